This is an optimization exercise on Yosys and OpenROAD, whose aim is small area, a short achievable clock period and few clock cycles per item, not a production implementation. In this exercise RTL edits were held to simulation tests only and were not proved equivalent to the original. Runs are listed by start time; runs that overlapped did not see each other's results, and the first one shown may already differ from the original design. Not every run is shown, and edits may drop behaviour that the tests do not exercise. Power and IR drop assume default switching activity.

==> flow/design.v <==
module fp32_mul (
    input  wire [31:0] a,
    input  wire [31:0] b,
    output reg  [31:0] y
);
    wire        sa = a[31];
    wire        sb = b[31];
    wire [7:0]  ea = a[30:23];
    wire [7:0]  eb = b[30:23];
    wire [22:0] fa = a[22:0];
    wire [22:0] fb = b[22:0];
    wire a_nan  = (ea == 8'hFF) && (fa != 0);
    wire b_nan  = (eb == 8'hFF) && (fb != 0);
    wire a_inf  = (ea == 8'hFF) && (fa == 0);
    wire b_inf  = (eb == 8'hFF) && (fb == 0);
    wire a_zero = (ea == 8'h00) && (fa == 0);
    wire b_zero = (eb == 8'h00) && (fb == 0);
    wire sign   = sa ^ sb;
    wire [23:0] ma = {ea != 0, fa};
    wire [23:0] mb = {eb != 0, fb};
    wire [9:0]  xa = (ea == 0) ? 10'd1 : {2'b00, ea};
    wire [9:0]  xb = (eb == 0) ? 10'd1 : {2'b00, eb};
    wire [47:0] prod = ma * mb;
    reg [5:0] lz;
    integer i;
    always @* begin
        lz = 6'd48;
        for (i = 0; i < 48; i = i + 1)
            if (prod[i]) lz = 47 - i;
    end
    reg signed [11:0] e_res;     
    reg [47:0]        pn;        
    reg [47:0]        ps;        
    reg               lost;      
    reg [11:0]        rsh;
    reg [23:0]        sig;
    reg               guard, sticky, rnd;
    reg [7:0]         efield;
    reg [30:0]        mag;
    always @* begin
        e_res = $signed({2'b00, xa}) + $signed({2'b00, xb}) - 12'sd126 - $signed({6'b0, lz});
        pn    = prod << lz;
        if (e_res >= 1) begin
            rsh = 12'd0;
        end else begin
            rsh = 12'd1 - e_res;
            if (rsh > 12'd49) rsh = 12'd49;
        end
        ps   = pn >> rsh;
        lost = (rsh == 0) ? 1'b0 : |(pn & ~({48{1'b1}} << rsh));
        sig    = ps[47:24];
        guard  = ps[23];
        sticky = (|ps[22:0]) | lost;
        rnd    = guard & (sticky | sig[0]);
        efield = (e_res >= 1) ? e_res[7:0] : 8'd0;
        mag    = {efield, sig[22:0]} + {30'd0, rnd};
        if (a_nan || b_nan || (a_inf && b_zero) || (b_inf && a_zero))
            y = 32'h7FC00000;
        else if (a_inf || b_inf)
            y = {sign, 8'hFF, 23'd0};
        else if (a_zero || b_zero)
            y = {sign, 31'd0};
        else if (e_res >= 255)
            y = {sign, 8'hFF, 23'd0};
        else
            y = {sign, mag};
    end
endmodule
module fp32_add (
    input  wire [31:0] a,
    input  wire [31:0] b,
    input  wire        sub,
    output reg  [31:0] y
);
    wire [31:0] bb = {b[31] ^ sub, b[30:0]};
    wire a_nan = (a[30:23] == 8'hFF) && (a[22:0] != 0);
    wire b_nan = (bb[30:23] == 8'hFF) && (bb[22:0] != 0);
    wire a_inf = (a[30:23] == 8'hFF) && (a[22:0] == 0);
    wire b_inf = (bb[30:23] == 8'hFF) && (bb[22:0] == 0);
    wire        swap = bb[30:0] > a[30:0];
    wire [31:0] p = swap ? bb : a;
    wire [31:0] q = swap ? a  : bb;
    wire [7:0]  ep = (p[30:23] == 0) ? 8'd1 : p[30:23];
    wire [7:0]  eq = (q[30:23] == 0) ? 8'd1 : q[30:23];
    wire [23:0] mp = {p[30:23] != 0, p[22:0]};
    wire [23:0] mq = {q[30:23] != 0, q[22:0]};
    wire        eff_sub = p[31] ^ q[31];
    reg [7:0]  d;
    reg [26:0] p_al, q_al, q_sh;
    reg        st;
    reg [27:0] s;
    reg [26:0] sn;
    reg [4:0]  lz;
    reg [4:0]  lsh;
    reg [8:0]  e;
    reg        guard, sticky, rnd;
    reg [7:0]  efield;
    reg [30:0] mag;
    integer i;
    always @* begin
        d        = ep - eq;
        p_al      = {mp, 3'b000};
        q_al    = {mq, 3'b000};
        if (d > 8'd27) begin
            q_sh = 27'd0;
            st       = |q_al;
        end else begin
            q_sh = q_al >> d;
            st       = |(q_al & ~({27{1'b1}} << d));
        end
        q_sh = q_sh | {26'd0, st};
        s = eff_sub ? ({1'b0, p_al} - {1'b0, q_sh}) : ({1'b0, p_al} + {1'b0, q_sh});
        e = {1'b0, ep};
        if (s[27]) begin
            sn = s[27:1] | {26'd0, s[0]};
            e  = e + 9'd1;
        end else begin
            lz = 5'd27;
            for (i = 0; i < 27; i = i + 1)
                if (s[i]) lz = 26 - i;
            if ({4'd0, lz} > e - 9'd1)
                lsh = e[4:0] - 5'd1;
            else
                lsh = lz;
            sn = s[26:0] << lsh;
            e  = e - {4'd0, lsh};
        end
        guard  = sn[2];
        sticky = sn[1] | sn[0];
        rnd    = guard & (sticky | sn[3]);
        efield = sn[26] ? e[7:0] : 8'd0;
        mag    = {efield, sn[25:3]} + {30'd0, rnd};
        if (a_nan || b_nan || (a_inf && b_inf && (a[31] != bb[31])))
            y = 32'h7FC00000;
        else if (a_inf)
            y = a;
        else if (b_inf)
            y = bb;
        else if (s == 28'd0)
            y = {eff_sub ? 1'b0 : p[31], 31'd0};
        else if (e >= 9'd255)
            y = {p[31], 8'hFF, 23'd0};
        else
            y = {p[31], mag};
    end
endmodule
module lasp_filter_bank (
    input  wire        clk,
    input  wire        rst,
    input  wire        cfg_we,
    input  wire [3:0]  cfg_addr,
    input  wire [31:0] cfg_data,
    output wire        cfg_ready,
    input  wire        in_valid,
    output wire        in_ready,
    input  wire [31:0] in_sample,
    output wire        out_valid,
    input  wire        out_ready,
    output wire [31:0] out_low,
    output wire [31:0] out_mid,
    output wire [31:0] out_high
);
    localparam S_IDLE = 2'd0, S_RUN = 2'd1, S_OUT = 2'd2;
    reg [1:0]  state;
    reg [2:0]  sec;         
    reg [3:0]  step;        
    reg [31:0] coef [0:14];
    reg [31:0] z1 [0:5];
    reg [31:0] z2 [0:5];
    reg [31:0] x_in;        
    reg [31:0] xs;          
    reg [31:0] ys;          
    reg [31:0] r_m;         
    reg [31:0] r_t;         
    reg [31:0] o_low, o_mid, o_high;
    assign cfg_ready = (state == S_IDLE);
    assign in_ready  = (state == S_IDLE);
    assign out_valid = (state == S_OUT);
    assign out_low   = o_low;
    assign out_mid   = o_mid;
    assign out_high  = o_high;
    wire [3:0]  cbase = (sec[2:1] == 2'd0) ? 4'd0 : (sec[2:1] == 2'd1) ? 4'd5 : 4'd10;
    wire [31:0] c_a0 = coef[cbase + 4'd0];
    wire [31:0] c_a1 = coef[cbase + 4'd1];
    wire [31:0] c_a2 = coef[cbase + 4'd2];
    wire [31:0] c_b1 = coef[cbase + 4'd3];
    wire [31:0] c_b2 = coef[cbase + 4'd4];
    reg [31:0] mul_a, mul_b, add_a, add_b;
    reg        add_sub;
    always @* begin
        mul_a = xs;  mul_b = c_a0;
        add_a = r_m; add_b = z1[sec]; add_sub = 1'b0;
        case (step)
            4'd0: begin mul_a = xs;  mul_b = c_a0; end
            4'd1: begin add_a = r_m; add_b = z1[sec]; add_sub = 1'b0; end
            4'd2: begin mul_a = xs;  mul_b = c_a1; end
            4'd3: begin add_a = r_m; add_b = z2[sec]; add_sub = 1'b0; end
            4'd4: begin mul_a = c_b1; mul_b = ys; end
            4'd5: begin add_a = r_t; add_b = r_m; add_sub = 1'b1; end
            4'd6: begin mul_a = xs;  mul_b = c_a2; end
            4'd7: begin mul_a = c_b2; mul_b = ys; end
            4'd8: begin add_a = r_m; add_b = r_t; add_sub = 1'b1; end
            default: ;
        endcase
    end
    wire [31:0] mul_y, add_y;
    fp32_mul u_mul (.a(mul_a), .b(mul_b), .y(mul_y));
    fp32_add u_add (.a(add_a), .b(add_b), .sub(add_sub), .y(add_y));
    integer k;
    always @(posedge clk) begin
        if (rst) begin
            state  <= S_IDLE;
            sec    <= 3'd0;
            step   <= 4'd0;
            x_in   <= 32'd0;
            xs     <= 32'd0;
            ys     <= 32'd0;
            r_m    <= 32'd0;
            r_t    <= 32'd0;
            o_low  <= 32'd0;
            o_mid  <= 32'd0;
            o_high <= 32'd0;
            for (k = 0; k < 15; k = k + 1) coef[k] <= 32'd0;
            for (k = 0; k < 6; k = k + 1) begin
                z1[k] <= 32'd0;
                z2[k] <= 32'd0;
            end
        end else begin
            if (cfg_we && cfg_ready && cfg_addr < 4'd15)
                coef[cfg_addr] <= cfg_data;
            case (state)
                S_IDLE: begin
                    if (in_valid) begin
                        x_in  <= in_sample;
                        xs    <= in_sample;
                        sec   <= 3'd0;
                        step  <= 4'd0;
                        state <= S_RUN;
                    end
                end
                S_RUN: begin
                    case (step)
                        4'd0, 4'd2, 4'd6: r_m <= mul_y;
                        4'd1: ys <= add_y;
                        4'd3: r_t <= add_y;
                        4'd4: r_m <= mul_y;
                        4'd5: z1[sec] <= add_y;
                        4'd7: r_t <= mul_y;
                        4'd8: z2[sec] <= add_y;
                        default: ;
                    endcase
                    if (step == 4'd8) begin
                        step <= 4'd0;
                        if (sec[0] == 1'b0) begin
                            xs <= ys;
                        end else begin
                            xs <= x_in;
                            case (sec[2:1])
                                2'd0: o_low <= ys;
                                2'd1: o_mid <= ys;
                                default: o_high <= ys;
                            endcase
                        end
                        if (sec == 3'd5) begin
                            sec   <= 3'd0;
                            state <= S_OUT;
                        end else begin
                            sec <= sec + 3'd1;
                        end
                    end else begin
                        step <= step + 4'd1;
                    end
                end
                S_OUT: begin
                    if (out_ready)
                        state <= S_IDLE;
                end
                default: state <= S_IDLE;
            endcase
        end
    end
endmodule
==> flow/run.sh <==
#!/bin/bash
# synth_recipe.tcl (not shown) runs the flow's synth.tcl, then flattens the netlist and writes it again
# the make line also repeats each setting of config.mk as NAME=value (left out here)
make -C /OpenROAD-flow-scripts/flow DESIGN_CONFIG=/design/flow/config.mk WORK_HOME=/design/flow/orfs CLKGATE_MAP_FILE= SYNTH_SCRIPT=/design/flow/synth_recipe.tcl finish
==> flow/config.mk <==
export PLATFORM = sky130hd
export DESIGN_NAME = lasp_filter_bank
export DESIGN_NICKNAME = lasp_filter_bank
export VERILOG_FILES = /design/flow/design.v
export SDC_FILE = /design/flow/constraint.sdc
export NUM_CORES = 4
export LEC_CHECK = 0
export CAP_MARGIN = 20
export CORE_MARGIN = 2
export CORE_UTILIZATION = 40
export SLEW_MARGIN = 20
==> flow/constraint.sdc <==
create_clock -name core_clock -period 20.0 [get_ports {clk}]
set_input_delay 4.0000 -clock core_clock [delete_from_list [all_inputs] [get_ports {clk}]]
set_output_delay 4.0000 -clock core_clock [all_outputs]
set_load 0.01 [all_outputs]
==> results of run 1 <==
power groups by stage:
| stage | clock network [uW] | logic (uW) | registers (uW) |
|---|---|---|---|
| finish | 2530 | 16900 | 2970 |
| global route | 2640 | 17600 | 2980 |
| CTS | 2550 | 16500 | 2970 |
| detailed placement | 0 | 16400 | 3020 |
| global placement | 0 | 16600 | 3020 |
| floorplan | 0 | 8340 | 3010 |
metal layers:
metal	GRT usage, %	up-vias
met5	0	-
met4	21.97	14
met3	6.056	1016
met2	54.62	4298
met1	42.42	43092
li1	-	37926
kinds of logic (layout without fill, tap and decap cells):
family	after synthesis	in the layout	synth area share, %
DFF	1260	1260	36.46
xor gates and xnor gates	138	138	1.285
and+or+nand+nor	3886	3886	18.89
buffers and inverters	1297	1784	5.464
AOI/OAI and AO/OA	2412	2412	16.71
muxes	576	576	7.101
other	0	12	0
adders and majority gates	793	793	14.08
cell usage after synthesis (67+ instances only):
cell / instances / area [um2]
and2_1: 613 / 3835
buf_2: 70 / 350.3
o22ai_1: 82 / 513.0
inv_1: 525 / 1971
o211ai_1: 115 / 863.3
mux4_2: 80 / 1802
o21ai_0: 405 / 2027
fa_1: 487 / 9749
ha_1: 306 / 3829
a22oi_1: 136 / 1021
a211oi_1: 143 / 1074
nand4_1: 67 / 419.2
xnor2_1: 87 / 762.0
dfxtp_1: 268 / 5365
nor2_1: 1021 / 3832
mux2i_1: 446 / 4464
a21oi_1: 623 / 3118
nor3_1: 206 / 1031
edfxtp_1: 992 / 29790
o21ai_1: 69 / 345.3
nand2_1: 1302 / 4887
clkbuf_1: 572 / 2147
nand3_1: 275 / 1376
a31oi_1: 88 / 550.5
through the flow:
step	power, uW	hold slack (ns)	instance area, um2	worst slack (ns)
final	22390	0.4551	110600	1.314
after CTS	22030	0.4552	110500	1.547
after global placement	19610	0.4419	106100	1.637
after floorplan	11350	0.4360	96410	1.236
after global routing	23260	0.4719	110500	0.3046
after detailed placement	19450	0.4470	106100	1.682
area by class of cell:
type	instances	share of cell area, %
antenna	12	0.02716
inverter	539	1.832
multi-input combinational	7805	51.26
clock buffer	191	3.463
timing repair buffer	986	7.448
clock inverter	68	0.5534
sequential	1260	31.81
tap	3185	3.605
final timing paths:
path	slack, ns	endpoint	from	cells past startpoint
worst max-delay path	1.31	ys[19]$_SDFFE_PP0P_	step[3]$_SDFFE_PP0P_	79
worst min-delay path	0.46	x_in[5]$_SDFFE_PP0P_	x_in[5]$_SDFFE_PP0P_	2
worst max register to register	1.31	ys[19]$_SDFFE_PP0P_	step[3]$_SDFFE_PP0P_	79
worst min register to register	0.46	x_in[5]$_SDFFE_PP0P_	x_in[5]$_SDFFE_PP0P_	2
tightest hold or removal path: cells and delay by family, from the launching register on:
family / cells / cell delay, ns
AO/OA/AOI/OAI: 1 / 0.05
flip-flops: 1 / 0.31
AND/OR/NAND/NOR: 1 / 0.05
registers in the layout, indices dropped and copies added, names as in the netlist, named ones only:
signal,cells
coef,480
sec,3
o_high,32
o_mid,32
z1,256
x_in,32
z2,256
o_low,32
step,4
ys,32
r_m,32
state,2
r_t,32
xs,32
==> summary.txt, run 1 <==
Core Area: 240,100 um2
Top delay family on crit path: compound AO/OA/AOI/OAI gates
synthesis-stage register bit count: 1,260
total gr overflow: 0
maximum fanout along the worst path: 34
crit end category: register
hold buffers post-CTS: 0
Pwr per Cell Area: 202.5 nW/um2
Worst-Skew Late Latency: 0.82 ns
CTS Root Cell: clkbuf_16
vias in the first global route: 85,956
share of cells above drive strength 1: 12.56%
Die Span Y: 495.0 um
endpoints failing setup: 0
initial antenna violation count: 17
CTS Buf Count: 141
Peak Freq: 53.52 MHz
number of synthesized flops with an enable pin: 992
switching part of the total power: 54.99%
final core occ: 46.05%
Comb pwr share: 75.4%
Synth warnings: 3
Yosys cell types: 126
row cnt: 180
Sink Count: 1,260
Final nets: 11,599
remaining routing DRC violations: 0
Crit path arrival time: 19.38 ns
via count: 86,346
Slew HR: 20.18%
GRT Util Overall: 34.10%
CP Class: reg2reg
most frequent CP cell: buf_4
Setup crit start kind: register
Netlist Area Pre-Place: 96,410 um2
port bufs: 171
total negative slack: 0 ns
Final Skew: 0.02897 ns
Vias/cell: 6.147
non-filler instance count after layout: 14,046
CTS tree: done
leading cell type in the layout, fill and taps excluded: nand2_1
multi-input logic area: 56,670 um2
H-tree Lvls: 4
routed len/inst: 30.32 um
placed instance count: 13,775
register clock-pin slew on the reported worst setup and hold paths: 0.06 ns
switching power: 12,310 uW
CP peak stage delay: 1.00 ns
status: timing/DRC/antenna clean
I/O pins: 172
Leak: 0.04111 uW
CTS resizes: 0
Initial Util: 40.16%
clk buf depth: 3
Fin. Hold Viols: 0
Reg power frac: 13.3%
Setup Fix Bufs, Post-CTS: 0
Detail Placement HPWL: 315,000 um
final wirelength: 425,900 um
die width: 495.0 um
HP Class: reg2reg
syn nets: 11,228
Crit-path slowest cell: a2111oi_0
Fillers: 23,113
M1 wire length: 164,700 um
Post-Synthesis Cells: 10,362
Max Used Layer: met5
maximum vdd ir drop: 237.1 uV
Routed Antenna Nets: 0
first-pass iteration count of the detailed router: 6
FF+latch area: 35,170 um2
ys flop type: edfxtp_1
metal3 WL: 32,830 um
most frequent cells in the layout: nand2_1, nor2_1, edfxtp_1
first-pass GRT wire length: 611,600 um
Max Cap Viol: 0
Seq/Total Area, Yosys: 36.46%
total die area: 245,000 um2
RSZ-0062 raised after global routing: false
Clk pwr share: 11.3%
Min Clock Period, post-route: 18.69 ns
GP Congestion: 1.024
syn avg cell area: 9.304 um2
largest net degree at the start of global routing: 130
initial DRC count: 9,802
slew of the pin with the lowest slew margin: 1.185 ns
worst path bufs/invs: 14
Crit path required time: 20.70 ns
synthesis-to-finish area growth: 14.67%
Max Slew Vio Count: 0
asr flop ratio synth: 0%
Final Cycle Share: 93.43%
WL met2: 196,200 um
cell-internal power: 10,080 uW
Testbench counts, summed over its fixed seeds: cycles 44,800, items 800.
==> run 2: too many edits to list; what changed since run 1 <==
flow/design.v: 282 -> 3655 lines; modules unchanged: 0
  fp32_mul: edited, 68 -> 79 lines
  mul24_tree: new, 3274 lines, shown in part
  fp32_add: edited, 78 -> 81 lines
  lasp_filter_bank: edited, 136 -> 221 lines
==> module fp32_mul as of run 2 <==
module fp32_mul (
    input  wire        clk,
    input  wire [32:0] a,
    input  wire [32:0] b,
    output reg  [32:0] y
);
    wire        sa = a[32], sb = b[32];
    wire [8:0]  ea = a[31:23], eb = b[31:23];
    wire        za = (ea == 9'd0), zb = (eb == 9'd0);
    wire        xa = (ea == 9'h1FF), xb = (eb == 9'h1FF);
    wire        nan1 = (xa & a[22]) | (xb & b[22]) | (xa & zb) | (xb & za);
    wire        inf1 = xa | xb;
    wire        zer1 = za | zb;
    wire [9:0]  es = {1'b0, ea} + {1'b0, eb};
    wire signed [11:0] e46 = $signed({2'b00, es}) - 12'sd150;
    wire signed [11:0] ds = 12'sd197 - $signed({2'b00, es});
    wire [5:0]  dsc = (ds < 12'sd23) ? 6'd23 : (ds > 12'sd49) ? 6'd49 : ds[5:0];
    wire [47:0] ts, tc;
    mul24_tree u_tree (.a({1'b1, a[22:0]}), .b({1'b1, b[22:0]}), .s(ts), .c(tc));
    reg [47:0] r_s, r_c;
    reg [5:0]  r_d;
    reg [9:0]  r_e;
    reg        r_sg, r_nan, r_inf, r_zer;
    reg        r_ov0, r_ov1, r_ov2;
    always @(posedge clk) begin
        r_s   <= ts;
        r_c   <= tc;
        r_d   <= dsc;
        r_e   <= e46[9:0];
        r_ov0 <= e46 > 12'sd277;
        r_ov1 <= e46 > 12'sd276;
        r_ov2 <= e46 > 12'sd275;
        r_sg  <= sa ^ sb;
        r_nan <= nan1;
        r_inf <= inf1;
        r_zer <= zer1;
    end
    wire [48:0] p = {1'b0, r_s + r_c};
    wire        is23 = (r_d == 6'd23);
    wire        up = is23 & p[47];           
    reg  [48:0] lowm;                        
    reg         g, st, lsb;
    integer i;
    always @* begin
        for (i = 0; i < 49; i = i + 1)
            lowm[i] = (i < r_d);
        lowm[23] = lowm[23] | up;
        g = 1'b0; st = 1'b0; lsb = 1'b0;
        for (i = 0; i < 49; i = i + 1) begin
            if (i + 1 == r_d) g = p[i];
            if (i + 1 < r_d)  st = st | p[i];
            if (i == r_d)     lsb = p[i];
        end
        if (up) begin
            g   = p[23];
            st  = |p[22:0];
            lsb = p[24];
        end
    end
    wire        inc  = g & (st | lsb);
    wire [48:0] kept = p & ~lowm;
    wire [48:0] pinc = ((p | lowm) + 49'd1) & ~lowm;
    wire [48:0] pr   = inc ? pinc : kept;
    wire        l48 = pr[48], l47 = pr[47], l46 = pr[46];
    wire [22:0] fr  = l48 ? pr[47:25] : l47 ? pr[46:24] : pr[45:23];
    wire [9:0]  er  = r_e + (l48 ? 10'd2 : l47 ? 10'd1 : 10'd0);
    wire        ovf = l48 ? r_ov2 : l47 ? r_ov1 : r_ov0;
    wire        zr  = ~(l48 | l47 | l46);
    always @(posedge clk) begin
        if (r_nan)
            y <= {1'b0, 9'h1FF, 1'b1, 22'd0};
        else if (r_inf | ovf)
            y <= {r_sg, 9'h1FF, 23'd0};
        else if (r_zer | zr)
            y <= {r_sg, 32'd0};
        else
            y <= {r_sg, er[8:0], fr};
    end
endmodule
==> module mul24_tree as of run 2, first 113 of 3274 lines <==
module mul24_tree (input wire [23:0] a, input wire [23:0] b, output wire [47:0] s, output wire [47:0] c);
    wire pp1;
    wire pp2;
    wire pp3;
    wire pp4;
    wire pp5;
    wire pp6;
    wire pp7;
    wire pp8;
    wire pp9;
    wire pp10;
    wire pp11;
    wire pp12;
    wire pp13;
    wire pp14;
    wire pp15;
    wire pp16;
    wire pp17;
    wire pp18;
    wire pp19;
    wire pp20;
    wire pp21;
    wire pp22;
    wire pp23;
    wire pp24;
    wire pp25;
    wire pp26;
    wire pp27;
    wire pp28;
    wire pp29;
    wire pp30;
    wire pp31;
    wire pp32;
    wire pp33;
    wire pp34;
    wire pp35;
    wire pp36;
    wire pp37;
    wire pp38;
    wire pp39;
    wire pp40;
    wire pp41;
    wire pp42;
    wire pp43;
    wire pp44;
    wire pp45;
    wire pp46;
    wire pp47;
    wire pp48;
    wire pp49;
    wire pp50;
    wire pp51;
    wire pp52;
    wire pp53;
    wire pp54;
    wire pp55;
    wire pp56;
    wire pp57;
    wire pp58;
    wire pp59;
    wire pp60;
    wire pp61;
    wire pp62;
    wire pp63;
    wire pp64;
    wire pp65;
    wire pp66;
    wire pp67;
    wire pp68;
    wire pp69;
    wire pp70;
    wire pp71;
    wire pp72;
    wire pp73;
    wire pp74;
    wire pp75;
    wire pp76;
    wire pp77;
    wire pp78;
    wire pp79;
    wire pp80;
    wire pp81;
    wire pp82;
    wire pp83;
    wire pp84;
    wire pp85;
    wire pp86;
    wire pp87;
    wire pp88;
    wire pp89;
    wire pp90;
    wire pp91;
    wire pp92;
    wire pp93;
    wire pp94;
    wire pp95;
    wire pp96;
    wire pp97;
    wire pp98;
    wire pp99;
    wire pp100;
    wire pp101;
    wire pp102;
    wire pp103;
    wire pp104;
    wire pp105;
    wire pp106;
    wire pp107;
    wire pp108;
    wire pp109;
    wire pp110;
    wire pp111;
    wire pp112;
==> module fp32_add as of run 2 <==
module fp32_add (
    input  wire        clk,
    input  wire [32:0] a,
    input  wire [32:0] b,
    input  wire        sub,
    output reg  [32:0] y
);
    wire [32:0] bb = {b[32] ^ sub, b[31:0]};
    wire xa = (a[31:23] == 9'h1FF), xb = (bb[31:23] == 9'h1FF);
    wire a_nan = xa & a[22],  b_nan = xb & bb[22];
    wire a_inf = xa & ~a[22], b_inf = xb & ~bb[22];
    wire nan1 = a_nan | b_nan | (a_inf & b_inf & (a[32] ^ bb[32]));
    wire inf1 = a_inf | b_inf;
    wire isg1 = a_inf ? a[32] : bb[32];
    wire        swap = bb[31:0] > a[31:0];
    wire [32:0] p = swap ? bb : a;
    wire [32:0] q = swap ? a : bb;
    wire [8:0]  ep = p[31:23], eq = q[31:23];
    wire [8:0]  d  = ep - eq;
    wire [26:0] p_al = {ep != 9'd0, p[22:0], 3'b000};
    wire [26:0] q_al = {eq != 9'd0, q[22:0], 3'b000};
    reg  [26:0] q_sh;
    reg         stk;
    always @* begin
        if (d > 9'd26) begin
            q_sh = 27'd0;
            stk  = |q_al;
        end else begin
            q_sh = q_al >> d[4:0];
            stk  = |(q_al & ~({27{1'b1}} << d[4:0]));
        end
    end
    wire        esub = p[32] ^ q[32];
    wire [27:0] qx = {1'b0, q_sh[26:1], q_sh[0] | stk};
    wire [27:0] s1 = esub ? ({1'b0, p_al} - qx) : ({1'b0, p_al} + qx);
    reg [27:0] r_s;
    reg [8:0]  r_e;
    reg        r_sg, r_esub, r_nan, r_inf, r_isg;
    always @(posedge clk) begin
        r_s    <= s1;
        r_e    <= ep;
        r_sg   <= p[32];
        r_esub <= esub;
        r_nan  <= nan1;
        r_inf  <= inf1;
        r_isg  <= isg1;
    end
    reg [26:0] sn;
    reg [4:0]  lz;
    reg [9:0]  e2;
    integer i;
    always @* begin
        lz = 5'd0;
        for (i = 0; i < 27; i = i + 1)
            if (r_s[i]) lz = 26 - i;
        if (r_s[27]) begin
            sn = r_s[27:1] | {26'd0, r_s[0]};
            e2 = {1'b0, r_e} + 10'd1;
        end else begin
            sn = r_s[26:0] << lz;
            e2 = {1'b0, r_e} - {5'd0, lz};
        end
    end
    wire        rnd = sn[2] & (sn[3] | sn[1] | sn[0]);
    wire [24:0] m   = {1'b0, sn[26:3]} + {24'd0, rnd};
    wire [9:0]  e3  = e2 + {9'd0, m[24]};
    wire [22:0] f3  = m[24] ? 23'd0 : m[22:0];
    wire        zs  = (r_s == 28'd0);
    always @(posedge clk) begin
        if (r_nan)
            y <= {1'b0, 9'h1FF, 1'b1, 22'd0};
        else if (r_inf)
            y <= {r_isg, 9'h1FF, 23'd0};
        else if (zs)
            y <= {r_esub ? 1'b0 : r_sg, 32'd0};
        else if (e3 > 10'd277)
            y <= {r_sg, 9'h1FF, 23'd0};
        else
            y <= {r_sg, e3[8:0], f3};
    end
endmodule
==> module lasp_filter_bank as of run 2 <==
module lasp_filter_bank (
    input  wire        clk,
    input  wire        rst,
    input  wire        cfg_we,
    input  wire [3:0]  cfg_addr,
    input  wire [31:0] cfg_data,
    output wire        cfg_ready,
    input  wire        in_valid,
    output wire        in_ready,
    input  wire [31:0] in_sample,
    output wire        out_valid,
    input  wire        out_ready,
    output wire [31:0] out_low,
    output wire [31:0] out_mid,
    output wire [31:0] out_high
);
    localparam [32:0] NEG0 = {1'b1, 32'd0};
    localparam [32:0] POS0 = 33'd0;
    localparam [32:0] ONE  = {1'b0, 9'd150, 23'd0};
    function [32:0] to_if(input [31:0] v);
        reg [4:0]  lz;
        reg [22:0] fs;
        integer    i;
        begin
            lz = 5'd0;
            for (i = 0; i < 23; i = i + 1)
                if (v[i]) lz = 22 - i;
            fs = v[22:0] << lz;
            if (v[30:23] == 8'hFF)
                to_if = (v[22:0] != 23'd0) ? {1'b0, 9'h1FF, 1'b1, 22'd0} : {v[31], 9'h1FF, 23'd0};
            else if (v[30:23] != 8'd0)
                to_if = {v[31], {1'b0, v[30:23]} + 9'd23, v[22:0]};
            else if (v[22:0] == 23'd0)
                to_if = {v[31], 32'd0};
            else
                to_if = {v[31], 9'd23 - {4'd0, lz}, fs[21:0], 1'b0};
        end
    endfunction
    function [31:0] to_b32(input [32:0] v);
        reg [8:0]  e;
        reg [23:0] m;
        begin
            e = v[31:23];
            m = {1'b1, v[22:0]} >> (5'd24 - e[4:0]);
            if (e == 9'h1FF)
                to_b32 = v[22] ? 32'h7FC00000 : {v[32], 8'hFF, 23'd0};
            else if (e == 9'd0)
                to_b32 = {v[32], 31'd0};
            else if (e >= 9'd24)
                to_b32 = {v[32], e[7:0] - 8'd23, v[22:0]};
            else
                to_b32 = {v[32], 8'd0, m[22:0]};
        end
    endfunction
    reg [2:0]  slot;         
    reg [1:0]  m3;           
    reg [2:0]  ini;          
    reg        raw_full;
    reg [31:0] raw;
    reg        xv;           
    reg [32:0] x;
    reg        lv;           
    reg [32:0] lag0, lag1, lag2;
    reg        run1_q, run2_q;
    reg [6:1]  prd;          
    reg [1:0]  pend;         
    reg [3:0]  busy;
    reg        wpend;
    reg [2:0]  wk;
    reg [1:0]  wc;
    reg [31:0] wdat;
    reg        cfg_rdy_r, in_rdy_r;
    reg        stg_full, ov;
    reg [31:0] stg_lo, stg_mi, stg_hi;
    reg [31:0] o_lo, o_mi, o_hi;
    assign cfg_ready = cfg_rdy_r;
    assign in_ready  = in_rdy_r;
    assign out_valid = ov;
    assign out_low   = o_lo;
    assign out_mid   = o_mi;
    assign out_high  = o_hi;
    wire go     = (ini == 3'd0) && (pend != 2'd2);
    wire run1_n = go && xv;
    wire run2_n = go && lv;
    wire run1   = (slot == 3'd0) ? run1_n : run1_q;
    wire run2   = (slot == 3'd0) ? run2_n : run2_q;
    wire pr0    = (slot < 3'd3) ? run1 : run2;
    reg [32:0] cr0 [0:4];
    reg [32:0] cr1 [0:4];
    reg [32:0] cr2 [0:4];
    wire [1:0] cas_b = (m3 == 2'd0) ? 2'd2 : m3 - 2'd1;    
    wire [32:0] wval = (ini != 3'd0) ? POS0 : to_if(wdat);
    reg  [4:0] hit;
    integer k;
    always @* begin
        for (k = 0; k < 5; k = k + 1)
            hit[k] = (ini != 3'd0) ||
                     (wpend && wk == k && wc == ((k < 3) ? m3 : cas_b));
    end
    always @(posedge clk) begin
        for (k = 0; k < 5; k = k + 1) begin
            cr0[k] <= cr1[k];
            cr1[k] <= cr2[k];
            cr2[k] <= hit[k] ? wval : cr0[k];
        end
    end
    wire [32:0] p0, p1, p2, yv, tv, q1, q2, z1, z2;
    reg  [32:0] td1, td2, pd1, pd2, pd3, pd4;
    wire [32:0] xs = (slot == 3'd3) ? lag0 : (slot == 3'd4) ? lag1 :
                     (slot == 3'd5) ? lag2 : x;
    fp32_mul u_m0 (.clk(clk), .a(xs), .b(cr0[0]), .y(p0));
    fp32_mul u_m1 (.clk(clk), .a(xs), .b(cr0[1]), .y(p1));
    fp32_mul u_m2 (.clk(clk), .a(xs), .b(cr0[2]), .y(p2));
    wire [32:0] p0f = prd[2] ? p0 : NEG0;
    wire [32:0] p1f = prd[2] ? p1 : NEG0;
    wire [32:0] z1f = (ini != 3'd0) ? POS0 : z1;
    wire [32:0] z2f = (ini != 3'd0) ? POS0 : z2;
    fp32_add u_a0 (.clk(clk), .a(p0f), .b(z1f), .sub(1'b0), .y(yv));
    fp32_add u_a1 (.clk(clk), .a(p1f), .b(z2f), .sub(1'b0), .y(tv));
    wire [32:0] b1f = prd[4] ? cr0[3] : ONE;
    wire [32:0] b2f = prd[4] ? cr0[4] : ONE;
    wire [32:0] y2f = prd[4] ? yv : tv;
    fp32_mul u_m3 (.clk(clk), .a(b1f), .b(yv),  .y(q1));
    fp32_mul u_m4 (.clk(clk), .a(b2f), .b(y2f), .y(q2));
    always @(posedge clk) begin
        td1 <= tv;  td2 <= td1;
        pd1 <= p2;  pd2 <= pd1;  pd3 <= pd2;  pd4 <= pd3;
    end
    wire [32:0] tf = prd[6] ? td2 : NEG0;
    wire [32:0] pf = prd[6] ? pd4 : NEG0;
    fp32_add u_a2 (.clk(clk), .a(tf), .b(q1), .sub(prd[6]), .y(z1));
    fp32_add u_a3 (.clk(clk), .a(pf), .b(q2), .sub(prd[6]), .y(z2));
    wire [31:0] yb = to_b32(yv);
    wire cfg_acc = cfg_we && cfg_rdy_r;
    wire in_acc  = in_valid && in_rdy_r;
    wire x_take  = (slot == 3'd2) && run1_q;              
    wire x_load  = raw_full && (!xv || x_take) && !wpend;
    wire o_take  = ov && out_ready;
    wire o_move  = stg_full && (!ov || out_ready);
    wire w_land  = wpend && |hit;
    reg        n_raw_full, n_xv, n_lv, n_wpend;
    reg [3:0]  n_busy;
    reg [1:0]  n_pend;
    always @* begin
        n_raw_full = in_acc ? 1'b1 : (x_load ? 1'b0 : raw_full);
        n_xv       = x_load ? 1'b1 : (x_take ? 1'b0 : xv);
        n_lv       = (slot == 3'd0) ? (run1_n ? 1'b1 : (run2_n ? 1'b0 : lv)) : lv;
        n_wpend    = (cfg_acc && cfg_addr != 4'd15) ? 1'b1 : (w_land ? 1'b0 : wpend);
        n_busy     = ((slot == 3'd0) && (run1_n || run2_n)) ? 4'd15 :
                     (busy != 4'd0) ? busy - 4'd1 : 4'd0;
        n_pend     = pend + {1'b0, (slot == 3'd0) && run2_n} - {1'b0, o_take};
    end
    always @(posedge clk) begin
        if (rst) begin
            slot      <= 3'd0;
            m3        <= 2'd0;
            ini       <= 3'd6;
            raw_full  <= 1'b0;
            xv        <= 1'b0;
            lv        <= 1'b0;
            run1_q    <= 1'b0;
            run2_q    <= 1'b0;
            prd       <= 6'd0;
            pend      <= 2'd0;
            busy      <= 4'd0;
            wpend     <= 1'b0;
            cfg_rdy_r <= 1'b0;
            in_rdy_r  <= 1'b0;
            stg_full  <= 1'b0;
            ov        <= 1'b0;
        end else begin
            slot <= (slot == 3'd5) ? 3'd0 : slot + 3'd1;
            m3   <= (m3 == 2'd2) ? 2'd0 : m3 + 2'd1;
            if (ini != 3'd0) ini <= ini - 3'd1;
            if (slot == 3'd0) begin
                run1_q <= run1_n;
                run2_q <= run2_n;
            end
            prd <= {prd[5:1], pr0};
            raw_full <= n_raw_full;
            xv       <= n_xv;
            lv       <= n_lv;
            wpend    <= n_wpend;
            busy     <= n_busy;
            pend     <= n_pend;
            cfg_rdy_r <= !n_raw_full && !n_xv && !n_lv && !n_wpend &&
                         (n_busy == 4'd0) && (ini <= 3'd1) && !cfg_acc;
            in_rdy_r  <= !n_raw_full && !(cfg_we && !cfg_rdy_r);
            if (prd[4] && slot == 3'd3) stg_full <= 1'b1;
            else if (o_move)            stg_full <= 1'b0;
            if (o_move)      ov <= 1'b1;
            else if (o_take) ov <= 1'b0;
        end
    end
    always @(posedge clk) begin
        if (in_acc) raw <= in_sample;
        if (x_load) x <= to_if(raw);
        if (cfg_acc) begin
            wc   <= (cfg_addr >= 4'd10) ? 2'd2 : (cfg_addr >= 4'd5) ? 2'd1 : 2'd0;
            wk   <= (cfg_addr >= 4'd10) ? cfg_addr[2:0] - 3'd2 :
                    (cfg_addr >= 4'd5)  ? cfg_addr[2:0] - 3'd5 : cfg_addr[2:0];
            wdat <= cfg_data;
        end
        if (prd[4]) begin
            case (slot)
                3'd4: lag0 <= yv;
                3'd5: lag1 <= yv;
                3'd0: lag2 <= yv;
                3'd1: stg_lo <= yb;
                3'd2: stg_mi <= yb;
                3'd3: stg_hi <= yb;
                default: ;
            endcase
        end
        if (o_move) begin
            o_lo <= stg_lo;
            o_mi <= stg_mi;
            o_hi <= stg_hi;
        end
    end
endmodule
==> summary.txt, run 2 <==
leading cell type in the layout, fill and taps excluded: inv_1 (was nand2_1)
H-tree Lvls: 4 (unchanged)
placed instance area: 218,900 um2 (was 106,100 um2)
GP Congestion: 0.9904 (was 1.024)
synthesis-to-finish area growth: 8.490% (was 14.67%)
final wirelength: 779,300 um (was 425,900 um)
worst r2r src: ini[0]$_SDFFE_PP0P_ (was step[3]$_SDFFE_PP0P_)
area leader, netlist: fa_1 (was edfxtp_1)
worst hold margin: 0.2039 ns (was 0.4551 ns)
share of cells above drive strength 1: 5.828% (was 12.56%)
syn avg cell area: 8.567 um2 (was 9.304 um2)
biggest regs: cr0 x165, cr1 x165, cr2 x165 (was coef x480, z1 x256, z2 x256)
Synth top area share: 23.27% (was 30.90%)
port bufs: 171 (unchanged)
Slew HR: 14.28% (was 20.18%)
Max Slew Vio Count: 0 (unchanged)
die width: 728.2 um (was 495.0 um)
total die area: 530,300 um2 (was 245,000 um2)
Die Span Y: 728.2 um (was 495.0 um)
final instance area: 227,600 um2 (was 110,600 um2)
CTS Root Cell: clkbuf_16 (unchanged)
Worst-Skew Late Latency: 1.07 ns (was 0.82 ns)
register clock-pin slew on the reported worst setup and hold paths: 0.07 ns (was 0.06 ns)
Leak: 0.1022 uW (was 0.04111 uW)
hold buffers post-CTS: 0 (unchanged)
row cnt: 265 (was 180)
Vias/cell: 5.784 (was 6.147)
CTS resizes: 0 (unchanged)
endpoints failing setup: 0 (unchanged)
synth cell count leaders: inv_1, fa_1, nand2_1 (was nand2_1, nor2_1, edfxtp_1)
Peak Freq: 92.02 MHz (was 53.52 MHz)
RSZ-0062 raised after global routing: false (unchanged)
Sink Count: 2,151 (was 1,260)
Routed Antenna Nets: 0 (unchanged)
Netlist Area Pre-Place: 209,800 um2 (was 96,410 um2)
ys flop type: dfxtp_1 (was edfxtp_1)
Final Power: 22,190 uW (was 22,390 uW)
Crit path required time: 20.82 ns (was 20.70 ns)
Fin. Hold Viols: 0 (unchanged)
vias in the first global route: 177,405 (was 85,956)
top cells by area, synth: fa_1, dfxtp_1, inv_1 (was edfxtp_1, fa_1, dfxtp_1)
CTS tree: done (unchanged)
Crit-path slowest cell: inv_1 (was a2111oi_0)
remaining routing DRC violations: 0 (unchanged)
total negative slack: 0 ns (unchanged)
crit end category: register (unchanged)
Final Skew: 0.1600 ns (was 0.02897 ns)
count leader, synth: inv_1 (was nand2_1)
Min Clock Period, post-route: 10.87 ns (was 18.69 ns)
Pwr per Cell Area: 97.51 nW/um2 (was 202.5 nW/um2)
total gr overflow: 0 (unchanged)
final core occ: 43.64% (was 46.05%)
Max Cap Viol: 0 (unchanged)
Synth warnings: 9 (was 3)
Seq/Total Area, Yosys: 22.40% (was 36.46%)
Crit path arrival time: 11.68 ns (was 19.38 ns)
Final Cycle Share: 54.34% (was 93.43%)
multi-input logic area: 145,300 um2 (was 56,670 um2)
slew of the pin with the lowest slew margin: 1.283 ns (was 1.185 ns)
CP peak stage delay: 0.58 ns (was 1.00 ns)
Initial Util: 40.22% (was 40.16%)
CTS Buf Count: 238 (was 141)
GRT Util Overall: 28.70% (was 34.10%)
most frequent cells in the layout: inv_1, fa_1, nand2_1 (was nand2_1, nor2_1, edfxtp_1)
I/O pins: 172 (unchanged)
largest net degree at the start of global routing: 137 (was 130)
worst hold path startpoint: cr2[0][15]$_DFF_P_ (was x_in[5]$_SDFFE_PP0P_)
initial antenna violation count: 86 (was 17)
FF+latch area: 47,050 um2 (was 35,170 um2)
asr flop ratio synth: 0% (unchanged)
Post-Synthesis Cells: 24,488 (was 10,362)
maximum vdd ir drop: 106.0 uV (was 237.1 uV)
Detail Placement HPWL: 584,600 um (was 315,000 um)
status: timing/DRC/antenna clean (unchanged)
Setup crit start kind: register (unchanged)
maximum fanout along the worst path: 42 (was 34)
clk buf depth: 4 (was 3)
Fillers: 51,288 (was 23,113)
via count: 180,271 (was 86,346)
Core Area: 521,600 um2 (was 240,100 um2)
routed len/inst: 25.00 um (was 30.32 um)
number of synthesized flops with an enable pin: 393 (was 992)
Final nets: 27,305 (was 11,599)
syn nets: 27,836 (was 11,228)
Setup Fix Bufs, Post-CTS: 0 (unchanged)
CP Class: reg2reg (unchanged)
synthesis-stage register bit count: 2,151 (was 1,260)
first-pass GRT wire length: 1,162,000 um (was 611,600 um)
Yosys cell types: 122 (was 126)
HP Class: reg2reg (unchanged)
initial DRC count: 17,861 (was 9,802)
first-pass iteration count of the detailed router: 8 (was 6)
most frequent CP cell: a21oi_1 (was buf_4)
Critical path origin: ini[0]$_SDFFE_PP0P_ (was step[3]$_SDFFE_PP0P_)
## run 2: changes by cell type after synthesis, sizes merged, moves of 338 or more
cell and delta:
inv +2848, clkbuf +672, fa +1951, o21ai +681, a21oi +532, nor2 +522
ha +531, dfxtp +1490, xnor2 +338, and3 +899, and2 +615, nand2 +1024
edfxtp -599
## run 2: critical path, delay by kind of cell (launching register included)
family	cells	cell delay [ns]
AND/OR/NAND/NOR	14	3.38
buffers and inverters	8	2.38
adder cells (fa/ha/maj)	5	1.42
XOR/XNOR	1	0.15
flip-flops	1	0.33
AO/OA/AOI/OAI	18	3.05
## run 2: area by class of cell
class | instances | share of cell area (%)
Tap cell | 6942 | 3.816
Antenna cell | 67 | 0.07367
Clock inverter | 147 | 0.8554
Timing Repair Buffer | 625 | 2.278
Inverter | 3397 | 5.603
Clock buffer | 296 | 2.863
Multi-Input combinational cell | 17544 | 63.84
Sequential cell | 2151 | 20.67
## run 2: through the flow
stage	setup WS, ns	cells
detailed placement	9.229	30658
CTS	9.209	31101
finish	9.133	31169
global route	8.228	31144
floorplan	9.714	24488
global placement	9.166	30656
## run 2: logic make-up (layout without fill, tap and decap cells)
group	Yosys count	after routing	synth area share, %
compound gates	4741	4741	14.83
mux	583	583	3.409
simple gates	8294	8294	19.76
other cells	0	67	0
xor+xnor	649	649	2.713
fa+ha+maj	3277	3277	28.27
flops	2151	2151	22.40
buf+inv	4793	4465	8.620
## run 2: where the power goes
part | internal [uW] | leakage [uW] | switching, uW
Sequential | 5140 | 0.0179 | 978
Clock | 2730 | 0.00406 | 2020
Combinational | 3750 | 0.0802 | 7580
## run 2: worst paths after layout
path / to / slack (ns) / depth (start not counted)
worst min register to register: cr1[0][15]$_DFF_P_ / 0.20 / 0
worst max register to register: u_a1.r_s[25]$_DFF_P_ / 9.13 / 46
worst max-delay path: u_a1.r_s[25]$_DFF_P_ / 9.13 / 46
worst min-delay path: cr1[0][15]$_DFF_P_ / 0.20 / 0
## run 2: per-layer routing
| metal | track usage, % | routed length (um) | part of all wire, % |
|---|---|---|---|
| met1 | 39.51 | 334600 | 43 |
| met2 | 43.58 | 334400 | 43 |
| met3 | 6.436 | 72230 | 9.3 |
| met4 | 11.72 | 37780 | 4.8 |
| met5 | 0 | 309 | 0.040 |
Testbench counts for the RTL of run 2, summed over its fixed seeds: cycles 4,944, items 800.
==> run 3: changes to the inputs <==
==> flow/flow/run.sh (new file) <==
#!/bin/bash
# Layout flow: the standard synthesis and ORFS layout, with the timing
# repair steps asked to keep a setup margin, so that they size and buffer
# the paths for a shorter achieved period. The clock, the constraints and
# every step of the flow are the standard ones.
set -euo pipefail
MARGIN=${MARGIN:-14}
bash standard.sh synth > synth.log 2>&1
bash standard.sh SETUP_SLACK_MARGIN=$MARGIN finish > layout.log 2>&1
==> flow/standard.sh (new file) <==
#!/bin/bash
# synth_recipe.tcl (not shown) runs the flow's synth.tcl, then flattens the netlist and writes it again
# the make line also repeats each setting of config.mk as NAME=value (left out here)
make -C /OpenROAD-flow-scripts/flow DESIGN_CONFIG=/design/flow/config.mk WORK_HOME=/design/flow/orfs CLKGATE_MAP_FILE= SYNTH_SCRIPT=/design/flow/synth_recipe.tcl "${@:-finish}"
removed: flow/run.sh
==> summary.txt, run 3 <==
Synth warnings: 9 (unchanged)
worst path bufs/invs: 6 (was 8)
leading cell type in the layout, fill and taps excluded: inv_1 (unchanged)
GRT Util Overall: 30.23% (was 28.70%)
Vias/cell: 5.858 (was 5.784)
Crit path required time: 20.83 ns (was 20.82 ns)
remaining routing DRC violations: 0 (unchanged)
total die area: 530,300 um2 (unchanged)
H-tree Lvls: 4 (unchanged)
Sink Count: 2,151 (unchanged)
R2R setup slack: 11.58 ns (was 9.13 ns)
Seq/Total Area, Yosys: 22.40% (unchanged)
row cnt: 265 (unchanged)
CP Class: reg2reg (unchanged)
maximum vdd ir drop: 96.12 uV (was 106.0 uV)
final instance area: 250,800 um2 (was 227,600 um2)
Netlist Area Pre-Place: 209,800 um2 (unchanged)
area leader, netlist: fa_1 (unchanged)
port bufs: 171 (unchanged)
number of synthesized flops with an enable pin: 393 (unchanged)
Max Cap Viol: 0 (unchanged)
Yosys cell types: 122 (unchanged)
Post-Synthesis Cells: 24,488 (unchanged)
Pwr per Cell Area: 102.9 nW/um2 (was 97.51 nW/um2)
maximum fanout along the worst path: 5 (was 42)
endpoints failing setup: 0 (unchanged)
crit end category: register (unchanged)
total negative slack: 0 ns (unchanged)
HP Class: reg2reg (unchanged)
Max Slew Vio Count: 0 (unchanged)
non-filler instance count after layout: 32,249 (was 31,169)
Die Span Y: 728.2 um (unchanged)
synthesis-to-finish area growth: 19.54% (was 8.490%)
clk buf depth: 4 (unchanged)
syn nets: 27,836 (unchanged)
most frequent CP cell: a21oi_2 (was a21oi_1)
FF+latch area: 47,190 um2 (was 47,050 um2)
CP peak stage delay: 0.49 ns (was 0.58 ns)
status: timing/DRC/antenna clean (unchanged)
total gr overflow: 0 (unchanged)
Crit-path slowest cell: or4_4 (was inv_1)
GP Congestion: 0.9901 (was 0.9904)
CTS Root Cell: clkbuf_16 (unchanged)
via count: 188,909 (was 180,271)
most frequent cells in the layout: inv_1, fa_1, nand2_1 (unchanged)
syn avg cell area: 8.567 um2 (unchanged)
CTS Buf Count: 241 (was 238)
top cells by area, synth: fa_1, dfxtp_1, inv_1 (unchanged)
Synth top area share: 23.27% (unchanged)
Setup crit start kind: register (unchanged)
Min Clock Period, post-route: 8.421 ns (was 10.87 ns)
initial antenna violation count: 92 (was 86)
largest net degree at the start of global routing: 132 (was 137)
Worst-Skew Late Latency: 1.06 ns (was 1.07 ns)
multi-input logic area: 157,000 um2 (was 145,300 um2)
I/O pins: 172 (unchanged)
Fillers: 49,532 (was 51,288)
vias in the first global route: 185,574 (was 177,405)
placed instance area: 220,000 um2 (was 218,900 um2)
Top delay family on crit path: compound AO/OA/AOI/OAI gates (was simple AND/OR/NAND/NOR gates)
initial DRC count: 19,187 (was 17,861)
register clock-pin slew on the reported worst setup and hold paths: 0.06 ns (was 0.07 ns)
share of cells above drive strength 1: 16.30% (was 5.828%)
Slew HR: 6.057% (was 14.28%)
Fin. Hold Viols: 0 (unchanged)
final wirelength: 833,000 um (was 779,300 um)
Final Cycle Share: 42.10% (was 54.34%)
slew of the pin with the lowest slew margin: 1.404 ns (was 1.283 ns)
Detail Placement HPWL: 591,000 um (was 584,600 um)
placed instance count: 30,636 (was 30,658)
hold buffers post-CTS: 0 (unchanged)
Final nets: 28,388 (was 27,305)
Crit path arrival time: 9.25 ns (was 11.68 ns)
die width: 728.2 um (unchanged)
ys flop type: dfxtp_1 (unchanged)
routed len/inst: 25.83 um (was 25.00 um)
synth cell count leaders: inv_1, fa_1, nand2_1 (unchanged)
Routed Antenna Nets: 0 (unchanged)
asr flop ratio synth: 0% (unchanged)
synthesis-stage register bit count: 2,151 (unchanged)
RSZ-0062 raised after global routing: true (was false)
Final Skew: 0.1393 ns (was 0.1600 ns)
biggest regs: cr0 x165, cr1 x165, cr2 x165 (unchanged)
CTS tree: done (unchanged)
first-pass iteration count of the detailed router: 8 (unchanged)
Peak Freq: 118.8 MHz (was 92.02 MHz)
count leader, synth: inv_1 (unchanged)
first-pass GRT wire length: 1,220,000 um (was 1,162,000 um)
Initial Util: 40.22% (unchanged)
Core Area: 521,600 um2 (unchanged)
Leak: 0.1111 uW (was 0.1022 uW)
[run 3: cell counts after synthesis]
Identical to the previous run, type by type.
[run 3: worst paths after layout]
| check | start | to | cells after the start |
|---|---|---|---|
| min | cr1[2][25]$_DFF_P_ | cr0[2][25]$_DFF_P_ | 0 |
| min reg2reg | cr1[2][25]$_DFF_P_ | cr0[2][25]$_DFF_P_ | 0 |
| max | ini[0]$_SDFFE_PP0P_ | u_a1.r_s[25]$_DFF_P_ | 46 |
| max reg2reg | ini[0]$_SDFFE_PP0P_ | u_a1.r_s[25]$_DFF_P_ | 46 |
[run 3: repair_timing]
item,4_1_cts,5_1_grt
pin swaps,629,631
setup buffers,688,320
endpoints found under the hold margin,0,0
cloned,73,19
endpoints found under the setup margin,677,562
resized for setup,1833,948
[run 3: per-layer routing]
metal  vias to the layer above  track usage [%]  wire length (um)
met5                         -                0               270
met4                        38            14.20             48310
met3                      2102            7.105             85380
met2                      9827            45.29            353700
met1                     94043            41.21            345300
li1                      82899                -                 -
[run 3: where the power goes]
| part | total, uW | switching [uW] | leakage (uW) | internal [uW] |
|---|---|---|---|---|
| logic | 14900 | 9090 | 0.0890 | 5820 |
| registers | 6120 | 968 | 0.0180 | 5150 |
| clock network | 4790 | 2020 | 0.00414 | 2770 |
| total | 25800 | 12100 | 0.111 | 13700 |
[run 3: cell families (layout without fill, tap and decap cells)]
kind of cell	count (synthesis)	count (layout)	synth area share [%]
simple gates	8294	8311	19.76
buf+inv	4793	5522	8.620
compound gates	4741	4752	14.83
fa+ha+maj	3277	3277	28.27
flops	2151	2151	22.40
xor+xnor	649	649	2.713
mux	583	585	3.409
other cells	0	60	0
[run 3: final cells by class]
type,count,area share [%]
clock buffers,299,2.629
multi-input cells,17574,62.63
repair buffers,1671,6.452
inverters,3397,5.175
flip-flops and latches,2151,18.82
clock inverters,151,0.7624
well taps,6942,3.464
repair inverters,4,0.01447
diodes,60,0.05987
[run 3: metrics by stage]
step	setup slack, ns	power, uW	util, %	hold WS [ns]
finish	11.58	25810	48.08	0.2582
global route	11.25	26950	48.06	0.2654
detailed placement	8.899	17380	42.18	0.3120
CTS	11.47	24320	46.67	0.2575
floorplan	11.55	13460	-	0.3096
global placement	8.948	17400	42.17	0.3095
==> run 4: changes to the inputs <==
--- a/flow/design.v
+++ b/flow/design.v
@@ -37,6 +37,8 @@
     end
-    wire [48:0] p = {1'b0, r_s + r_c};
+    wire [47:0] ps = r_s + r_c;
+    wire [48:0] p  = {1'b0, ps};
     wire        is23 = (r_d == 6'd23);
     wire        up = is23 & p[47];           
-    reg  [48:0] lowm;                        
+    wire        stl = |p[21:0];              
+    reg  [48:23] lowm;                       
     reg         g, st, lsb;
@@ -44,7 +46,7 @@
     always @* begin
-        for (i = 0; i < 49; i = i + 1)
+        for (i = 23; i < 49; i = i + 1)
             lowm[i] = (i < r_d);
         lowm[23] = lowm[23] | up;
-        g = 1'b0; st = 1'b0; lsb = 1'b0;
-        for (i = 0; i < 49; i = i + 1) begin
+        g = 1'b0; st = stl; lsb = 1'b0;
+        for (i = 22; i < 49; i = i + 1) begin
             if (i + 1 == r_d) g = p[i];
@@ -55,3 +57,3 @@
             g   = p[23];
-            st  = |p[22:0];
+            st  = stl | p[22];
             lsb = p[24];
@@ -60,5 +62,5 @@
     wire        inc  = g & (st | lsb);
-    wire [48:0] kept = p & ~lowm;
-    wire [48:0] pinc = ((p | lowm) + 49'd1) & ~lowm;
-    wire [48:0] pr   = inc ? pinc : kept;
+    wire [48:23] kept = p[48:23] & ~lowm;
+    wire [48:23] pinc = ((p[48:23] | lowm) + 26'd1) & ~lowm;
+    wire [48:23] pr   = inc ? pinc : kept;
     wire        l48 = pr[48], l47 = pr[47], l46 = pr[46];
@@ -3367,9 +3369,12 @@
     wire isg1 = a_inf ? a[32] : bb[32];
-    wire        swap = bb[31:0] > a[31:0];
+    wire [8:0]  ea = a[31:23], eb = bb[31:23];
+    wire [9:0]  dab = {1'b0, ea} - {1'b0, eb};
+    wire [8:0]  dba = eb - ea;
+    wire        swap = dab[9];
     wire [32:0] p = swap ? bb : a;
     wire [32:0] q = swap ? a : bb;
-    wire [8:0]  ep = p[31:23], eq = q[31:23];
-    wire [8:0]  d  = ep - eq;
+    wire [8:0]  ep = swap ? eb : ea;
+    wire [8:0]  d  = swap ? dba : dab[8:0];
     wire [26:0] p_al = {ep != 9'd0, p[22:0], 3'b000};
-    wire [26:0] q_al = {eq != 9'd0, q[22:0], 3'b000};
+    wire [26:0] q_al = {q[31:23] != 9'd0, q[22:0], 3'b000};
     reg  [26:0] q_sh;
@@ -3387,3 +3392,8 @@
     wire [27:0] qx = {1'b0, q_sh[26:1], q_sh[0] | stk};
-    wire [27:0] s1 = esub ? ({1'b0, p_al} - qx) : ({1'b0, p_al} + qx);
+    wire [27:0] qm = esub ? ~qx : qx;
+    wire [27:0] sm = {1'b0, p_al} + qm + {27'd0, esub};
+    wire [26:0] alt = {1'b0, bb[22:0], 3'b000} - {1'b0, a[22:0], 3'b000};
+    wire        neg = esub & sm[27];
+    wire [27:0] s1 = neg ? {1'b0, alt} : sm;
+    wire        sg1 = neg ? q[32] : p[32];
     reg [27:0] r_s;
@@ -3394,3 +3404,3 @@
         r_e    <= ep;
-        r_sg   <= p[32];
+        r_sg   <= sg1;
         r_esub <= esub;
@@ -3491,2 +3501,3 @@
     reg [2:0]  ini;          
+    reg        zf;           
     reg        raw_full;
@@ -3549,4 +3560,4 @@
     wire [32:0] p1f = prd[2] ? p1 : NEG0;
-    wire [32:0] z1f = (ini != 3'd0) ? POS0 : z1;
-    wire [32:0] z2f = (ini != 3'd0) ? POS0 : z2;
+    wire [32:0] z1f = zf ? POS0 : z1;
+    wire [32:0] z2f = zf ? POS0 : z2;
     fp32_add u_a0 (.clk(clk), .a(p0f), .b(z1f), .sub(1'b0), .y(yv));
@@ -3591,2 +3602,3 @@
             ini       <= 3'd6;
+            zf        <= 1'b1;
             raw_full  <= 1'b0;
@@ -3608,2 +3620,3 @@
             if (ini != 3'd0) ini <= ini - 3'd1;
+            zf <= (ini > 3'd1);
             if (slot == 3'd0) begin
==> summary.txt, run 4 <==
status: timing/DRC/antenna clean (unchanged)
synthesis-to-finish area growth: 19.86% (was 19.54%)
switching part of the total power: 44.69% (was 46.78%)
Synth top area share: 23.86% (was 23.27%)
die width: 720.2 um (was 728.2 um)
Seq/Total Area, Yosys: 22.91% (was 22.40%)
synthesis-stage register bit count: 2,152 (was 2,151)
CTS Root Cell: clkbuf_16 (unchanged)
H-tree Lvls: 4 (unchanged)
Min Clock Period, post-route: 6.931 ns (was 8.421 ns)
share of cells above drive strength 1: 16.24% (was 16.30%)
leading cell type in the layout, fill and taps excluded: inv_1 (unchanged)
Max Slew Vio Count: 0 (unchanged)
first-pass GRT wire length: 1,136,000 um (was 1,220,000 um)
R2R setup slack: 13.07 ns (was 11.58 ns)
most frequent cells in the layout: inv_1, fa_1, nand2_1 (unchanged)
number of synthesized flops with an enable pin: 393 (unchanged)
Yosys cell types: 142 (was 122)
syn nets: 26,839 (was 27,836)
Final Cycle Share: 34.65% (was 42.10%)
vias in the first global route: 177,644 (was 185,574)
RSZ-0062 raised after global routing: true (unchanged)
maximum fanout along the worst path: 7 (was 5)
asr flop ratio synth: 0% (unchanged)
initial antenna violation count: 74 (was 92)
slew of the pin with the lowest slew margin: 1.331 ns (was 1.404 ns)
top cells by area, synth: fa_1, dfxtp_1, inv_1 (unchanged)
Core Area: 512,000 um2 (was 521,600 um2)
Max Cap Viol: 0 (unchanged)
cell-internal power: 13,990 uW (was 13,740 uW)
Reg power frac: 22.7% (was 23.7%)
Final Skew: 0.1368 ns (was 0.1393 ns)
port bufs: 171 (unchanged)
synth cell count leaders: inv_1, fa_1, nand2_1 (unchanged)
fin worst setup slack: 13.07 ns (was 11.58 ns)
Post-Synthesis Cells: 23,547 (was 24,488)
Pwr per Cell Area: 102.8 nW/um2 (was 102.9 nW/um2)
Crit path required time: 20.84 ns (was 20.83 ns)
Comb pwr share: 58.1% (was 57.8%)
clk buf depth: 4 (unchanged)
worst r2r src: zf$_SDFF_PP1_ (was ini[0]$_SDFFE_PP0P_)
Leak: 0.1082 uW (was 0.1111 uW)
total die area: 518,700 um2 (was 530,300 um2)
Final nets: 27,486 (was 28,388)
worst r2r path cells: 33 (was 46)
Sink Count: 2,152 (was 2,151)
Worst-Skew Late Latency: 1.03 ns (was 1.06 ns)
Setup crit start kind: register (unchanged)
Cells on Worst Hold Path: 0 (unchanged)
Fin. Hold Viols: 0 (unchanged)
CTS Buf Count: 243 (was 241)
total negative slack: 0 ns (unchanged)
routed len/inst: 24.78 um (was 25.83 um)
worst hold margin: 0.2376 ns (was 0.2582 ns)
register clock-pin slew on the reported worst setup and hold paths: 0.07 ns (was 0.06 ns)
remaining routing DRC violations: 0 (unchanged)
Synth warnings: 9 (unchanged)
biggest regs: cr0 x165, cr1 x165, cr2 x165 (unchanged)
first-pass iteration count of the detailed router: 9 (was 8)
Detail Placement HPWL: 537,700 um (was 591,000 um)
ys flop type: dfxtp_1 (unchanged)
area leader, netlist: fa_1 (unchanged)
Peak Freq: 144.3 MHz (was 118.8 MHz)
Crit path arrival time: 7.77 ns (was 9.25 ns)
r2r endpoint: u_a0.r_s[9]$_DFF_P_ (was u_a1.r_s[25]$_DFF_P_)
count leader, synth: inv_1 (unchanged)
syn avg cell area: 8.714 um2 (was 8.567 um2)
placed instance area: 214,800 um2 (was 220,000 um2)
CP Class: reg2reg (unchanged)
final wirelength: 773,200 um (was 833,000 um)
total gr overflow: 0 (unchanged)
crit end category: register (unchanged)
GRT Util Overall: 28.48% (was 30.23%)
placed instance count: 29,579 (was 30,636)
hold endpoint: cr1[1][26]$_DFF_P_ (was cr0[2][25]$_DFF_P_)
final instance area: 245,900 um2 (was 250,800 um2)
Netlist Area Pre-Place: 205,200 um2 (was 209,800 um2)
I/O pins: 172 (unchanged)
most frequent CP cell: buf_12 (was a21oi_2)
CTS tree: done (unchanged)
largest net degree at the start of global routing: 154 (was 132)
Clk pwr share: 19.2% (was 18.5%)
switching power: 11,300 uW (was 12,080 uW)
maximum vdd ir drop: 117.6 uV (was 96.12 uV)
row cnt: 263 (was 265)
Die Span Y: 720.2 um (was 728.2 um)
Initial Util: 40.08% (was 40.22%)
Vias/cell: 5.759 (was 5.858)
endpoints failing setup: 0 (unchanged)
hold buffers post-CTS: 0 (unchanged)
via count: 179,656 (was 188,909)
GP Congestion: 0.9711 (was 0.9901)
HP Class: reg2reg (unchanged)
CP peak stage delay: 0.53 ns (was 0.49 ns)
Routed Antenna Nets: 0 (unchanged)
pre-CTS setup slack: 10.32 ns (was 8.899 ns)
Slew HR: 10.94% (was 6.057%)
non-filler instance count after layout: 31,198 (was 32,249)
Crit-path slowest cell: or4_4 (unchanged)
worst hold path startpoint: cr2[1][26]$_DFF_P_ (was cr1[2][25]$_DFF_P_)
initial DRC count: 18,341 (was 19,187)
==> run 4: changes by cell type after synthesis, moves of 37 or more <==
cell,before,now
nor2b_1,292,341
o31ai_1,131,90
nor2_1,1542,1328
nor4_1,162,122
o211ai_1,168,123
xor2_1,220,284
or3_1,139,100
xnor2_1,428,465
nand2_1,2327,2276
inv_1,3371,3321
clkbuf_1,1243,1101
mux2i_1,395,454
a21oi_1,1149,993
ha_1,837,773
==> run 4: critical path, delay by kind of cell, from the launching register on <==
family | cells | cell delay (ns)
AO/OA/AOI/OAI | 15 | 3.08
XOR/XNOR | 2 | 0.29
adder cells (fa/ha/maj) | 3 | 0.80
buffers and inverters | 7 | 0.96
flip-flops | 1 | 0.35
multiplexers | 1 | 0.33
AND/OR/NAND/NOR | 5 | 0.97
==> run 4: kinds of logic (layout without fill, tap and decap cells) <==
kind of cell	count (synthesis)	in the layout	share of synthesized area [%]
buf+inv	4650	5480	8.632
flops	2152	2152	22.91
other cells	0	41	0
mux	642	647	3.718
simple gates	7860	7872	19.25
fa+ha+maj	3221	3221	28.59
xor+xnor	750	752	3.205
compound gates	4272	4276	13.70
==> run 4: per-layer routing <==
layer	vias up	GRT usage, %	share of wire [%]
met5	-	0	0.034
met4	36	12.78	5.6
met3	1984	6.030	10
met2	9125	44.50	44
met1	89153	37.95	40
li1	79358	-	-
==> run 4: cell type report <==
class                           instances  area, um2
Clock inverter                        149       2085
Multi-Input combinational cell      16768     151300
Clock buffer                          302       6614
Antenna cell                           41      102.6
Timing Repair inverter                  5      52.55
Fill cell                           48109     266100
Sequential cell                      2152      47160
Timing Repair Buffer                 1689      17510
Inverter                             3335      12630
Tap cell                             6757       8454
==> run 4: through the flow <==
stage / utilization, % / power (uW)
after global placement: 41.93 / 15780
after global routing: 48.02 / 26390
final: 48.03 / 25290
after floorplan: - / 12700
after detailed placement: 41.95 / 15790
after CTS: 46.46 / 23400
==> run 4: worst max-delay path by stage <==
stage / startpoint / end / slack (ns)
after floorplan: prd[6]$_SDFF_PP0_ / u_a3.r_s[26]$_DFF_P_ / 13.03
after global placement: zf$_SDFF_PP1_ / u_a0.r_s[26]$_DFF_P_ / 10.38
after detailed placement: zf$_SDFF_PP1_ / u_a0.r_s[26]$_DFF_P_ / 10.32
after CTS: zf$_SDFF_PP1_ / u_a0.r_s[6]$_DFF_P_ / 13.29
after global routing: zf$_SDFF_PP1_ / u_a0.r_s[9]$_DFF_P_ / 12.88
final: zf$_SDFF_PP1_ / u_a0.r_s[9]$_DFF_P_ / 13.07
==> run 4: power groups by stage <==
stage	combinational, uW	clock (uW)	sequential [uW]
final	14700	4860	5730
after CTS	12800	4940	5670
after global placement	10000	0	5750
after floorplan	7390	0	5320
after global routing	15500	5110	5750
after detailed placement	10100	0	5740
==> run 4: repair_timing <==
action                                  4_1_cts  5_1_grt
gates cloned                                101       32
endpoints found under the hold margin         0        0
setup buffers                               657      335
resized for setup                          1585     1047
endpoints found under the setup margin      678      476
pin swaps                                   452      514
Testbench counts for the RTL of run 4, summed over its fixed seeds: cycles 4,944, items 800.
==> run 5: changes to the inputs <==
--- a/flow/design.v
+++ b/flow/design.v
@@ -48,3 +48,2 @@
             lowm[i] = (i < r_d);
-        lowm[23] = lowm[23] | up;
         g = 1'b0; st = stl; lsb = 1'b0;
@@ -55,12 +54,11 @@
         end
-        if (up) begin
-            g   = p[23];
-            st  = stl | p[22];
-            lsb = p[24];
-        end
     end
-    wire        inc  = g & (st | lsb);
-    wire [48:23] kept = p[48:23] & ~lowm;
-    wire [48:23] pinc = ((p[48:23] | lowm) + 26'd1) & ~lowm;
-    wire [48:23] pr   = inc ? pinc : kept;
+    wire        inca  = g & (st | lsb);
+    wire [48:23] kepta = p[48:23] & ~lowm;
+    wire [48:23] pinca = ((p[48:23] | lowm) + 26'd1) & ~lowm;
+    wire [48:23] pra   = inca ? pinca : kepta;
+    wire        incb  = p[23] & (stl | p[22] | p[24]);
+    wire [48:24] pinb  = p[48:24] + 25'd1;
+    wire [48:23] prb   = {incb ? pinb : p[48:24], 1'b0};
+    wire [48:23] pr    = up ? prb : pra;
     wire        l48 = pr[48], l47 = pr[47], l46 = pr[46];
@@ -3373,20 +3371,27 @@
     wire        swap = dab[9];
-    wire [32:0] p = swap ? bb : a;
-    wire [32:0] q = swap ? a : bb;
-    wire [8:0]  ep = swap ? eb : ea;
-    wire [8:0]  d  = swap ? dba : dab[8:0];
-    wire [26:0] p_al = {ep != 9'd0, p[22:0], 3'b000};
-    wire [26:0] q_al = {q[31:23] != 9'd0, q[22:0], 3'b000};
-    reg  [26:0] q_sh;
-    reg         stk;
+    wire [26:0] a_al = {ea != 9'd0, a[22:0], 3'b000};
+    wire [26:0] b_al = {eb != 9'd0, bb[22:0], 3'b000};
+    reg  [26:0] ash, bsh;
+    reg         ast, bst;
     always @* begin
-        if (d > 9'd26) begin
-            q_sh = 27'd0;
-            stk  = |q_al;
+        if (dab[8:0] > 9'd26) begin
+            bsh = 27'd0;
+            bst = |b_al;
+        end else begin
+            bsh = b_al >> dab[4:0];
+            bst = |(b_al & ~({27{1'b1}} << dab[4:0]));
+        end
+        if (dba > 9'd26) begin
+            ash = 27'd0;
+            ast = |a_al;
         end else begin
-            q_sh = q_al >> d[4:0];
-            stk  = |(q_al & ~({27{1'b1}} << d[4:0]));
+            ash = a_al >> dba[4:0];
+            ast = |(a_al & ~({27{1'b1}} << dba[4:0]));
         end
     end
-    wire        esub = p[32] ^ q[32];
+    wire [26:0] p_al = swap ? b_al : a_al;
+    wire [26:0] q_sh = swap ? ash : bsh;
+    wire        stk  = swap ? ast : bst;
+    wire [8:0]  ep   = swap ? eb : ea;
+    wire        esub = a[32] ^ bb[32];
     wire [27:0] qx = {1'b0, q_sh[26:1], q_sh[0] | stk};
@@ -3397,3 +3402,3 @@
     wire [27:0] s1 = neg ? {1'b0, alt} : sm;
-    wire        sg1 = neg ? q[32] : p[32];
+    wire        sg1 = (neg | swap) ? bb[32] : a[32];
     reg [27:0] r_s;
@@ -3410,5 +3415,4 @@
     end
-    reg [26:0] sn;
-    reg [4:0]  lz;
-    reg [9:0]  e2;
+    wire        big = ~r_s[27] & ~r_s[26] & ~r_s[25];
+    reg [4:0]   lz;
     integer i;
@@ -3416,16 +3420,23 @@
         lz = 5'd0;
-        for (i = 0; i < 27; i = i + 1)
+        for (i = 0; i < 25; i = i + 1)
             if (r_s[i]) lz = 26 - i;
+    end
+    wire [26:0] sb = r_s[26:0] << lz;
+    wire [9:0]  eb2 = {1'b0, r_e} - {5'd0, lz};
+    reg  [23:0] sig;
+    reg         g, st;
+    reg  [9:0]  es;
+    always @* begin
         if (r_s[27]) begin
-            sn = r_s[27:1] | {26'd0, r_s[0]};
-            e2 = {1'b0, r_e} + 10'd1;
+            sig = r_s[27:4]; g = r_s[3]; st = |r_s[2:0]; es = {1'b0, r_e} + 10'd1;
+        end else if (r_s[26]) begin
+            sig = r_s[26:3]; g = r_s[2]; st = |r_s[1:0]; es = {1'b0, r_e};
         end else begin
-            sn = r_s[26:0] << lz;
-            e2 = {1'b0, r_e} - {5'd0, lz};
+            sig = r_s[25:2]; g = r_s[1]; st = r_s[0];    es = {1'b0, r_e} - 10'd1;
         end
     end
-    wire        rnd = sn[2] & (sn[3] | sn[1] | sn[0]);
-    wire [24:0] m   = {1'b0, sn[26:3]} + {24'd0, rnd};
-    wire [9:0]  e3  = e2 + {9'd0, m[24]};
-    wire [22:0] f3  = m[24] ? 23'd0 : m[22:0];
+    wire        rnd = g & (st | sig[0]);
+    wire [24:0] m   = {1'b0, sig} + {24'd0, rnd};
+    wire [9:0]  e3  = big ? eb2 : es + {9'd0, m[24]};
+    wire [22:0] f3  = big ? sb[25:3] : (m[24] ? 23'd0 : m[22:0]);
     wire        zs  = (r_s == 28'd0);
@@ -3499,2 +3510,3 @@
     reg [2:0]  slot;         
+    reg [5:0]  oh;           
     reg [1:0]  m3;           
@@ -3553,4 +3565,3 @@
     reg  [32:0] td1, td2, pd1, pd2, pd3, pd4;
-    wire [32:0] xs = (slot == 3'd3) ? lag0 : (slot == 3'd4) ? lag1 :
-                     (slot == 3'd5) ? lag2 : x;
+    wire [32:0] xs = oh[3] ? lag0 : oh[4] ? lag1 : oh[5] ? lag2 : x;
     fp32_mul u_m0 (.clk(clk), .a(xs), .b(cr0[0]), .y(p0));
@@ -3583,3 +3594,3 @@
     wire o_take  = ov && out_ready;
-    wire o_move  = stg_full && (!ov || out_ready);
+    wire o_move  = stg_full && !ov;
     wire w_land  = wpend && |hit;
@@ -3600,2 +3611,3 @@
             slot      <= 3'd0;
+            oh        <= 6'd1;
             m3        <= 2'd0;
@@ -3618,2 +3630,3 @@
             slot <= (slot == 3'd5) ? 3'd0 : slot + 3'd1;
+            oh   <= {oh[4:0], oh[5]};
             m3   <= (m3 == 2'd2) ? 2'd0 : m3 + 2'd1;
@@ -3642,5 +3655,5 @@
     always @(posedge clk) begin
-        if (in_acc) raw <= in_sample;
+        if (!raw_full) raw <= in_sample;
         if (x_load) x <= to_if(raw);
-        if (cfg_acc) begin
+        if (cfg_rdy_r) begin
             wc   <= (cfg_addr >= 4'd10) ? 2'd2 : (cfg_addr >= 4'd5) ? 2'd1 : 2'd0;
==> summary.txt, run 5 <==
first-pass GRT wire length: 1,169,000 um (was 1,136,000 um)
Worst-Skew Late Latency: 1.03 ns (about the same)
first-pass iteration count of the detailed router: 8 (was 9)
mux contribution to synthesized area: 4.947% (was 3.718%)
count leader, synth: inv_1 (unchanged)
RSZ-0062 raised after global routing: true (unchanged)
Slew HR: 20.30% (was 10.94%)
GP Congestion: 0.9839 (was 0.9711)
Crit-path slowest cell: or4_4 (unchanged)
CTS Root Cell: clkbuf_16 (unchanged)
Crit path arrival time: 7.70 ns (was 7.77 ns)
Initial Util: 40.19% (was 40.08%)
vias in the first global route: 180,863 (was 177,644)
Detail Placement HPWL: 571,900 um (was 537,700 um)
share of cells above drive strength 1: 12.79% (was 16.24%)
final instance area: 246,300 um2 (was 245,900 um2)
Max Slew Vio Count: 0 (unchanged)
Synth top area share: 22.85% (was 23.86%)
row cnt: 268 (was 263)
maximum fanout along the worst path: 5 (was 7)
largest net degree at the start of global routing: 156 (was 154)
main combinational cell family by area after synthesis: adder cells (unchanged)
Setup crit start kind: register (unchanged)
leading cell type in the layout, fill and taps excluded: inv_1 (unchanged)
status: timing/DRC/antenna clean (unchanged)
Final Cycle Share: 34.08% (was 34.65%)
hold endpoint: cr0[1][25]$_DFF_P_ (was cr1[1][26]$_DFF_P_)
Compound-Gate Fraction of Synth Area: 13.89% (was 13.70%)
placed instance area: 223,600 um2 (was 214,800 um2)
initial DRC count: 18,851 (was 18,341)
Peak Freq: 146.7 MHz (was 144.3 MHz)
Final Skew: 0.1103 ns (was 0.1368 ns)
Pwr per Cell Area: 85.16 nW/um2 (was 102.8 nW/um2)
crit end category: register (unchanged)
Die Span Y: 735.9 um (was 720.2 um)
ys flop type: dfxtp_1 (unchanged)
post-synthesis simple-gate area fraction: 19.83% (was 19.25%)
number of synthesized flops with an enable pin: 393 (unchanged)
total gr overflow: 0 (unchanged)
worst hold path startpoint: cr1[1][25]$_DFF_P_ (was cr2[1][26]$_DFF_P_)
Sink Count: 2,158 (was 2,152)
maximum vdd ir drop: 109.5 uV (was 117.6 uV)
Core Area: 533,200 um2 (was 512,000 um2)
asr flop ratio synth: 0% (unchanged)
I/O pins: 172 (unchanged)
total die area: 541,600 um2 (was 518,700 um2)
XOR/XNOR share of the synthesized area: 3.553% (was 3.205%)
worst r2r path cells: 34 (was 33)
worst r2r src: zf$_SDFF_PP1_ (unchanged)
Synth warnings: 9 (unchanged)
syn nets: 28,311 (was 26,839)
total negative slack: 0 ns (unchanged)
r2r endpoint: u_a1.r_s[26]$_DFF_P_ (was u_a0.r_s[9]$_DFF_P_)
Vias/cell: 5.770 (was 5.759)
biggest regs: cr0 x165, cr1 x165, cr2 x165 (unchanged)
R2R setup slack: 13.18 ns (was 13.07 ns)
CP peak stage delay: 0.54 ns (was 0.53 ns)
worst hold margin: 0.2496 ns (was 0.2376 ns)
initial antenna violation count: 58 (was 74)
endpoints failing setup: 0 (unchanged)
top cells by area, synth: fa_1, dfxtp_1, inv_1 (unchanged)
Yosys cell types: 134 (was 142)
Post-Synthesis Cells: 25,028 (was 23,547)
clk buf depth: 4 (unchanged)
port bufs: 171 (unchanged)
adder-cell area share of the yosys netlist: 27.32% (was 28.59%)
Fin. Hold Viols: 0 (unchanged)
Seq/Total Area, Yosys: 22.00% (was 22.91%)
Crit path required time: 20.89 ns (was 20.84 ns)
CTS Buf Count: 229 (was 243)
remaining routing DRC violations: 0 (unchanged)
via count: 186,275 (was 179,656)
slew of the pin with the lowest slew margin: 1.196 ns (was 1.331 ns)
area leader, netlist: fa_1 (unchanged)
CP Class: reg2reg (unchanged)
routed len/inst: 24.54 um (was 24.78 um)
most frequent cells in the layout: inv_1, fa_1, nand2_1 (unchanged)
final wirelength: 792,300 um (was 773,200 um)
HP Class: reg2reg (unchanged)
synthesis-to-finish area growth: 14.95% (was 19.86%)
hold buffers post-CTS: 0 (unchanged)
die width: 735.9 um (was 720.2 um)
syn avg cell area: 8.562 um2 (was 8.714 um2)
Cells on Worst Hold Path: 0 (unchanged)
Routed Antenna Nets: 0 (unchanged)
Netlist Area Pre-Place: 214,300 um2 (was 205,200 um2)
CTS tree: done (unchanged)
GRT Util Overall: 28.13% (was 28.48%)
H-tree Lvls: 4 (unchanged)
register clock-pin slew on the reported worst setup and hold paths: 0.07 ns (about the same)
synthesis-stage register bit count: 2,158 (was 2,152)
synth cell count leaders: inv_1, fa_1, nand2_1 (unchanged)
Leak: 0.1063 uW (was 0.1082 uW)
Min Clock Period, post-route: 6.815 ns (was 6.931 ns)
Final nets: 28,270 (was 27,486)
Max Cap Viol: 0 (unchanged)
[run 5: cell types whose count changed after synthesis, moves of 49 or more]
cell      change
xnor2_1     +104
nor3_1       +89
mux2i_1     +186
nor2_1      +224
nand3_1      -54
a21oi_1     +202
clkbuf_1    +246
mux2_2       +62
inv_1        -63
nand2_1     +117
or3_1        +61
o22ai_1     +108
nor4_1       +55
o31ai_1      +49
[run 5: layout make-up]
cell class / instances / area, um2
Timing Repair Buffer: 1224 / 11920
Timing Repair inverter: 3 / 22.52
Clock buffer: 291 / 6354
Inverter: 3283 / 12440
Multi-Input combinational cell: 18088 / 157700
Clock inverter: 139 / 1679
Fill cell: 51337 / 286800
Sequential cell: 2158 / 47240
Tap cell: 7020 / 8783
Antenna cell: 79 / 197.7
[run 5: per-stage QoR]
step | setup slack, ns | utilization [%] | power, uW | std cells
2_1_floorplan | 12.70 | - | 11640 | 25028
6_report | 13.18 | 46.20 | 20980 | 32285
3_3_place_gp | 10.51 | 41.93 | 14380 | 31109
4_1_cts | 13.09 | 44.86 | 19870 | 31904
3_5_place_dp | 10.51 | 41.93 | 14390 | 31110
5_1_grt | 12.98 | 46.19 | 21970 | 32268
[run 5: power breakdown]
part	switching [uW]	total, uW	internal, uW
clock	2000	4570	2570
combinational	6560	10700	4130
sequential	768	5710	4940
total	9330	21000	11600
[run 5: logic make-up after synthesis]
family                   count (synthesis)
AO/OA/AOI/OAI                         4604
XOR/XNOR                               864
adder cells (fa/ha/maj)               3211
buffers and inverters                 4803
flip-flops                            2158
multiplexers                           907
AND/OR/NAND/NOR                       8481
[run 5: critical path: cells and delay by family (launching register included)]
family                   cells  cell delay (ns)
AO/OA/AOI/OAI               17             3.21
XOR/XNOR                     2             0.25
adder cells (fa/ha/maj)      4             0.96
buffers and inverters        6             0.58
flip-flops                   1             0.37
AND/OR/NAND/NOR              5             1.28
[run 5: layer usage]
layer  vias up  wire length [um]  track usage (%)
li1      83316                 -                -
met1     92653            336600            39.14
met2      8702            342400            42.71
met3      1590             70910            5.091
met4        14             42330            12.37
met5         -                94                0
[run 5: how the worst max path moves through the flow]
stage / to / cells after the start / slack, ns / from
detailed placement: u_a0.r_s[8]$_DFF_P_ / 33 / 10.51 / zf$_SDFF_PP1_
floorplan: u_a1.r_s[22]$_DFF_P_ / 39 / 12.70 / prd[2]$_SDFF_PP0_
global placement: u_a0.r_s[8]$_DFF_P_ / 33 / 10.51 / zf$_SDFF_PP1_
finish: u_a1.r_s[26]$_DFF_P_ / 34 / 13.18 / zf$_SDFF_PP1_
CTS: u_a0.r_s[16]$_DFF_P_ / 33 / 13.09 / zf$_SDFF_PP1_
global route: u_a1.r_s[10]$_DFF_P_ / 32 / 12.98 / zf$_SDFF_PP1_
[run 5: timing repair]
action / 4_1_cts / 5_1_grt
setup buffers: 330 / 270
pin swaps: 234 / 404
resized for setup: 956 / 892
cloned: 34 / 31
setup endpoints to repair: 653 / 431
Testbench counts for the RTL of run 5, summed over its fixed seeds: cycles 4,944, items 800.
==> run 6: changes to the inputs <==
--- a/flow/design.v
+++ b/flow/design.v
@@ -4,2 +4,3 @@
     input  wire [32:0] b,
+    input  wire        kill,    
     output reg  [32:0] y
@@ -69,3 +70,5 @@
     always @(posedge clk) begin
-        if (r_nan)
+        if (kill)
+            y <= {1'b1, 32'd0};
+        else if (r_nan)
             y <= {1'b0, 9'h1FF, 1'b1, 22'd0};
@@ -3358,2 +3361,3 @@
     input  wire        sub,
+    input  wire        clr,     
     output reg  [32:0] y
@@ -3368,5 +3372,11 @@
     wire [8:0]  ea = a[31:23], eb = bb[31:23];
-    wire [9:0]  dab = {1'b0, ea} - {1'b0, eb};
-    wire [8:0]  dba = eb - ea;
-    wire        swap = dab[9];
+    wire [9:0]  dab;
+    wire [8:0]  dba;
+    wire        dab_c, dba_c;
+    ks_add #(10) u_dab (.a({1'b0, ea}), .b({1'b1, ~eb}), .ci(1'b1), .s(dab), .co(dab_c));
+    ks_add #(9)  u_dba (.a(eb), .b(~ea), .ci(1'b1), .s(dba), .co(dba_c));
+    wire [23:0] fcmp;
+    wire        fcmp_c;
+    ks_add #(24) u_fc (.a({1'b0, a[22:0]}), .b({1'b1, ~bb[22:0]}), .ci(1'b1), .s(fcmp), .co(fcmp_c));
+    wire        swap = dab[9] | ((ea == eb) & fcmp[23]);
     wire [26:0] a_al = {ea != 9'd0, a[22:0], 3'b000};
@@ -3398,7 +3408,7 @@
     wire [27:0] qm = esub ? ~qx : qx;
-    wire [27:0] sm = {1'b0, p_al} + qm + {27'd0, esub};
-    wire [26:0] alt = {1'b0, bb[22:0], 3'b000} - {1'b0, a[22:0], 3'b000};
-    wire        neg = esub & sm[27];
-    wire [27:0] s1 = neg ? {1'b0, alt} : sm;
-    wire        sg1 = (neg | swap) ? bb[32] : a[32];
+    wire [27:0] sm;
+    wire        sm_c;
+    ks_add #(28) u_sm (.a({1'b0, p_al}), .b(qm), .ci(esub), .s(sm), .co(sm_c));
+    wire [27:0] s1 = sm;
+    wire        sg1 = swap ? bb[32] : a[32];
     reg [27:0] r_s;
@@ -3443,3 +3453,5 @@
     always @(posedge clk) begin
-        if (r_nan)
+        if (clr)
+            y <= 33'd0;
+        else if (r_nan)
             y <= {1'b0, 9'h1FF, 1'b1, 22'd0};
@@ -3455,2 +3467,33 @@
 endmodule
+module ks_add #(parameter W = 8) (
+    input  wire [W-1:0] a,
+    input  wire [W-1:0] b,
+    input  wire         ci,
+    output wire [W-1:0] s,
+    output wire         co
+);
+    localparam L = (W + 1 <= 2) ? 1 : (W + 1 <= 4) ? 2 : (W + 1 <= 8) ? 3 :
+                   (W + 1 <= 16) ? 4 : (W + 1 <= 32) ? 5 : (W + 1 <= 64) ? 6 : 7;
+    wire [W-1:0] p0 = a ^ b;
+    wire [W:0]   gg [0:L];
+    wire [W:0]   pp [0:L];
+    assign gg[0] = {a & b, ci};
+    assign pp[0] = {p0, 1'b0};
+    genvar l, i;
+    generate
+        for (l = 0; l < L; l = l + 1) begin : lev
+            for (i = 0; i <= W; i = i + 1) begin : bitl
+                if (i >= (1 << l)) begin : comb
+                    assign gg[l + 1][i] = gg[l][i] | (pp[l][i] & gg[l][i - (1 << l)]);
+                    assign pp[l + 1][i] = pp[l][i] & pp[l][i - (1 << l)];
+                end else begin : pass
+                    assign gg[l + 1][i] = gg[l][i];
+                    assign pp[l + 1][i] = pp[l][i];
+                end
+            end
+        end
+    endgenerate
+    assign s  = p0 ^ gg[L][W-1:0];
+    assign co = gg[L][W];
+endmodule
 module lasp_filter_bank (
@@ -3566,11 +3609,7 @@
     wire [32:0] xs = oh[3] ? lag0 : oh[4] ? lag1 : oh[5] ? lag2 : x;
-    fp32_mul u_m0 (.clk(clk), .a(xs), .b(cr0[0]), .y(p0));
-    fp32_mul u_m1 (.clk(clk), .a(xs), .b(cr0[1]), .y(p1));
-    fp32_mul u_m2 (.clk(clk), .a(xs), .b(cr0[2]), .y(p2));
-    wire [32:0] p0f = prd[2] ? p0 : NEG0;
-    wire [32:0] p1f = prd[2] ? p1 : NEG0;
-    wire [32:0] z1f = zf ? POS0 : z1;
-    wire [32:0] z2f = zf ? POS0 : z2;
-    fp32_add u_a0 (.clk(clk), .a(p0f), .b(z1f), .sub(1'b0), .y(yv));
-    fp32_add u_a1 (.clk(clk), .a(p1f), .b(z2f), .sub(1'b0), .y(tv));
+    fp32_mul u_m0 (.clk(clk), .a(xs), .b(cr0[0]), .kill(~prd[1]), .y(p0));
+    fp32_mul u_m1 (.clk(clk), .a(xs), .b(cr0[1]), .kill(~prd[1]), .y(p1));
+    fp32_mul u_m2 (.clk(clk), .a(xs), .b(cr0[2]), .kill(1'b0), .y(p2));
+    fp32_add u_a0 (.clk(clk), .a(p0), .b(z1), .sub(1'b0), .clr(1'b0), .y(yv));
+    fp32_add u_a1 (.clk(clk), .a(p1), .b(z2), .sub(1'b0), .clr(1'b0), .y(tv));
     wire [32:0] b1f = prd[4] ? cr0[3] : ONE;
@@ -3578,12 +3617,10 @@
     wire [32:0] y2f = prd[4] ? yv : tv;
-    fp32_mul u_m3 (.clk(clk), .a(b1f), .b(yv),  .y(q1));
-    fp32_mul u_m4 (.clk(clk), .a(b2f), .b(y2f), .y(q2));
+    fp32_mul u_m3 (.clk(clk), .a(b1f), .b(yv),  .kill(1'b0), .y(q1));
+    fp32_mul u_m4 (.clk(clk), .a(b2f), .b(y2f), .kill(1'b0), .y(q2));
     always @(posedge clk) begin
-        td1 <= tv;  td2 <= td1;
-        pd1 <= p2;  pd2 <= pd1;  pd3 <= pd2;  pd4 <= pd3;
+        td1 <= tv;  td2 <= prd[5] ? td1 : NEG0;
+        pd1 <= p2;  pd2 <= pd1;  pd3 <= pd2;  pd4 <= prd[5] ? pd3 : NEG0;
     end
-    wire [32:0] tf = prd[6] ? td2 : NEG0;
-    wire [32:0] pf = prd[6] ? pd4 : NEG0;
-    fp32_add u_a2 (.clk(clk), .a(tf), .b(q1), .sub(prd[6]), .y(z1));
-    fp32_add u_a3 (.clk(clk), .a(pf), .b(q2), .sub(prd[6]), .y(z2));
+    fp32_add u_a2 (.clk(clk), .a(td2), .b(q1), .sub(prd[6]), .clr(zf), .y(z1));
+    fp32_add u_a3 (.clk(clk), .a(pd4), .b(q2), .sub(prd[6]), .clr(zf), .y(z2));
     wire [31:0] yb = to_b32(yv);
@@ -3613,3 +3650,3 @@
             m3        <= 2'd0;
-            ini       <= 3'd6;
+            ini       <= 3'd7;
             zf        <= 1'b1;
==> summary.txt, run 6 <==
Die Span Y: 731.8 um (was 735.9 um)
first-pass GRT wire length: 1,183,000 um (was 1,169,000 um)
syn avg cell area: 8.635 um2 (was 8.562 um2)
vias in the first global route: 180,265 (was 180,863)
total negative slack: 0 ns (unchanged)
Initial Util: 40.11% (was 40.19%)
Crit path required time: 20.87 ns (was 20.89 ns)
asr flop ratio synth: 0% (unchanged)
crit end category: register (unchanged)
initial antenna violation count: 68 (was 58)
GRT Util Overall: 28.85% (was 28.13%)
maximum fanout along the worst path: 7 (was 5)
total die area: 535,500 um2 (was 541,600 um2)
RSZ-0062 raised after global routing: true (unchanged)
metal3 WL: 79,920 um (was 70,910 um)
total gr overflow: 0 (unchanged)
Crit-path slowest cell: or4_4 (unchanged)
Min Clock Period, post-route: 6.165 ns (was 6.815 ns)
leading cell type in the layout, fill and taps excluded: inv_1 (unchanged)
Slew HR: 15.48% (was 20.30%)
r2r endpoint: u_m0.y[1]$_SDFF_PP0_ (was u_a1.r_s[26]$_DFF_P_)
final core occ: 45.48% (was 46.20%)
worst hold path startpoint: pd1[13]$_DFF_P_ (was cr1[1][25]$_DFF_P_)
number of synthesized flops with an enable pin: 393 (unchanged)
Max Used Layer: met5 (unchanged)
placed instance count: 30,733 (was 31,110)
Fin. Hold Viols: 0 (unchanged)
syn nets: 27,805 (was 28,311)
CTS Root Cell: clkbuf_16 (unchanged)
initial DRC count: 18,971 (was 18,851)
maximum vdd ir drop: 102.8 uV (was 109.5 uV)
Post-Synthesis Cells: 24,536 (was 25,028)
Netlist Area Pre-Place: 211,900 um2 (was 214,300 um2)
Leak: 0.1053 uW (was 0.1063 uW)
HP Class: reg2reg (unchanged)
register clock-pin slew on the reported worst setup and hold paths: 0.06 ns (was 0.07 ns)
row cnt: 267 (was 268)
Crit path arrival time: 7.04 ns (was 7.70 ns)
Final Cycle Share: 30.82% (was 34.08%)
Core Area: 528,200 um2 (was 533,200 um2)
synthesis-stage register bit count: 2,158 (unchanged)
GP Congestion: 1.004 (was 0.9839)
biggest regs: cr0 x165, cr1 x165, cr2 x165 (unchanged)
Routed Antenna Nets: 0 (unchanged)
ys flop type: dfxtp_1 (unchanged)
routed len/inst: 25.37 um (was 24.54 um)
Yosys cell types: 121 (was 134)
I/O pins: 172 (unchanged)
Peak Freq: 162.2 MHz (was 146.7 MHz)
via count: 183,678 (was 186,275)
crit path cell chain: ha_4 > fa_2 > a211oi_2 > o21a_2 > o21ai_4 > a2111o_1 > and4_4 > o31a_1 > or3_4 > buf_4 > nand2_2 > a221o_1 > nor3b_1 > a211oi_1 > or4_4 > and2_4 > and3_4 > or3_4 > mux2_4 > or4_4 > a211oi_2
placed instance area: 221,400 um2 (was 223,600 um2)
Seq/Total Area, Yosys: 22.25% (was 22.00%)
Synth top area share: 23.00% (was 22.85%)
area leader, netlist: fa_1 (unchanged)
share of cells above drive strength 1: 11.40% (was 12.79%)
worst r2r path cells: 21 (was 34)
H-tree Lvls: 4 (unchanged)
CP peak stage delay: 0.57 ns (was 0.54 ns)
final instance area: 240,200 um2 (was 246,300 um2)
CTS tree: done (unchanged)
Max Slew Vio Count: 0 (unchanged)
slew of the pin with the lowest slew margin: 1.268 ns (was 1.196 ns)
most frequent cells in the layout: inv_1, fa_1, nand2_1 (unchanged)
synthesis-to-finish area growth: 13.37% (was 14.95%)
Synth warnings: 13 (was 9)
clk buf depth: 4 (unchanged)
Final Power: 20,820 uW (was 20,980 uW)
CP Class: reg2reg (unchanged)
die width: 731.8 um (was 735.9 um)
CTS Buf Count: 237 (was 229)
largest net degree at the start of global routing: 194 (was 156)
hold buffers post-CTS: 0 (unchanged)
Setup crit start kind: register (unchanged)
top cells by area, synth: fa_1, dfxtp_1, inv_1 (unchanged)
Detail Placement HPWL: 590,600 um (was 571,900 um)
R2R setup slack: 13.84 ns (was 13.18 ns)
Max Cap Viol: 0 (unchanged)
Final nets: 27,709 (was 28,270)
hold endpoint: pd2[13]$_DFF_P_ (was cr0[1][25]$_DFF_P_)
remaining routing DRC violations: 0 (unchanged)
M1 wire length: 338,100 um (was 336,600 um)
Worst-Skew Late Latency: 1.03 ns (about the same)
port bufs: 171 (unchanged)
synth cell count leaders: inv_1, fa_1, nand2_1 (unchanged)
non-filler instance count after layout: 31,682 (was 32,285)
Sink Count: 2,158 (unchanged)
final wirelength: 803,600 um (was 792,300 um)
endpoints failing setup: 0 (unchanged)
Cells on Worst Hold Path: 0 (unchanged)
count leader, synth: inv_1 (unchanged)
worst r2r src: u_m0.r_c[1]$_DFF_P_ (was zf$_SDFF_PP1_)
Pwr per Cell Area: 86.68 nW/um2 (was 85.16 nW/um2)
first-pass iteration count of the detailed router: 6 (was 8)
Vias/cell: 5.798 (was 5.770)
status: timing/DRC/antenna clean (unchanged)
WL met2: 340,500 um (was 342,400 um)
Final Skew: 0.1126 ns (was 0.1103 ns)
[run 6: cell types whose count changed in the layout (fill, tap and decap cells not counted), moves of 40 or more]
| cell | previous run | this run |
|---|---|---|
| nand2_1 | 2330 | 2242 |
| mux2_2 | 156 | 115 |
| o21ai_0 | 965 | 819 |
| a21o_1 | 263 | 303 |
| xor2_1 | 264 | 221 |
| nor3_1 | 437 | 389 |
| nor2b_1 | 361 | 316 |
| and2_1 | 1193 | 1254 |
[run 6: routing by layer]
layer	global-route usage [%]	vias up
li1	-	81596
met1	39.79	91222
met2	42.95	9060
met3	6.353	1766
met4	13.61	34
met5	0	-
[run 6: per-stage QoR]
| stage | setup WS, ns | hold slack (ns) |
|---|---|---|
| floorplan | 13.93 | 0.3096 |
| global placement | 12.05 | 0.3097 |
| detailed placement | 11.94 | 0.3121 |
| CTS | 13.97 | 0.2776 |
| global route | 13.61 | 0.2949 |
| finish | 13.84 | 0.2876 |
[run 6: what timing repair did]
item                                    CTS  global route
setup buffers                           172           243
gates resized for setup                 723           779
pin swaps                               175           314
gates cloned                             17            30
endpoints found under the setup margin  565           379
[run 6: power breakdown]
group	internal (uW)	switching, uW
Combinational	3650	6770
Clock	2640	1980
Sequential	4970	804
Total	11300	9550
[run 6: cells by family after synthesis]
logic type	count (synthesis)	share of synthesized area, %
AO/OA/AOI/OAI	4403	13.53
multiplexers	929	5.235
AND/OR/NAND/NOR	8289	19.62
adder cells (fa/ha/maj)	3196	27.50
XOR/XNOR	827	3.426
flip-flops	2158	22.25
buffers and inverters	4734	8.436
[run 6: worst max-delay path by stage]
stage / end / cells after the start / from
final: u_m0.y[1]$_SDFF_PP0_ / 21 / u_m0.r_c[1]$_DFF_P_
after global routing: u_a3.r_s[21]$_DFF_P_ / 23 / u_m4.y[29]$_SDFF_PP1_
after global placement: u_m4.y[31]$_SDFF_PP1_ / 25 / u_m4.r_c[2]$_DFF_P_
after detailed placement: u_m4.y[31]$_SDFF_PP1_ / 25 / u_m4.r_c[2]$_DFF_P_
after floorplan: u_a3.r_s[26]$_DFF_P_ / 29 / u_m4.y[24]$_SDFF_PP1_
after CTS: u_m0.y[1]$_SDFF_PP0_ / 20 / u_m0.r_c[1]$_DFF_P_
[run 6: worst max-delay path, delay by kind of cell (launching register included)]
| family | cells | cell delay (ns) |
|---|---|---|
| buffers and inverters | 1 | 0.15 |
| adders and majority gates | 2 | 0.54 |
| muxes | 1 | 0.32 |
| AOI/OAI and AO/OA | 8 | 1.86 |
| and+or+nand+nor | 9 | 2.81 |
| DFF | 1 | 0.33 |
[run 6: layout make-up]
cell class / instances / area, um2
sequential: 2158 / 47250
inverter: 3283 / 12380
timing repair buffer: 1090 / 9794
antenna: 46 / 115.1
clock inverter: 131 / 1588
timing repair inverter: 6 / 42.54
clock buffer: 310 / 6609
tap: 6994 / 8751
multi-input combinational: 17664 / 153700
fill: 51130 / 288000
Testbench counts for the RTL of run 6, summed over its fixed seeds: cycles 4,944, items 800.
==> run 7: changes to the inputs <==
--- a/flow/flow/run.sh
+++ b/flow/flow/run.sh
@@ -6,3 +6,3 @@
 set -euo pipefail
-MARGIN=${MARGIN:-14}
+MARGIN=${MARGIN:-14.5}
 bash standard.sh synth > synth.log 2>&1
==> summary.txt, run 7 <==
Worst-Skew Late Latency: 1.03 ns (about the same)
leading cell type in the layout, fill and taps excluded: inv_1 (unchanged)
count leader, synth: inv_1 (unchanged)
endpoints failing setup: 0 (unchanged)
row cnt: 267 (unchanged)
synthesis-stage register bit count: 2,158 (unchanged)
syn nets: 27,805 (unchanged)
status: timing/DRC/antenna clean (unchanged)
total die area: 535,500 um2 (unchanged)
CTS tree: done (unchanged)
Top delay family on crit path: simple AND/OR/NAND/NOR gates (unchanged)
Initial Util: 40.11% (unchanged)
Final Skew: 0.1369 ns (was 0.1126 ns)
R2R setup slack: 13.88 ns (was 13.84 ns)
Die Span Y: 731.8 um (unchanged)
register clock-pin slew on the reported worst setup and hold paths: 0.08 ns (was 0.06 ns)
Max Cap Viol: 0 (unchanged)
port bufs: 171 (unchanged)
Peak Freq: 163.4 MHz (was 162.2 MHz)
Final nets: 28,062 (was 27,709)
top cells by area, synth: fa_1, dfxtp_1, inv_1 (unchanged)
largest net degree at the start of global routing: 127 (was 194)
Seq/Total Area, Yosys: 22.25% (unchanged)
Fin. Hold Viols: 0 (unchanged)
slew of the pin with the lowest slew margin: 1.220 ns (was 1.268 ns)
total negative slack: 0 ns (unchanged)
die width: 731.8 um (unchanged)
Detail Placement HPWL: 585,000 um (was 590,600 um)
CP Class: reg2reg (unchanged)
H-tree Lvls: 4 (unchanged)
CTS Buf Count: 232 (was 237)
Slew HR: 18.34% (was 15.48%)
r2r endpoint: u_m0.y[27]$_SDFF_PN0_ (was u_m0.y[1]$_SDFF_PP0_)
Crit path arrival time: 6.93 ns (was 7.04 ns)
Cells on Worst Hold Path: 0 (unchanged)
Vias/cell: 5.854 (was 5.798)
Max Slew Vio Count: 0 (unchanged)
crit end category: register (unchanged)
GP Congestion: 1.006 (was 1.004)
vias in the first global route: 181,972 (was 180,265)
CP peak stage delay: 0.53 ns (was 0.57 ns)
Netlist Area Pre-Place: 211,900 um2 (unchanged)
Min Clock Period, post-route: 6.119 ns (was 6.165 ns)
Routed Antenna Nets: 0 (unchanged)
initial DRC count: 20,883 (was 18,971)
area leader, netlist: fa_1 (unchanged)
syn avg cell area: 8.635 um2 (unchanged)
Final Cycle Share: 30.60% (was 30.82%)
I/O pins: 172 (unchanged)
placed instance count: 30,701 (was 30,733)
Crit path required time: 20.81 ns (was 20.87 ns)
Leak: 0.1082 uW (was 0.1053 uW)
routed len/inst: 25.89 um (was 25.37 um)
Synth top area share: 23.00% (unchanged)
Post-Synthesis Cells: 24,536 (unchanged)
RSZ-0062 raised after global routing: true (unchanged)
number of synthesized flops with an enable pin: 393 (unchanged)
via count: 187,379 (was 183,678)
ys flop type: dfxtp_1 (unchanged)
worst hold path startpoint: cr1[0][19]$_DFF_P_ (was pd1[13]$_DFF_P_)
first-pass iteration count of the detailed router: 7 (was 6)
Core Area: 528,200 um2 (unchanged)
Setup crit start kind: register (unchanged)
Crit-path slowest cell: or4_4 (unchanged)
CTS Root Cell: clkbuf_16 (unchanged)
most frequent cells in the layout: inv_1, fa_1, nand2_1 (unchanged)
share of cells above drive strength 1: 15.10% (was 11.40%)
Sink Count: 2,158 (unchanged)
synth cell count leaders: inv_1, fa_1, nand2_1 (unchanged)
non-filler instance count after layout: 32,011 (was 31,682)
Final Power: 21,420 uW (was 20,820 uW)
biggest regs: cr0 x165, cr1 x165, cr2 x165 (unchanged)
HP Class: reg2reg (unchanged)
Synth warnings: 13 (unchanged)
hold endpoint: cr0[0][19]$_DFF_P_ (was pd2[13]$_DFF_P_)
synthesis-to-finish area growth: 16.68% (was 13.37%)
initial antenna violation count: 66 (was 68)
total gr overflow: 0 (unchanged)
final wirelength: 828,700 um (was 803,600 um)
maximum vdd ir drop: 95.00 uV (was 102.8 uV)
worst r2r path cells: 26 (was 21)
first-pass GRT wire length: 1,205,000 um (was 1,183,000 um)
Pwr per Cell Area: 86.66 nW/um2 (was 86.68 nW/um2)
worst r2r src: u_m0.r_s[1]$_DFF_P_ (was u_m0.r_c[1]$_DFF_P_)
GRT Util Overall: 29.46% (was 28.85%)
Yosys cell types: 121 (unchanged)
clk buf depth: 4 (unchanged)
maximum fanout along the worst path: 7 (unchanged)
worst path bufs/invs: 3 (was 1)
asr flop ratio synth: 0% (unchanged)
remaining routing DRC violations: 0 (unchanged)
-- run 7: cell counts after synthesis --
Identical to the previous run, type by type.
-- run 7: cells by family (layout without fill, tap and decap cells) --
group,after synthesis,count (layout),synth area share (%)
AND/OR/NAND/NOR,8289,8308,19.62
AO/OA/AOI/OAI,4403,4411,13.53
buffers and inverters,4734,5158,8.436
other,0,29,0
flip-flops,2158,2158,22.25
multiplexers,929,929,5.235
XOR/XNOR,827,828,3.426
adder cells (fa/ha/maj),3196,3196,27.50
-- run 7: final cells by class --
class                   count  area [um2]
multi-input cells       17672      155900
repair buffers           1443       14590
flip-flops and latches   2158       47350
clock buffers             301        6476
inverters                3283       12450
clock inverters           128        1585
well taps                6994        8751
diodes                     29       72.57
repair inverters            3       20.02
fillers                 50273      281000
-- run 7: metrics by stage --
step | utilization (%) | setup WS [ns] | area, um2 | hold WS (ns)
after floorplan | - | 14.23 | 213000 | 0.3096
after global placement | 41.99 | 12.84 | 221800 | 0.3095
after detailed placement | 42.00 | 12.74 | 221800 | 0.3121
after CTS | 45.53 | 13.83 | 240500 | 0.2771
after global routing | 46.80 | 13.66 | 247200 | 0.2896
final | 46.81 | 13.88 | 247200 | 0.2852
-- run 7: power by group --
part,internal (uW),switching [uW],total (uW)
Sequential,4980,872,5850
Clock,2600,1980,4590
Combinational,4010,6980,11000
-- run 7: worst max path at each step --
stage                          from                     to  slack, ns  depth (start not counted)
2_1_floorplan   u_m3.r_c[1]$_DFF_P_  u_m3.y[31]$_SDFF_PP1_      14.23                         28
3_3_place_gp    u_m2.r_c[1]$_DFF_P_   u_m2.y[5]$_SDFF_PP0_      12.84                         20
3_5_place_dp   u_m2.r_s[11]$_DFF_P_   u_m2.y[5]$_SDFF_PP0_      12.74                         19
4_1_cts         u_m0.r_s[1]$_DFF_P_  u_m0.y[11]$_SDFF_PP0_      13.83                         21
5_1_grt        u_m0.r_c[17]$_DFF_P_  u_m0.y[27]$_SDFF_PN0_      13.66                         25
6_report        u_m0.r_s[1]$_DFF_P_  u_m0.y[27]$_SDFF_PN0_      13.88                         26
-- run 7: what timing repair did --
| action | 4_1_cts | 5_1_grt |
|---|---|---|
| setup buffers | 444 | 300 |
| setup endpoints to repair | 780 | 529 |
| gates cloned | 74 | 33 |
| hold buffers | 0 | 0 |
| endpoints found under the hold margin | 0 | 0 |
| resized for setup | 1787 | 869 |
| pin swaps | 439 | 507 |
-- run 7: worst register-to-register path, stage by stage (launching register included) --
cell and delay, ns:
dfxtp_2 0.33, ha_4 0.16, fa_2 0.37, a211oi_2 0.21
o21a_2 0.21, o21ai_4 0.07, a2111o_1 0.44, and4_4 0.20
o31a_1 0.33, or3_4 0.41, nand2_2 0.18, a221o_1 0.21
nor3b_1 0.23, a211oi_2 0.09, or4_4 0.53, and2_4 0.18
and3_4 0.18, buf_6 0.11, buf_6 0.11, nor3_4 0.22
buf_12 0.17, nor2_4 0.05, ha_4 0.16, fa_2 0.40
nand3_2 0.09, xor2_1 0.18, o21ai_1 0.13
-- run 7: layer usage --
metal / GRT usage (%) / wire (um)
met1: 40.27 / 340600
met2: 44.45 / 354200
met3: 6.895 / 88430
met4: 12.91 / 45330
met5: 0 / 186

-- port drivers added, routing unchanged --
The results above use ideal ports. As a check the final layouts listed here were re-extracted and re-timed, cells and wires unchanged.
Step 1 sets driving cells, clkbuf_16 on the clock port and buf_2 on the other inputs (assumed; they add their load-dependent delay and slew).
Step 2 also shifts input and output timing later by t, the mid clock arrival at the registers, as if the neighbouring blocks saw the same clock.
Slacks: no drivers / after step 1 / after step 2; pairs: no drivers / after step 1.
run | shift t [ns] | setup WS [ns] | worst setup path at the end
run 1 | 0.909 | 1.314 / 1.314 / 1.314 | register to register
run 2 | 1.098 | 9.133 / 9.133 / 9.133 | register to register
run 3 | 1.105 | 11.579 / 11.579 / 11.579 | register to register
run 4 | 1.085 | 13.069 / 13.069 / 13.069 | register to register
run 5 | 1.106 | 13.185 / 13.185 / 13.185 | register to register
run 6 | 1.083 | 13.835 / 13.835 / 13.835 | register to register
run 7 | 1.101 | 13.881 / 13.881 / 13.881 | register to register
After both steps every run listed still meets setup and hold.
